What follows belongs to an exercise in optimizing a design on an open flow for small area, a short achievable clock period and few clock cycles per item; a production flow would make more cautious choices.
The RTL was checked by simulation tests, not by an equivalence proof against the original design.
Order is by start time. A run may have started before the one above it ended, and the first run may already hold edits.
Not every run is shown, and edits may drop behaviour that the tests do not exercise.

$ cat flow/run.sh
#!/bin/bash
# synth_recipe.tcl (not shown) runs the flow's synth.tcl, then flattens the netlist and writes it again
# the make line also repeats each setting of config.mk as NAME=value (left out here)
make -C /OpenROAD-flow-scripts/flow DESIGN_CONFIG=/design/flow/config.mk WORK_HOME=/design/flow/orfs CLKGATE_MAP_FILE= SYNTH_SCRIPT=/design/flow/synth_recipe.tcl finish
$ cat flow/design.v
module qip_qnt (
    input  wire        clk,
    input  wire        rst,           
    input  wire        in_valid,
    output wire        in_ready,
    input  wire [2:0]  in_op,
    input  wire [23:0] in_data,
    input  wire        in_mix,        
    input  wire [6:0]  in_draw,       
    output reg         out_valid,
    input  wire        out_ready,
    output reg  [7:0]  out_byte,
    output reg  [11:0] out_slot,
    output reg         out_last       
);
    localparam [2:0] OP_START    = 3'd0;
    localparam [2:0] OP_TRKBEGIN = 3'd1;
    localparam [2:0] OP_TRKEND   = 3'd2;
    localparam [2:0] OP_PUSHP    = 3'd3;
    localparam [2:0] OP_PUSHG    = 3'd4;
    localparam [2:0] OP_PUSHS    = 3'd5;
    localparam [2:0] OP_PAD      = 3'd6;
    localparam [2:0] OP_PUSHB    = 3'd7;
    reg [4:0] rphase;    
    reg [2:0] sphase;    
    reg [4:0] wcur;      
    reg [6:0] fcnt;      
    function [7:0] palette;
        input [1:0] s;
        case (s)
            2'd0: palette = 8'hA0;
            2'd1: palette = 8'hA1;
            2'd2: palette = 8'hA2;
            default: palette = 8'hA3;
        endcase
    endfunction
    reg [11:0] delay_mod;
    always @(*) begin
        case (wcur)
            5'd0: delay_mod = 12'd24;
            5'd1: delay_mod = 12'd53;
            5'd2: delay_mod = 12'd82;
            5'd3: delay_mod = 12'd111;
            5'd4: delay_mod = 12'd44;
            5'd5: delay_mod = 12'd49;
            5'd6: delay_mod = 12'd78;
            5'd7: delay_mod = 12'd107;
            5'd8: delay_mod = 12'd40;
            5'd9: delay_mod = 12'd69;
            5'd10: delay_mod = 12'd74;
            5'd11: delay_mod = 12'd103;
            5'd12: delay_mod = 12'd36;    
            5'd13: delay_mod = 12'd65;    
            5'd14: delay_mod = 12'd94;    
            5'd15: delay_mod = 12'd99;    
            5'd16: delay_mod = 12'd32;    
            5'd17: delay_mod = 12'd61;    
            5'd18: delay_mod = 12'd90;    
            5'd19: delay_mod = 12'd119;    
            5'd20: delay_mod = 12'd28;    
            5'd21: delay_mod = 12'd57;    
            5'd22: delay_mod = 12'd86;    
            5'd23: delay_mod = 12'd115;    
            default: delay_mod = 12'd0;
        endcase
    end
    wire [7:0]  r = in_data[23:16];
    wire [7:0]  g = in_data[15:8];
    wire [7:0]  b = in_data[7:0];
    wire [17:0] luma_sum  = 18'd299 * r + 18'd587 * g + 18'd114 * b;
    wire [17:0] luma_gray = luma_sum / 18'd1000;
    wire [7:0]  gray = (in_op == OP_PUSHP) ? luma_gray[7:0] : in_data[7:0];
    wire [7:0]  low_w  = gray / 8'd85;
    wire [7:0]  rem    = gray % 8'd85;
    wire [1:0]  low    = low_w[1:0];
    wire [1:0]  high   = (low == 2'd3) ? 2'd3 : low + 2'd1;
    wire [6:0]  thresh = in_mix ? in_draw : (7'd5 * rphase + {4'd0, sphase});
    wire        pick_high = (rem > {1'b0, thresh}) || (rem == 8'd84);
    wire [1:0]  sym_q  = pick_high ? high : low;
    wire [1:0]  sym_s  = (in_data[7:0] > 8'd3) ? 2'd3 : in_data[1:0];
    reg  [7:0]  push_byte;
    always @(*) begin
        case (in_op)
            OP_PUSHP, OP_PUSHG: push_byte = palette(sym_q);
            OP_PUSHS:           push_byte = palette(sym_s);
            OP_PAD:             push_byte = palette(2'd0);
            default:            push_byte = in_data[7:0];
        endcase
    end
    wire is_push = (in_op == OP_PUSHP) || (in_op == OP_PUSHG) || (in_op == OP_PUSHS) ||
                   (in_op == OP_PAD)   || (in_op == OP_PUSHB);
    wire [12:0] slot_sum = 13'd24 * fcnt + delay_mod;
    wire [11:0] slot     = (slot_sum >= 13'd2688) ? slot_sum[11:0] - 12'd2688 : slot_sum[11:0];
    assign in_ready = !out_valid || out_ready;
    wire accept = in_valid && in_ready;
    always @(posedge clk) begin
        if (rst) begin
            out_valid <= 1'b0;
            out_byte  <= 8'd0;
            out_slot  <= 12'd0;
            out_last  <= 1'b0;
            rphase    <= 5'd0;
            sphase    <= 3'd0;
            wcur      <= 5'd0;
            fcnt      <= 7'd0;
        end else begin
            if (out_valid && out_ready)
                out_valid <= 1'b0;
            if (accept) begin
                case (in_op)
                    OP_START: begin
                        rphase <= 5'd0;
                        sphase <= 3'd0;
                        wcur   <= 5'd0;
                        fcnt   <= 7'd0;
                    end
                    OP_TRKBEGIN: sphase <= 3'd0;
                    OP_TRKEND:   rphase <= (rphase == 5'd16) ? 5'd0 : rphase + 5'd1;
                    default: ;
                endcase
                if (in_op == OP_PUSHP || in_op == OP_PUSHG)
                    sphase <= (sphase == 3'd4) ? 3'd0 : sphase + 3'd1;
                if (is_push) begin
                    out_valid <= 1'b1;
                    out_byte  <= push_byte;
                    out_slot  <= slot;
                    out_last  <= (wcur == 5'd23);
                    if (wcur == 5'd23) begin
                        wcur <= 5'd0;
                        fcnt <= (fcnt == 7'd111) ? 7'd0 : fcnt + 7'd1;
                    end else begin
                        wcur <= wcur + 5'd1;
                    end
                end
            end
        end
    end
endmodule
$ cat flow/constraint.sdc
create_clock -name core_clock -period 20.0 [get_ports {clk}]
set_input_delay 4.0000 -clock core_clock [delete_from_list [all_inputs] [get_ports {clk}]]
set_output_delay 4.0000 -clock core_clock [all_outputs]
set_load 0.01 [all_outputs]
$ cat flow/config.mk
export PLATFORM = sky130hd
export DESIGN_NAME = qip_qnt
export DESIGN_NICKNAME = qip_qnt
export VERILOG_FILES = /design/flow/design.v
export SDC_FILE = /design/flow/constraint.sdc
export NUM_CORES = 4
export LEC_CHECK = 0
export CAP_MARGIN = 20
export CORE_MARGIN = 2
export CORE_UTILIZATION = 40
export SLEW_MARGIN = 20
==> results.yml, run 1 <==
run_status:
  status: "timing/DRC/antenna clean"
worst_setup_path:
  critPathMostFrequentCell: "ha_1"
  slowest_stage: "clkdlybuf4s50_1"
  worstSetupPathType: "input port to register"
  critPathMaxFanout: 18
  slowest_delay_ns: 0.63
  r2r_cells: 17
  worstSetupStartpointType: "input port"
  required_ns: 20.18
  critical_path.startpoint: "in_data[2]"
  cp.arrival_ns: 19.10
  reg2reg_to: "out_slot[10]"
  end_kind: "register"
  r2r_slack_ns: 15.89
  r2r_start: "fcnt[0]"
clock_network:
  clkTransAtPathRegs_ns: 0.06
  cts_max_path_buffers: 2
  clock-sinks: 49
  holdBufCountCts: 0
  cts-htree-levels: 2
  cts_tree: "built"
  numCtsBuffers: 5
  clk_latency_ns: 0.29
  clockRootBuffer: "clkbuf_16"
routing:
  wirelength_met1_mm: 13.90
  detail-route-antenna-nets: 0
  viasPerCell: 5.615
  totalWireLength_mm: 27.13
  drc: 0
  wl_per_cell_um: 15.74
  vias: 9681
  dr.pass1.iters: 5
  top_layer: "met4"
  route.met2.wl_mm: 11.97
  drt_iter0_drc: 720
  dr_wl_met3_mm: 1.229
timing:
  setup_tns_ns: 0
  fin_crit_ns: 18.93
  setup_violations: 0
  period_share_pct: 94.63
  grt_setup_unrepaired: "no"
  maxSlewHeadroom_pct: 35.20
  max_freq_ghz: 0.05284
  slew_viol_final: 0
  fin_skew_ns: 0.008269
  worstMarginPinSlew_ns: 0.9651
  final_hold_viol_count: 0
global_routing:
  grt_max_degree: 46
  grt_pass1_vias: 9104
  grt_remaining_overflow: 0
  grt_usage_pct: 18.91
  antenna_found_initial: 0
  grt_pass1_wl_mm: 45.10
synth:
  synth_comb_area_leader: "adder cells"
  ys_top_cells_by_area: "ha_1, fa_1, dfxtp_1"
  synth.net_count: 1604
  synth_mux_area_share_pct: 2.449
  ys_seq_area_share_pct: 9.142
  async_reset_ff_share_pct: 0
  ys_seq_elements: 49
  synth_compound_area_share_pct: 25.36
  yosys.area.top_type_share_pct: 17.96
  synth.distinct_cells: 114
  avgSynthCellArea_um2: 8.032
  synth_edf_count: 0
  synth_cells: 1336
  synth_ff_type: "dfxtp_1"
  synth_fa_ha_area_share_pct: 32.23
  synth_most_common_cell: "inv_1"
  synth_xor_area_share_pct: 5.772
  synth_top_area_cell: "ha_1"
  yosysWarnings: 1
  syn_area_um2: 10730
  synthTopCellsByCount: "inv_1, ha_1, a21oi_1, nor2_1, nand2_1"
  synthSimpleGateAreaFrac_pct: 16.90
final_layout:
  area_growth_syn_to_layout_pct: 12.53
  fillers: 2575
  drive_above_1_share_pct: 8.207
  final_net_count: 1656
  num_antenna_cells: 0
job:
  cap_violations: 0
place:
  portBuffers: 61
  hpwl_mm: 22.43
  routabilityCongestion: 0.8944
die:
  die_area_um2: 28150
  coreArea_um2: 26210
  dieHeight_um: 167.8
  fp.dieW_um: 167.8
  row_count: 59
  initial_utilization_pct: 40.95
  io_pins: 62
hold_path:
  hold_class: "register to register"
  min_from: "out_slot[3]"
  hold-path-cell-count: 2
  hold_end: "out_slot[3]"
## worst max-delay path, delay by kind of cell
kind            cells  cell delay, ns
fa+ha+maj          11            4.07
xor+xnor            2            0.38
simple gates       13            2.61
compound gates     27            6.30
mux                 2            0.54
buf+inv             6            1.20
## kinds of logic (layout without fill, tap and decap cells)
family                   Yosys count  count (layout)
AO/OA/AOI/OAI                    373             373
XOR/XNOR                          69              69
adder cells (fa/ha/maj)          232             232
buffers and inverters            227             279
flip-flops                        49              49
multiplexers                      24              25
AND/OR/NAND/NOR                  362             362
## layout by cell type, fill, tap and decap left out, types with 25 or more instances in the layout
cell type | synthesis | layout
a21oi_1 | 100 | 100
clkdlybuf4s50_1 | 0 | 60
dfxtp_1 | 49 | 49
fa_1 | 75 | 75
ha_1 | 154 | 153
inv_1 | 185 | 185
nand2_1 | 89 | 88
nand3_1 | 25 | 25
nor2_1 | 95 | 95
nor3_1 | 38 | 38
o21ai_0 | 45 | 45
xnor2_1 | 43 | 41
## routing by layer
metal  GRT usage [%]  vias up
li1                -     4864
met1           28.26     4578
met2           30.22      233
met3           2.492        6
met4           1.474        0
met5               0        -
## sequential cells by signal (all words and copies together), names as in the netlist
name and cells:
fcnt 7, sphase 3, out_byte 8, wcur 5, delay_mod 7, rphase 5, out_valid 1, out_slot 12
out_last 1
## per-stage QoR
step,utilization (%),std cells,hold slack (ns),instance area [um2],worst slack [ns]
floorplan,-,1336,0.4318,10730,2.807
global placement,44.76,1710,0.4439,11730,0.5048
detailed placement,44.76,1710,0.4505,11730,0.1284
CTS,45.42,1718,0.4590,11900,0.3940
global route,46.08,1724,0.4774,12080,0.07645
finish,46.08,1724,0.4556,12080,1.075
## final cells by class
type                       count  area, um2  area share [%]
inverter                     186      698.2           5.782
clock buffer                   7      142.6           1.181
tap                          335      419.2           3.471
sequential                    49      980.9           8.124
clock inverter                 1      30.03          0.2487
timing repair buffer          85      793.3           6.569
multi-input combinational   1061       9011           74.62
## how the worst max path moves through the flow
stage          slack, ns  cells after the start          end
6_report            1.07                     61  out_byte[1]
5_1_grt             0.08                     63  out_byte[1]
3_3_place_gp        0.50                     60  out_byte[1]
4_1_cts             0.39                     60  out_byte[1]
2_1_floorplan       2.81                     61  out_byte[1]
3_5_place_dp        0.13                     59  out_byte[1]
## repair_timing
item / 4_1_cts / 5_1_grt
endpoints found under the setup margin: 0 / 2
gates resized for setup: 0 / 22
setup buffers: 0 / 5
endpoints found under the hold margin: 0 / 0
Testbench counts, summed over its fixed seeds: cycles 32,008, items 31,428.
Power of run 1 is not shown: default switching activity piles up to over one toggle a cycle in this logic, so the estimate is an artifact.
==> run 2: changes to the inputs <==
==> flow/design.v (replaced) <==
module qip_qnt (
    input  wire        clk,
    input  wire        rst,           
    input  wire        in_valid,
    output reg         in_ready,
    input  wire [2:0]  in_op,
    input  wire [23:0] in_data,
    input  wire        in_mix,        
    input  wire [6:0]  in_draw,       
    output reg         out_valid,
    input  wire        out_ready,
    output reg  [7:0]  out_byte,
    output reg  [11:0] out_slot,
    output wire        out_last       
);
    localparam [2:0] OP_START    = 3'd0;
    localparam [2:0] OP_TRKBEGIN = 3'd1;
    localparam [2:0] OP_TRKEND   = 3'd2;
    localparam [2:0] OP_PUSHP    = 3'd3;
    localparam [2:0] OP_PUSHG    = 3'd4;
    localparam [2:0] OP_PUSHS    = 3'd5;
    localparam [2:0] OP_PAD      = 3'd6;
    localparam [2:0] OP_PUSHB    = 3'd7;
    reg [4:0] rphase;    
    reg [2:0] sphase;    
    wire accept   = in_valid && in_ready;
    wire in_push  = in_op[2] | (in_op[1] & in_op[0]);
    reg [2:0] s1_op;     
    reg [7:0] s1_r, s1_g, s1_b;
    reg [6:0] s1_t;
    wire [6:0] t_ord = {rphase, 2'b00} + {2'b00, rphase} + {4'b0000, sphase};
    wire       in_g  = (in_op == OP_PUSHG);
    always @(posedge clk) begin
        s1_r <= in_g ? in_data[7:0] : in_data[23:16];
        s1_g <= in_g ? in_data[7:0] : in_data[15:8];
        s1_b <= in_data[7:0];
        s1_t <= in_mix ? in_draw : t_ord;
        if (rst) begin
            s1_op  <= OP_TRKBEGIN;
            rphase <= 5'd0;
            sphase <= 3'd0;
        end else begin
            s1_op <= accept ? in_op : OP_TRKBEGIN;
            if (accept) begin
                case (in_op)
                    OP_START: begin
                        rphase <= 5'd0;
                        sphase <= 3'd0;
                    end
                    OP_TRKBEGIN: sphase <= 3'd0;
                    OP_TRKEND:   rphase <= (rphase == 5'd16) ? 5'd0 : rphase + 5'd1;
                    OP_PUSHP, OP_PUSHG: sphase <= (sphase == 3'd4) ? 3'd0 : sphase + 3'd1;
                    default: ;
                endcase
            end
        end
    end
    wire       t_big = s1_t[6] & (s1_t[5] | (s1_t[4] & (s1_t[3] | s1_t[2])));    
    wire [6:0] tp = t_big ? 7'd83 : s1_t;
    wire [7:0] r = s1_r, g = s1_g, b = s1_b;
    wire [7:0] bn = ~b;
    wire [6:0] tn = ~tp;
    wire ts1, tc1; qfa u1 (b[0], g[0], g[1], ts1, tc1);
    wire ts2, tc2; qha u2 (r[0], r[1], ts2, tc2);
    wire ts3, tc3; qfa u3 (b[1], g[1], g[2], ts3, tc3);
    wire ts4, tc4; qfa u4 (r[1], r[2], tc2, ts4, tc4);
    wire ts5, tc5; qha u5 (tc1, ts3, ts5, tc5);
    wire ts6, tc6; qfa u6 (b[2], g[0], g[2], ts6, tc6);
    wire ts7, tc7; qfa u7 (g[3], r[0], r[2], ts7, tc7);
    wire ts8, tc8; qfa u8 (r[3], tc3, ts6, ts8, tc8);
    wire ts9, tc9; qfa u9 (ts7, tp[0], tc4, ts9, tc9);
    wire ts10, tc10; qha u10 (tc5, ts8, ts10, tc10);
    wire ts11, tc11; qfa u11 (b[3], g[1], g[3], ts11, tc11);
    wire ts12, tc12; qfa u12 (g[4], r[1], r[3], ts12, tc12);
    wire ts13, tc13; qfa u13 (r[4], bn[0], tc6, ts13, tc13);
    wire ts14, tc14; qfa u14 (tc7, ts11, ts12, ts14, tc14);
    wire ts15, tc15; qfa u15 (tp[0], tp[1], tc8, ts15, tc15);
    wire ts16, tc16; qfa u16 (ts13, ts14, tc9, ts16, tc16);
    wire ts17, tc17; qha u17 (tc10, ts15, ts17, tc17);
    wire ts18, tc18; qfa u18 (b[4], g[2], g[4], ts18, tc18);
    wire ts19, tc19; qfa u19 (g[5], r[0], r[2], ts19, tc19);
    wire ts20, tc20; qfa u20 (r[4], r[5], bn[1], ts20, tc20);
    wire ts21, tc21; qfa u21 (tc11, tc12, ts18, ts21, tc21);
    wire ts22, tc22; qfa u22 (ts19, tp[1], tp[2], ts22, tc22);
    wire ts23, tc23; qfa u23 (ts20, tc13, tc14, ts23, tc23);
    wire ts24, tc24; qfa u24 (ts21, ts22, tc15, ts24, tc24);
    wire ts25, tc25; qfa u25 (ts23, tc16, tc17, ts25, tc25);
    wire ts26, tc26; qfa u26 (b[5], g[0], g[3], ts26, tc26);
    wire ts27, tc27; qfa u27 (g[5], g[6], r[1], ts27, tc27);
    wire ts28, tc28; qfa u28 (r[3], r[5], r[6], ts28, tc28);
    wire ts29, tc29; qfa u29 (bn[2], tc18, tc19, ts29, tc29);
    wire ts30, tc30; qfa u30 (ts26, ts27, ts28, ts30, tc30);
    wire ts31, tc31; qfa u31 (tc20, tp[2], tp[3], ts31, tc31);
    wire ts32, tc32; qfa u32 (tc21, ts29, ts30, ts32, tc32);
    wire ts33, tc33; qfa u33 (tc22, ts31, tc23, ts33, tc33);
    wire ts34, tc34; qfa u34 (ts32, tc24, ts33, ts34, tc34);
    wire ts35, tc35; qfa u35 (b[0], b[6], g[1], ts35, tc35);
    wire ts36, tc36; qfa u36 (g[4], g[6], g[7], ts36, tc36);
    wire ts37, tc37; qfa u37 (r[2], r[4], r[6], ts37, tc37);
    wire ts38, tc38; qfa u38 (r[7], bn[3], tc26, ts38, tc38);
    wire ts39, tc39; qfa u39 (tc27, tc28, ts35, ts39, tc39);
    wire ts40, tc40; qfa u40 (ts36, ts37, tp[3], ts40, tc40);
    wire ts41, tc41; qfa u41 (tp[4], tc29, tc30, ts41, tc41);
    wire ts42, tc42; qfa u42 (ts38, ts39, tc31, ts42, tc42);
    wire ts43, tc43; qfa u43 (ts40, tc32, ts41, ts43, tc43);
    wire ts44, tc44; qfa u44 (ts42, tc33, ts43, ts44, tc44);
    wire ts45, tc45; qfa u45 (b[1], b[7], g[2], ts45, tc45);
    wire ts46, tc46; qfa u46 (g[5], g[7], r[0], ts46, tc46);
    wire ts47, tc47; qfa u47 (r[3], r[5], r[7], ts47, tc47);
    wire ts48, tc48; qfa u48 (bn[4], tc35, tc36, ts48, tc48);
    wire ts49, tc49; qfa u49 (tc37, ts45, ts46, ts49, tc49);
    wire ts50, tc50; qfa u50 (ts47, tp[4], tp[5], ts50, tc50);
    wire ts51, tc51; qfa u51 (tc38, tc39, ts48, ts51, tc51);
    wire ts52, tc52; qfa u52 (ts49, tc40, ts50, ts52, tc52);
    wire ts53, tc53; qfa u53 (tc41, ts51, tc42, ts53, tc53);
    wire ts54, tc54; qfa u54 (ts52, tc43, ts53, ts54, tc54);
    wire ts55, tc55; qfa u55 (b[2], g[0], g[3], ts55, tc55);
    wire ts56, tc56; qfa u56 (g[6], r[1], r[4], ts56, tc56);
    wire ts57, tc57; qfa u57 (r[6], bn[5], tc45, ts57, tc57);
    wire ts58, tc58; qfa u58 (tc46, tc47, ts55, ts58, tc58);
    wire ts59, tc59; qfa u59 (ts56, tp[5], tp[6], ts59, tc59);
    wire ts60, tc60; qfa u60 (tc48, tc49, ts57, ts60, tc60);
    wire ts61, tc61; qfa u61 (ts58, tc50, ts59, ts61, tc61);
    wire ts62, tc62; qfa u62 (tc51, ts60, tc52, ts62, tc62);
    wire ts63, tc63; qfa u63 (ts61, tc53, ts62, ts63, tc63);
    wire ts64, tc64; qfa u64 (b[3], g[1], g[4], ts64, tc64);
    wire ts65, tc65; qfa u65 (g[7], r[2], r[5], ts65, tc65);
    wire ts66, tc66; qfa u66 (r[7], bn[6], tc55, ts66, tc66);
    wire ts67, tc67; qfa u67 (tc56, ts64, ts65, ts67, tc67);
    wire ts68, tc68; qfa u68 (tn[0], tp[6], tc57, ts68, tc68);
    wire ts69, tc69; qfa u69 (tc58, ts66, ts67, ts69, tc69);
    wire ts70, tc70; qfa u70 (tc59, tc60, ts68, ts70, tc70);
    wire ts71, tc71; qfa u71 (ts69, tc61, ts70, ts71, tc71);
    wire ts72, tc72; qha u72 (tc62, ts71, ts72, tc72);
    wire ts73, tc73; qfa u73 (b[4], g[2], g[5], ts73, tc73);
    wire ts74, tc74; qfa u74 (r[3], r[6], bn[7], ts74, tc74);
    wire ts75, tc75; qfa u75 (tc64, tc65, ts73, ts75, tc75);
    wire ts76, tc76; qfa u76 (tn[1], ts74, tc66, ts76, tc76);
    wire ts77, tc77; qfa u77 (tc67, ts75, tc68, ts77, tc77);
    wire ts78, tc78; qfa u78 (ts76, tc69, tc70, ts78, tc78);
    wire ts79, tc79; qfa u79 (ts77, ts78, tc71, ts79, tc79);
    wire ts80, tc80; qfa u80 (b[5], g[3], g[6], ts80, tc80);
    wire ts81, tc81; qfa u81 (r[4], r[7], tc73, ts81, tc81);
    wire ts82, tc82; qfa u82 (ts80, tc74, tn[2], ts82, tc82);
    wire ts83, tc83; qfa u83 (tc75, ts81, ts82, ts83, tc83);
    wire ts84, tc84; qfa u84 (tc76, ts83, tc77, ts84, tc84);
    wire ts85, tc85; qha u85 (tc78, ts84, ts85, tc85);
    wire ts86, tc86; qfa u86 (b[6], g[4], g[7], ts86, tc86);
    wire ts87, tc87; qfa u87 (r[5], tc80, ts86, ts87, tc87);
    wire ts88, tc88; qfa u88 (tn[3], tc81, ts87, ts88, tc88);
    wire ts89, tc89; qfa u89 (tc82, ts88, tc83, ts89, tc89);
    wire ts90, tc90; qha u90 (ts89, tc84, ts90, tc90);
    wire ts91, tc91; qfa u91 (b[7], g[5], r[6], ts91, tc91);
    wire ts92, tc92; qfa u92 (tc86, ts91, tn[4], ts92, tc92);
    wire ts93, tc93; qfa u93 (tc87, ts92, tc88, ts93, tc93);
    wire ts94, tc94; qha u94 (ts93, tc89, ts94, tc94);
    wire ts95, tc95; qfa u95 (g[6], r[7], tc91, ts95, tc95);
    wire ts96, tc96; qfa u96 (tn[5], ts95, tc92, ts96, tc96);
    wire ts97, tc97; qha u97 (ts96, tc93, ts97, tc97);
    wire ts98, tc98; qfa u98 (g[7], tn[6], tc95, ts98, tc98);
    wire ts99, tc99; qha u99 (ts98, tc96, ts99, tc99);
    wire [18:0] tA = {1'b0, tc98, ts99, tc94, ts94, tc85, ts85, tc72, tc63, tc54, tc44, tc34, tc25, ts24, ts16, ts9, ts4, ts2, g[0]};
    wire [18:0] tB = {1'b0, tc99, tc97, ts97, tc90, ts90, tc79, ts79, ts72, ts63, ts54, ts44, ts34, ts25, ts17, ts10, ts5, ts1, r[0]};
    localparam [18:0] KOFF = 19'd135128;
    wire [18:0] fg = tA & tB;
    wire [18:0] fp = tA ^ tB;
    wire sg0_1 = fg[1] | (fp[1] & fg[0]);
    wire sp0_1 = fp[1] & fp[0];
    wire sg0_3 = fg[3] | (fp[3] & fg[2]);
    wire sp0_3 = fp[3] & fp[2];
    wire sg0_5 = fg[5] | (fp[5] & fg[4]);
    wire sp0_5 = fp[5] & fp[4];
    wire sg0_7 = fg[7] | (fp[7] & fg[6]);
    wire sp0_7 = fp[7] & fp[6];
    wire sg0_9 = fg[9] | (fp[9] & fg[8]);
    wire sp0_9 = fp[9] & fp[8];
    wire sg0_11 = fg[11] | (fp[11] & fg[10]);
    wire sp0_11 = fp[11] & fp[10];
    wire sg0_13 = fg[13] | (fp[13] & fg[12]);
    wire sp0_13 = fp[13] & fp[12];
    wire sg0_15 = fg[15] | (fp[15] & fg[14]);
    wire sp0_15 = fp[15] & fp[14];
    wire sg0_17 = fg[17] | (fp[17] & fg[16]);
    wire sp0_17 = fp[17] & fp[16];
    wire sg1_2 = fg[2] | (fp[2] & sg0_1);
    wire sp1_2 = fp[2] & sp0_1;
    wire sg1_3 = sg0_3 | (sp0_3 & sg0_1);
    wire sp1_3 = sp0_3 & sp0_1;
    wire sg1_6 = fg[6] | (fp[6] & sg0_5);
    wire sp1_6 = fp[6] & sp0_5;
    wire sg1_7 = sg0_7 | (sp0_7 & sg0_5);
    wire sp1_7 = sp0_7 & sp0_5;
    wire sg1_10 = fg[10] | (fp[10] & sg0_9);
    wire sp1_10 = fp[10] & sp0_9;
    wire sg1_11 = sg0_11 | (sp0_11 & sg0_9);
    wire sp1_11 = sp0_11 & sp0_9;
    wire sg1_14 = fg[14] | (fp[14] & sg0_13);
    wire sp1_14 = fp[14] & sp0_13;
    wire sg1_15 = sg0_15 | (sp0_15 & sg0_13);
    wire sp1_15 = sp0_15 & sp0_13;
    wire sg1_18 = fg[18] | (fp[18] & sg0_17);
    wire sp1_18 = fp[18] & sp0_17;
    wire sg2_4 = fg[4] | (fp[4] & sg1_3);
    wire sp2_4 = fp[4] & sp1_3;
    wire sg2_5 = sg0_5 | (sp0_5 & sg1_3);
    wire sp2_5 = sp0_5 & sp1_3;
    wire sg2_6 = sg1_6 | (sp1_6 & sg1_3);
    wire sp2_6 = sp1_6 & sp1_3;
    wire sg2_7 = sg1_7 | (sp1_7 & sg1_3);
    wire sp2_7 = sp1_7 & sp1_3;
    wire sg2_12 = fg[12] | (fp[12] & sg1_11);
    wire sp2_12 = fp[12] & sp1_11;
    wire sg2_13 = sg0_13 | (sp0_13 & sg1_11);
    wire sp2_13 = sp0_13 & sp1_11;
    wire sg2_14 = sg1_14 | (sp1_14 & sg1_11);
    wire sp2_14 = sp1_14 & sp1_11;
    wire sg2_15 = sg1_15 | (sp1_15 & sg1_11);
    wire sp2_15 = sp1_15 & sp1_11;
    wire sg3_8 = fg[8] | (fp[8] & sg2_7);
    wire sp3_8 = fp[8] & sp2_7;
    wire sg3_9 = sg0_9 | (sp0_9 & sg2_7);
    wire sp3_9 = sp0_9 & sp2_7;
    wire sg3_10 = sg1_10 | (sp1_10 & sg2_7);
    wire sp3_10 = sp1_10 & sp2_7;
    wire sg3_11 = sg1_11 | (sp1_11 & sg2_7);
    wire sp3_11 = sp1_11 & sp2_7;
    wire sg3_12 = sg2_12 | (sp2_12 & sg2_7);
    wire sp3_12 = sp2_12 & sp2_7;
    wire sg3_13 = sg2_13 | (sp2_13 & sg2_7);
    wire sp3_13 = sp2_13 & sp2_7;
    wire sg3_14 = sg2_14 | (sp2_14 & sg2_7);
    wire sp3_14 = sp2_14 & sp2_7;
    wire sg3_15 = sg2_15 | (sp2_15 & sg2_7);
    wire sp3_15 = sp2_15 & sp2_7;
    wire sg4_16 = fg[16] | (fp[16] & sg3_15);
    wire sp4_16 = fp[16] & sp3_15;
    wire sg4_17 = sg0_17 | (sp0_17 & sg3_15);
    wire sp4_17 = sp0_17 & sp3_15;
    wire sg4_18 = sg1_18 | (sp1_18 & sg3_15);
    wire sp4_18 = sp1_18 & sp3_15;
    wire [18:0] fc = {sg4_17, sg4_16, sg3_15, sg3_14, sg3_13, sg3_12, sg3_11, sg3_10, sg3_9, sg3_8, sg2_7, sg2_6, sg2_5, sg2_4, sg1_3, sg1_2, sg0_1, fg[0], 1'b0};
    wire [18:0] psum = fp ^ fc;
    wire cmp0 = (psum[18] | (psum[17] & (psum[16] | (psum[15] | (psum[14] | (psum[13] | (psum[12] | (psum[11] & (psum[10] & (psum[9] & (psum[8] & (psum[7] & (psum[6] & (psum[5] | (psum[4] & psum[3])))))))))))))));
    wire cmp1 = (psum[18] | (psum[17] & (psum[16] & (psum[15] | (psum[14] & (psum[13] | (psum[12] & (psum[11] & (psum[10] | (psum[9] & (psum[8] & (psum[7] & (psum[6] & psum[5])))))))))))));
    wire cmp2 = (psum[18] & (psum[17] | (psum[16] | (psum[15] & (psum[14] | (psum[13] & (psum[12] | (psum[11] | (psum[10] & (psum[9] & (psum[8] & (psum[7] & (psum[6] & (psum[5] & (psum[4] | psum[3])))))))))))))));
    wire q1 = cmp1;
    wire q0 = (cmp0 & ~cmp1) | cmp2;
    wire [1:0] sym_s = s1_b[1:0] | {2{|s1_b[7:2]}};
    reg  [1:0] sym;
    always @(*) begin
        case (s1_op)
            OP_PUSHP, OP_PUSHG: sym = {q1, q0};
            OP_PUSHS:           sym = sym_s;
            default:            sym = 2'd0;
        endcase
    end
    wire [7:0] res_byte  = (s1_op == OP_PUSHB) ? s1_b : {6'b101000, sym};
    wire       res_push  = s1_op[2] | (s1_op[1] & s1_op[0]);
    wire       res_start = (s1_op == OP_START);
    reg       st_pend;           
    reg       v1, v2;
    reg [7:0] q1_byte, q2_byte;
    reg       q1_st, q2_st;
    reg [4:0] kc;                
    assign out_last = kc[4] & kc[2] & kc[1] & kc[0];    
    wire pop = out_valid && out_ready;
    wire [8:0] sh = out_slot[11:3];
    wire [2:0] sl = out_slot[2:0];
    localparam [31:0] E0 = 32'h002d6735, E1 = 32'h00252525, E2 = 32'h005a1042,
                      E3 = 32'h00808888, E4 = 32'h00888888;
    wire [4:0] e = {E4[kc], E3[kc], E2[kc], E1[kc], E0[kc]};
    wire [4:0] lc;
    wire [3:0] ls;
    assign lc[0] = 1'b0;
    genvar gi;
    generate
        for (gi = 0; gi < 4; gi = gi + 1) begin : g_lo
            assign ls[gi]   = sh[gi] ^ e[gi] ^ lc[gi];
            assign lc[gi+1] = (sh[gi] & e[gi]) | (lc[gi] & (sh[gi] ^ e[gi]));
        end
    endgenerate
    wire       c4 = lc[4];
    wire [5:0] ht;
    wire [4:0] hs;
    assign ht[0] = e[4] ^ c4;
    generate
        for (gi = 0; gi < 5; gi = gi + 1) begin : g_hi
            assign hs[gi]   = sh[gi+4] ^ ht[gi];
            assign ht[gi+1] = (sh[gi+4] ^ e[4]) & ht[gi];
        end
    endgenerate
    wire       pwrap = !e[4] && c4 && sh[8] && sh[6];           
    wire       nwrap = e[4] && !c4 && !(|sh[8:4]);              
    wire [4:0] nh_hi = nwrap ? 5'b10100 : pwrap ? 5'b00000 : hs;
    wire [2:0] nl    = {~(sl[2] ^ (sl[1] & sl[0])), sl[1] ^ sl[0], ~sl[0]};
    wire [11:0] nslot = {nh_hi, ls, nl};
    wire       kc23  = kc[4] & kc[2] & kc[1] & kc[0];
    wire [4:0] nkc   = kc23 ? 5'd0 : {kc[4] ^ (&kc[3:0]), kc[3] ^ (&kc[2:0]), kc[2] ^ (&kc[1:0]),
                                       kc[1] ^ kc[0], ~kc[0]};
    wire       ld_skid = v1;
    wire [7:0] ld_byte = ld_skid ? q1_byte : res_byte;
    wire       ld_st   = ld_skid ? q1_st : st_pend;
    wire head_free = !out_valid || pop;
    wire ld_head   = head_free && (v1 || res_push);
    wire v1_n = pop ? (v2 || (v1 && res_push)) : (v1 || (out_valid && res_push));
    wire v2_n = pop ? (v2 && res_push) : (v2 || (v1 && res_push));
    always @(posedge clk) begin
        if (ld_head) begin
            out_byte <= ld_byte;
            out_slot <= ld_st ? 12'd24 : nslot;
            kc       <= ld_st ? 5'd0 : nkc;
        end
        if (pop) begin
            if (v2) begin
                q1_byte <= q2_byte;
                q1_st   <= q2_st;
            end else begin
                q1_byte <= res_byte;
                q1_st   <= st_pend;
            end
        end else if (!v1) begin
            q1_byte <= res_byte;
            q1_st   <= st_pend;
        end
        if (!(v2 && !pop)) begin
            q2_byte <= res_byte;
            q2_st   <= st_pend;
        end
        if (rst) begin
            out_valid <= 1'b0;
            v1        <= 1'b0;
            v2        <= 1'b0;
            st_pend   <= 1'b1;
            in_ready  <= 1'b1;
        end else begin
            out_valid <= (out_valid && !pop) || v1 || res_push;
            v1        <= v1_n;
            v2        <= v2_n;
            if (res_start)
                st_pend <= 1'b1;
            else if (res_push)
                st_pend <= 1'b0;
            in_ready  <= !v2_n && !(v1_n && accept && in_push);
        end
    end
endmodule
module qfa (input wire a, input wire b, input wire c, output wire s, output wire co);
    assign s  = a ^ b ^ c;
    assign co = (a & b) | (a & c) | (b & c);
endmodule
module qha (input wire a, input wire b, output wire s, output wire co);
    assign s  = a ^ b;
    assign co = a & b;
endmodule
--- a/flow/config.mk
+++ b/flow/config.mk
@@ -10,2 +10,4 @@
 export CORE_UTILIZATION = 40
 export SLEW_MARGIN = 20
+export SYNTH_HIERARCHICAL = 1
+export SYNTH_MINIMUM_KEEP_SIZE = 0
==> run 2 against run 1 <==
Cell count shrank 43%. Hold slack gained 0.010 ns. Synthesized area shrank 32%. Clock-buffer cell count grew 4. Largest cell class unchanged. Via count shrank 45%.
==> results.yml, run 2 <==
timing:
  worstMarginPinSlew_ns: 0.7840
  max_freq_ghz: 0.1553
  fin_crit_ns: 6.440
  hold_slack_ns: 0.4658
  maxSlewHeadroom_pct: 47.38
  period_share_pct: 32.20
  setup_violations: 0
  slew_viol_final: 0
  grt_setup_unrepaired: "no"
  fin_skew_ns: 0.005476
  final_hold_viol_count: 0
  setup_tns_ns: 0
synth:
  synth.net_count: 889
  ys_seq_elements: 90
  synth_ff_type: "dfxtp_1"
  async_reset_ff_share_pct: 0
  avgSynthCellArea_um2: 10.38
  synth_cells: 701
  yosys.area.top_type_share_pct: 26.68
  ys_top_cells_by_area: "fa_1, dfxtp_1, edfxtp_1"
  ys_seq_area_share_pct: 29.43
  yosysWarnings: 7
  synth_edf_count: 34
  syn_area_um2: 7279
  synth_most_common_cell: "nand2_1"
  synth.distinct_cells: 67
  synth_top_area_cell: "fa_1"
  synthTopCellsByCount: "nand2_1, fa_1, dfxtp_1, ha_1"
final_layout:
  final_cell_mix: "nand2_1, fa_1, clkdlybuf4s50_1, dfxtp_1, ha_1"
  fin_area_um2: 8411
  final_net_count: 943
  fillers: 1641
  final_common_cell: "nand2_1"
  largest-register: "out_slot"
  largest_reg_flops: 12
  area_growth_syn_to_layout_pct: 15.54
  num_antenna_cells: 0
  drive_above_1_share_pct: 6.316
global_routing:
  grt_pass1_wl_mm: 28.62
  grt_usage_pct: 18.95
  grt_remaining_overflow: 0
  antenna_found_initial: 0
  grt_max_degree: 26
  grt_pass1_vias: 5577
clock_network:
  clock-sinks: 90
  cts_tree: "built"
  numCtsBuffers: 9
  cts_resized: 0
  clkTransAtPathRegs_ns: 0.06
  cts-htree-levels: 3
  post_cts_buffers: 0
  cts_max_path_buffers: 2
  holdBufCountCts: 0
  clockRootBuffer: "clkbuf_16"
  clk_latency_ns: 0.34
routing:
  drt_iter0_drc: 289
  top_layer: "met4"
  dr.pass1.iters: 5
  wirelength_met1_mm: 8.180
  route.met2.wl_mm: 8.519
  drc: 0
  dr_wl_met3_um: 780
  vias: 5338
  wl_per_cell_um: 17.99
  totalWireLength_mm: 17.79
  detail-route-antenna-nets: 0
  viasPerCell: 5.397
die:
  row_count: 49
  fp.dieW_um: 138.9
  initial_utilization_pct: 40.66
  coreArea_um2: 17900
  die_area_um2: 19290
  io_pins: 62
  dieHeight_um: 138.9
place:
  place_area_um2: 8120
  hpwl_mm: 14.86
  portBuffers: 61
  routabilityCongestion: 0.8841
worst_setup_path:
  worstSetupPathType: "register to register"
  slowest_stage: "fa_1"
  cp_top_family: "adder cells"
  slowest_delay_ns: 0.54
  cp_num_buf_inv: 1
  cp.arrival_ns: 6.51
  cp_cell_sequence: "fa_1 > fa_1 > fa_1 > fa_1 > fa_1 > fa_1 > ha_1 > and3_1 > o21ai_0 > or2_2 > a31oi_1 > nor3_1 > fa_1 > inv_1 > nor2_1 > nand2_1 > o211a_1 > a211oi_2 > o31ai_2"
  end_kind: "register"
  critPathMostFrequentCell: "fa_1"
  worstSetupStartpointType: "register"
  required_ns: 20.07
  critPathMaxFanout: 5
hold_path:
  hold_class: "register to register"
job:
  cap_violations: 0
run_status:
  status: "timing/DRC/antenna clean"
==> run 2: kinds of logic (layout without fill, tap and decap cells) <==
kind of cell	Yosys count	after routing	synth area share (%)
mux	13	13	2.131
simple gates	219	219	13.48
buf+inv	70	129	3.609
fa+ha+maj	150	150	35.75
compound gates	140	140	13.32
flops	90	90	29.43
xor+xnor	19	19	2.286
==> run 2: final timing paths <==
| kind | startpoint | endpoint | slack [ns] | cells past startpoint |
|---|---|---|---|---|
| max | s1_g[2] | out_byte[0] | 13.56 | 19 |
| min | st_pend | q2_st | 0.47 | 0 |
| max reg2reg | s1_g[2] | out_byte[0] | 13.56 | 19 |
| min reg2reg | st_pend | q2_st | 0.47 | 0 |
==> run 2: modules after synthesis (local to each module, per instance) <==
| module | copies in the design | area [um2] | flops+latches | cells inside |
|---|---|---|---|---|
| qha | 10 | 12.51 | 0 | 1 |
| qip_qnt | 1 | 5373 | 90 | 602 |
| qfa | 89 | 20.02 | 0 | 1 |
==> run 2: cell type report <==
class	instances	area, um2	share of cell area (%)
multi-input combinational	541	4881	58.03
sequential	90	2142	25.47
timing repair buffer	63	625.6	7.438
tap	229	286.5	3.407
clock buffer	11	232.7	2.767
inverter	50	187.7	2.231
clock inverter	5	55.05	0.6546
==> run 2: metrics by stage <==
| stage | setup WS, ns | cells | utilization (%) |
|---|---|---|---|
| 6_report | 13.56 | 989 | 46.98 |
| 5_1_grt | 13.24 | 989 | 46.98 |
| 4_1_cts | 13.57 | 989 | 46.97 |
| 3_5_place_dp | 13.60 | 973 | 45.36 |
| 3_3_place_gp | 13.67 | 973 | 45.36 |
| 2_1_floorplan | 14.09 | 701 | - |
==> run 2: layer usage <==
layer / track usage (%) / up-vias
met3: 4.040 / 25
met2: 31.22 / 143
met5: 0 / -
met4: 4.997 / 0
met1: 25.60 / 2644
li1: - / 2526
Testbench counts for the RTL of run 2, summed over its fixed seeds: cycles 32,016, items 31,428.
Power of run 2 is not shown: the default activity estimate is doubtful for this run.
==> run 3: changes to the inputs <==
==> flow/design.v (replaced) <==
module qip_qnt (
    input  wire        clk,
    input  wire        rst,           
    input  wire        in_valid,
    output reg         in_ready,
    input  wire [2:0]  in_op,
    input  wire [23:0] in_data,
    input  wire        in_mix,        
    input  wire [6:0]  in_draw,       
    output reg         out_valid,
    input  wire        out_ready,
    output reg  [7:0]  out_byte,
    output wire [11:0] out_slot,
    output wire        out_last       
);
    localparam [2:0] OP_START    = 3'd0;
    localparam [2:0] OP_TRKBEGIN = 3'd1;
    localparam [2:0] OP_TRKEND   = 3'd2;
    localparam [2:0] OP_PUSHP    = 3'd3;
    localparam [2:0] OP_PUSHG    = 3'd4;
    localparam [2:0] OP_PUSHS    = 3'd5;
    localparam [2:0] OP_PAD      = 3'd6;
    localparam [2:0] OP_PUSHB    = 3'd7;
    reg [4:0] rphase;    
    reg [2:0] sphase;    
    wire accept   = in_valid && in_ready;
    wire in_push  = in_op[2] | (in_op[1] & in_op[0]);
    reg [2:0] s1_op;     
    reg [7:0] s1_r, s1_g, s1_b;
    reg [6:0] s1_t;
    wire [6:0] t_ord = {rphase, 2'b00} + {2'b00, rphase} + {4'b0000, sphase};
    wire       in_g  = (in_op == OP_PUSHG);
    always @(posedge clk) begin
        s1_r <= in_g ? in_data[7:0] : in_data[23:16];
        s1_g <= in_g ? in_data[7:0] : in_data[15:8];
        s1_b <= in_data[7:0];
        s1_t <= in_mix ? in_draw : t_ord;
        if (rst) begin
            s1_op  <= OP_TRKBEGIN;
            rphase <= 5'd0;
            sphase <= 3'd0;
        end else begin
            s1_op <= accept ? in_op : OP_TRKBEGIN;
            if (accept) begin
                case (in_op)
                    OP_START: begin
                        rphase <= 5'd0;
                        sphase <= 3'd0;
                    end
                    OP_TRKBEGIN: sphase <= 3'd0;
                    OP_TRKEND:   rphase <= (rphase == 5'd16) ? 5'd0 : rphase + 5'd1;
                    OP_PUSHP, OP_PUSHG: sphase <= (sphase == 3'd4) ? 3'd0 : sphase + 3'd1;
                    default: ;
                endcase
            end
        end
    end
    wire       t_big = s1_t[6] & (s1_t[5] | (s1_t[4] & (s1_t[3] | s1_t[2])));    
    wire [6:0] tp = t_big ? 7'd83 : s1_t;
    wire [7:0] r = s1_r, g = s1_g, b = s1_b;
    wire [7:0] bn = ~b;
    wire [6:0] tn = ~tp;
    wire w1, w2; qha u1 (r[1], r[3], w1, w2);
    wire w3, w4; qfa u2 (r[0], r[2], r[4], w3, w4);
    wire w5, w6; qha u3 (r[5], g[2], w5, w6);
    wire w7, w8; qfa u4 (r[1], r[3], r[5], w7, w8);
    wire w9, w10; qfa u5 (r[6], g[0], g[3], w9, w10);
    wire w11, w12; qha u6 (g[5], g[6], w11, w12);
    wire w13, w14; qfa u7 (r[2], r[4], r[6], w13, w14);
    wire w15, w16; qfa u8 (r[7], g[1], g[4], w15, w16);
    wire w17, w18; qfa u9 (g[6], g[7], b[0], w17, w18);
    wire w19, w20; qha u10 (b[6], bn[3], w19, w20);
    wire w21, w22; qfa u11 (r[0], r[3], r[5], w21, w22);
    wire w23, w24; qfa u12 (r[7], g[2], g[5], w23, w24);
    wire w25, w26; qfa u13 (g[7], b[1], b[7], w25, w26);
    wire w27, w28; qha u14 (bn[4], tp[4], w27, w28);
    wire w29, w30; qfa u15 (r[1], r[4], r[6], w29, w30);
    wire w31, w32; qfa u16 (g[0], g[3], g[6], w31, w32);
    wire w33, w34; qha u17 (b[2], bn[5], w33, w34);
    wire w35, w36; qfa u18 (r[2], r[5], r[7], w35, w36);
    wire w37, w38; qfa u19 (g[1], g[4], g[7], w37, w38);
    wire w39, w40; qfa u20 (r[0], r[2], r[3], w39, w40);
    wire w41, w42; qfa u21 (w1, r[4], g[1], w41, w42);
    wire w43, w44; qfa u22 (g[3], g[4], b[3], w43, w44);
    wire w45, w46; qfa u23 (w2, w3, w5, w45, w46);
    wire w47, w48; qfa u24 (g[4], g[5], b[4], w47, w48);
    wire w49, w50; qha u25 (bn[1], tp[1], w49, w50);
    wire w51, w52; qfa u26 (w4, w6, w7, w51, w52);
    wire w53, w54; qfa u27 (w9, w11, b[5], w53, w54);
    wire w55, w56; qfa u28 (bn[2], tp[2], tp[3], w55, w56);
    wire w57, w58; qfa u29 (w8, w10, w12, w57, w58);
    wire w59, w60; qfa u30 (w13, w15, w17, w59, w60);
    wire w61, w62; qfa u31 (w19, tp[3], tp[4], w61, w62);
    wire w63, w64; qfa u32 (w14, w16, w18, w63, w64);
    wire w65, w66; qfa u33 (w20, w21, w23, w65, w66);
    wire w67, w68; qfa u34 (w25, w27, tp[5], w67, w68);
    wire w69, w70; qfa u35 (w22, w24, w26, w69, w70);
    wire w71, w72; qfa u36 (w28, w29, w31, w71, w72);
    wire w73, w74; qfa u37 (w33, tp[5], tp[6], w73, w74);
    wire w75, w76; qfa u38 (w30, w32, w34, w75, w76);
    wire w77, w78; qfa u39 (w35, w37, b[3], w77, w78);
    wire w79, w80; qfa u40 (bn[6], tn[0], tp[6], w79, w80);
    wire w81, w82; qfa u41 (w36, w38, r[3], w81, w82);
    wire w83, w84; qfa u42 (r[6], g[2], g[5], w83, w84);
    wire w85, w86; qfa u43 (b[4], bn[7], tn[1], w85, w86);
    wire w87, w88; qfa u44 (r[4], r[7], g[3], w87, w88);
    wire w89, w90; qha u45 (g[6], b[5], w89, w90);
    wire w91, w92; qha u46 (r[5], g[4], w91, w92);
    wire w93, w94; qha u47 (r[0], r[1], w93, w94);
    wire w95, w96; qfa u48 (r[1], r[2], g[1], w95, w96);
    wire w97, w98; qfa u49 (w39, g[0], g[2], w97, w98);
    wire w99, w100; qha u50 (g[3], b[2], w99, w100);
    wire w101, w102; qfa u51 (w40, w41, w43, w101, w102);
    wire w103, w104; qfa u52 (bn[0], tp[0], tp[1], w103, w104);
    wire w105, w106; qfa u53 (w42, w44, w45, w105, w106);
    wire w107, w108; qfa u54 (w47, w49, tp[2], w107, w108);
    wire w109, w110; qfa u55 (w46, w48, w50, w109, w110);
    wire w111, w112; qfa u56 (w51, w53, w55, w111, w112);
    wire w113, w114; qfa u57 (w52, w54, w56, w113, w114);
    wire w115, w116; qfa u58 (w57, w59, w61, w115, w116);
    wire w117, w118; qfa u59 (w58, w60, w62, w117, w118);
    wire w119, w120; qfa u60 (w63, w65, w67, w119, w120);
    wire w121, w122; qfa u61 (w64, w66, w68, w121, w122);
    wire w123, w124; qfa u62 (w69, w71, w73, w123, w124);
    wire w125, w126; qfa u63 (w70, w72, w74, w125, w126);
    wire w127, w128; qfa u64 (w75, w77, w79, w127, w128);
    wire w129, w130; qfa u65 (w76, w78, w80, w129, w130);
    wire w131, w132; qfa u66 (w81, w83, w85, w131, w132);
    wire w133, w134; qfa u67 (w82, w84, w86, w133, w134);
    wire w135, w136; qfa u68 (w87, w89, tn[2], w135, w136);
    wire w137, w138; qfa u69 (w88, w90, w91, w137, w138);
    wire w139, w140; qfa u70 (g[7], b[6], tn[3], w139, w140);
    wire w141, w142; qfa u71 (w92, r[6], g[5], w141, w142);
    wire w143, w144; qha u72 (b[7], tn[4], w143, w144);
    wire w145, w146; qha u73 (r[7], g[6], w145, w146);
    wire w147, w148; qha u74 (w93, g[0], w147, w148);
    wire w149, w150; qfa u75 (w94, w95, g[2], w149, w150);
    wire w151, w152; qfa u76 (w96, w97, w99, w151, w152);
    wire w153, w154; qfa u77 (w98, w100, w101, w153, w154);
    wire w155, w156; qfa u78 (w102, w104, w105, w155, w156);
    wire w157, w158; qfa u79 (w106, w108, w109, w157, w158);
    wire w159, w160; qfa u80 (w110, w112, w113, w159, w160);
    wire w161, w162; qfa u81 (w114, w116, w117, w161, w162);
    wire w163, w164; qfa u82 (w118, w120, w121, w163, w164);
    wire w165, w166; qfa u83 (w122, w124, w125, w165, w166);
    wire w167, w168; qfa u84 (w126, w128, w129, w167, w168);
    wire w169, w170; qfa u85 (w130, w132, w133, w169, w170);
    wire w171, w172; qfa u86 (w134, w136, w137, w171, w172);
    wire w173, w174; qfa u87 (w138, w140, w141, w173, w174);
    wire w175, w176; qfa u88 (w142, w144, w145, w175, w176);
    wire w177, w178; qha u89 (w146, g[7], w177, w178);
    wire w179, w180; qha u90 (w147, g[1], w179, w180);
    wire w181, w182; qfa u91 (w148, w149, b[1], w181, w182);
    wire w183, w184; qfa u92 (w150, w151, tp[0], w183, w184);
    wire w185, w186; qfa u93 (w152, w153, w103, w185, w186);
    wire w187, w188; qfa u94 (w154, w155, w107, w187, w188);
    wire w189, w190; qfa u95 (w156, w157, w111, w189, w190);
    wire w191, w192; qfa u96 (w158, w159, w115, w191, w192);
    wire w193, w194; qfa u97 (w160, w161, w119, w193, w194);
    wire w195, w196; qfa u98 (w162, w163, w123, w195, w196);
    wire w197, w198; qfa u99 (w164, w165, w127, w197, w198);
    wire w199, w200; qfa u100 (w166, w167, w131, w199, w200);
    wire w201, w202; qfa u101 (w168, w169, w135, w201, w202);
    wire w203, w204; qfa u102 (w170, w171, w139, w203, w204);
    wire w205, w206; qfa u103 (w172, w173, w143, w205, w206);
    wire w207, w208; qfa u104 (w174, w175, tn[5], w207, w208);
    wire w209, w210; qfa u105 (w176, w177, tn[6], w209, w210);
    wire [18:0] tA = {1'b0, w210, w208, w206, w204, w202, w200, w198, w196, w194, w192, w190, w188, w186, w184, w182, w180, w179, r[0]};
    wire [18:0] tB = {1'b0, w178, w209, w207, w205, w203, w201, w199, w197, w195, w193, w191, w189, w187, w185, w183, w181, b[0], g[0]};
    localparam [18:0] KOFF = 19'd135128;
    wire [18:0] fx = tA ^ tB;
    wire [18:0] fa_ = tA & tB;
    wire [18:0] fo = tA | tB;
    wire k0g1 = (fx[1]) & fa_[0];
    wire k0p1 = (fx[1]) | fa_[0];
    wire k0g2 = (fx[2]) & fa_[1];
    wire k0p2 = (fx[2]) | fa_[1];
    wire k0g3 = (~fx[3]) & fa_[2];
    wire k0p3 = (~fx[3]) | fa_[2];
    wire k0g4 = (fx[4]) & fo[3];
    wire k0p4 = (fx[4]) | fo[3];
    wire k0g5 = (~fx[5]) & fa_[4];
    wire k0p5 = (~fx[5]) | fa_[4];
    wire k0g6 = (fx[6]) & fo[5];
    wire k0p6 = (fx[6]) | fo[5];
    wire k0g7 = (fx[7]) & fa_[6];
    wire k0p7 = (fx[7]) | fa_[6];
    wire k0g8 = (fx[8]) & fa_[7];
    wire k0p8 = (fx[8]) | fa_[7];
    wire k0g9 = (fx[9]) & fa_[8];
    wire k0p9 = (fx[9]) | fa_[8];
    wire k0g10 = (fx[10]) & fa_[9];
    wire k0p10 = (fx[10]) | fa_[9];
    wire k0g11 = (fx[11]) & fa_[10];
    wire k0p11 = (fx[11]) | fa_[10];
    wire k0g12 = (~fx[12]) & fa_[11];
    wire k0p12 = (~fx[12]) | fa_[11];
    wire k0g13 = (~fx[13]) & fo[12];
    wire k0p13 = (~fx[13]) | fo[12];
    wire k0g14 = (~fx[14]) & fo[13];
    wire k0p14 = (~fx[14]) | fo[13];
    wire k0g15 = (~fx[15]) & fo[14];
    wire k0p15 = (~fx[15]) | fo[14];
    wire k0g16 = (~fx[16]) & fo[15];
    wire k0p16 = (~fx[16]) | fo[15];
    wire k0g17 = (fx[17]) & fo[16];
    wire k0p17 = (fx[17]) | fo[16];
    wire k0g18 = (~fx[18]) & fa_[17];
    wire k0p18 = (~fx[18]) | fa_[17];
    wire k0G0_0 = k0g1 | (k0p1 & 1'b0);
    wire k0P0_0 = k0p1 & (fx[0]);
    wire k0G0_2 = k0g3 | (k0p3 & k0g2);
    wire k0P0_2 = k0p3 & k0p2;
    wire k0G0_4 = k0g5 | (k0p5 & k0g4);
    wire k0P0_4 = k0p5 & k0p4;
    wire k0G0_6 = k0g7 | (k0p7 & k0g6);
    wire k0P0_6 = k0p7 & k0p6;
    wire k0G0_8 = k0g9 | (k0p9 & k0g8);
    wire k0P0_8 = k0p9 & k0p8;
    wire k0G0_10 = k0g11 | (k0p11 & k0g10);
    wire k0P0_10 = k0p11 & k0p10;
    wire k0G0_12 = k0g13 | (k0p13 & k0g12);
    wire k0P0_12 = k0p13 & k0p12;
    wire k0G0_14 = k0g15 | (k0p15 & k0g14);
    wire k0P0_14 = k0p15 & k0p14;
    wire k0G0_16 = k0g17 | (k0p17 & k0g16);
    wire k0P0_16 = k0p17 & k0p16;
    wire k0G1_0 = k0G0_2 | (k0P0_2 & k0G0_0);
    wire k0P1_0 = k0P0_2 & k0P0_0;
    wire k0G1_2 = k0G0_6 | (k0P0_6 & k0G0_4);
    wire k0P1_2 = k0P0_6 & k0P0_4;
    wire k0G1_4 = k0G0_10 | (k0P0_10 & k0G0_8);
    wire k0P1_4 = k0P0_10 & k0P0_8;
    wire k0G1_6 = k0G0_14 | (k0P0_14 & k0G0_12);
    wire k0P1_6 = k0P0_14 & k0P0_12;
    wire k0G1_8 = k0g18 | (k0p18 & k0G0_16);
    wire k0P1_8 = k0p18 & k0P0_16;
    wire k0G2_0 = k0G1_2 | (k0P1_2 & k0G1_0);
    wire k0P2_0 = k0P1_2 & k0P1_0;
    wire k0G2_2 = k0G1_6 | (k0P1_6 & k0G1_4);
    wire k0P2_2 = k0P1_6 & k0P1_4;
    wire k0G3_0 = k0G2_2 | (k0P2_2 & k0G2_0);
    wire k0P3_0 = k0P2_2 & k0P2_0;
    wire k0G4_0 = k0G1_8 | (k0P1_8 & k0G3_0);
    wire k0P4_0 = k0P1_8 & k0P3_0;
    wire cmp0 = fo[18] | k0G4_0;
    wire k1g1 = (fx[1]) & fa_[0];
    wire k1p1 = (fx[1]) | fa_[0];
    wire k1g2 = (fx[2]) & fa_[1];
    wire k1p2 = (fx[2]) | fa_[1];
    wire k1g3 = (fx[3]) & fa_[2];
    wire k1p3 = (fx[3]) | fa_[2];
    wire k1g4 = (fx[4]) & fa_[3];
    wire k1p4 = (fx[4]) | fa_[3];
    wire k1g5 = (~fx[5]) & fa_[4];
    wire k1p5 = (~fx[5]) | fa_[4];
    wire k1g6 = (fx[6]) & fo[5];
    wire k1p6 = (fx[6]) | fo[5];
    wire k1g7 = (fx[7]) & fa_[6];
    wire k1p7 = (fx[7]) | fa_[6];
    wire k1g8 = (fx[8]) & fa_[7];
    wire k1p8 = (fx[8]) | fa_[7];
    wire k1g9 = (fx[9]) & fa_[8];
    wire k1p9 = (fx[9]) | fa_[8];
    wire k1g10 = (~fx[10]) & fa_[9];
    wire k1p10 = (~fx[10]) | fa_[9];
    wire k1g11 = (fx[11]) & fo[10];
    wire k1p11 = (fx[11]) | fo[10];
    wire k1g12 = (fx[12]) & fa_[11];
    wire k1p12 = (fx[12]) | fa_[11];
    wire k1g13 = (~fx[13]) & fa_[12];
    wire k1p13 = (~fx[13]) | fa_[12];
    wire k1g14 = (fx[14]) & fo[13];
    wire k1p14 = (fx[14]) | fo[13];
    wire k1g15 = (~fx[15]) & fa_[14];
    wire k1p15 = (~fx[15]) | fa_[14];
    wire k1g16 = (fx[16]) & fo[15];
    wire k1p16 = (fx[16]) | fo[15];
    wire k1g17 = (fx[17]) & fa_[16];
    wire k1p17 = (fx[17]) | fa_[16];
    wire k1g18 = (~fx[18]) & fa_[17];
    wire k1p18 = (~fx[18]) | fa_[17];
    wire k1G0_0 = k1g1 | (k1p1 & 1'b0);
    wire k1P0_0 = k1p1 & (fx[0]);
    wire k1G0_2 = k1g3 | (k1p3 & k1g2);
    wire k1P0_2 = k1p3 & k1p2;
    wire k1G0_4 = k1g5 | (k1p5 & k1g4);
    wire k1P0_4 = k1p5 & k1p4;
    wire k1G0_6 = k1g7 | (k1p7 & k1g6);
    wire k1P0_6 = k1p7 & k1p6;
    wire k1G0_8 = k1g9 | (k1p9 & k1g8);
    wire k1P0_8 = k1p9 & k1p8;
    wire k1G0_10 = k1g11 | (k1p11 & k1g10);
    wire k1P0_10 = k1p11 & k1p10;
    wire k1G0_12 = k1g13 | (k1p13 & k1g12);
    wire k1P0_12 = k1p13 & k1p12;
    wire k1G0_14 = k1g15 | (k1p15 & k1g14);
    wire k1P0_14 = k1p15 & k1p14;
    wire k1G0_16 = k1g17 | (k1p17 & k1g16);
    wire k1P0_16 = k1p17 & k1p16;
    wire k1G1_0 = k1G0_2 | (k1P0_2 & k1G0_0);
    wire k1P1_0 = k1P0_2 & k1P0_0;
    wire k1G1_2 = k1G0_6 | (k1P0_6 & k1G0_4);
    wire k1P1_2 = k1P0_6 & k1P0_4;
    wire k1G1_4 = k1G0_10 | (k1P0_10 & k1G0_8);
    wire k1P1_4 = k1P0_10 & k1P0_8;
    wire k1G1_6 = k1G0_14 | (k1P0_14 & k1G0_12);
    wire k1P1_6 = k1P0_14 & k1P0_12;
    wire k1G1_8 = k1g18 | (k1p18 & k1G0_16);
    wire k1P1_8 = k1p18 & k1P0_16;
    wire k1G2_0 = k1G1_2 | (k1P1_2 & k1G1_0);
    wire k1P2_0 = k1P1_2 & k1P1_0;
    wire k1G2_2 = k1G1_6 | (k1P1_6 & k1G1_4);
    wire k1P2_2 = k1P1_6 & k1P1_4;
    wire k1G3_0 = k1G2_2 | (k1P2_2 & k1G2_0);
    wire k1P3_0 = k1P2_2 & k1P2_0;
    wire k1G4_0 = k1G1_8 | (k1P1_8 & k1G3_0);
    wire k1P4_0 = k1P1_8 & k1P3_0;
    wire cmp1 = fo[18] | k1G4_0;
    wire k2g1 = (fx[1]) & fa_[0];
    wire k2p1 = (fx[1]) | fa_[0];
    wire k2g2 = (fx[2]) & fa_[1];
    wire k2p2 = (fx[2]) | fa_[1];
    wire k2g3 = (~fx[3]) & fa_[2];
    wire k2p3 = (~fx[3]) | fa_[2];
    wire k2g4 = (~fx[4]) & fo[3];
    wire k2p4 = (~fx[4]) | fo[3];
    wire k2g5 = (fx[5]) & fo[4];
    wire k2p5 = (fx[5]) | fo[4];
    wire k2g6 = (fx[6]) & fa_[5];
    wire k2p6 = (fx[6]) | fa_[5];
    wire k2g7 = (fx[7]) & fa_[6];
    wire k2p7 = (fx[7]) | fa_[6];
    wire k2g8 = (fx[8]) & fa_[7];
    wire k2p8 = (fx[8]) | fa_[7];
    wire k2g9 = (fx[9]) & fa_[8];
    wire k2p9 = (fx[9]) | fa_[8];
    wire k2g10 = (fx[10]) & fa_[9];
    wire k2p10 = (fx[10]) | fa_[9];
    wire k2g11 = (~fx[11]) & fa_[10];
    wire k2p11 = (~fx[11]) | fa_[10];
    wire k2g12 = (~fx[12]) & fo[11];
    wire k2p12 = (~fx[12]) | fo[11];
    wire k2g13 = (fx[13]) & fo[12];
    wire k2p13 = (fx[13]) | fo[12];
    wire k2g14 = (~fx[14]) & fa_[13];
    wire k2p14 = (~fx[14]) | fa_[13];
    wire k2g15 = (fx[15]) & fo[14];
    wire k2p15 = (fx[15]) | fo[14];
    wire k2g16 = (~fx[16]) & fa_[15];
    wire k2p16 = (~fx[16]) | fa_[15];
    wire k2g17 = (~fx[17]) & fo[16];
    wire k2p17 = (~fx[17]) | fo[16];
    wire k2g18 = (fx[18]) & fo[17];
    wire k2p18 = (fx[18]) | fo[17];
    wire k2G0_0 = k2g1 | (k2p1 & 1'b0);
    wire k2P0_0 = k2p1 & (fx[0]);
    wire k2G0_2 = k2g3 | (k2p3 & k2g2);
    wire k2P0_2 = k2p3 & k2p2;
    wire k2G0_4 = k2g5 | (k2p5 & k2g4);
    wire k2P0_4 = k2p5 & k2p4;
    wire k2G0_6 = k2g7 | (k2p7 & k2g6);
    wire k2P0_6 = k2p7 & k2p6;
    wire k2G0_8 = k2g9 | (k2p9 & k2g8);
    wire k2P0_8 = k2p9 & k2p8;
    wire k2G0_10 = k2g11 | (k2p11 & k2g10);
    wire k2P0_10 = k2p11 & k2p10;
    wire k2G0_12 = k2g13 | (k2p13 & k2g12);
    wire k2P0_12 = k2p13 & k2p12;
    wire k2G0_14 = k2g15 | (k2p15 & k2g14);
    wire k2P0_14 = k2p15 & k2p14;
    wire k2G0_16 = k2g17 | (k2p17 & k2g16);
    wire k2P0_16 = k2p17 & k2p16;
    wire k2G1_0 = k2G0_2 | (k2P0_2 & k2G0_0);
    wire k2P1_0 = k2P0_2 & k2P0_0;
    wire k2G1_2 = k2G0_6 | (k2P0_6 & k2G0_4);
    wire k2P1_2 = k2P0_6 & k2P0_4;
    wire k2G1_4 = k2G0_10 | (k2P0_10 & k2G0_8);
    wire k2P1_4 = k2P0_10 & k2P0_8;
    wire k2G1_6 = k2G0_14 | (k2P0_14 & k2G0_12);
    wire k2P1_6 = k2P0_14 & k2P0_12;
    wire k2G1_8 = k2g18 | (k2p18 & k2G0_16);
    wire k2P1_8 = k2p18 & k2P0_16;
    wire k2G2_0 = k2G1_2 | (k2P1_2 & k2G1_0);
    wire k2P2_0 = k2P1_2 & k2P1_0;
    wire k2G2_2 = k2G1_6 | (k2P1_6 & k2G1_4);
    wire k2P2_2 = k2P1_6 & k2P1_4;
    wire k2G3_0 = k2G2_2 | (k2P2_2 & k2G2_0);
    wire k2P3_0 = k2P2_2 & k2P2_0;
    wire k2G4_0 = k2G1_8 | (k2P1_8 & k2G3_0);
    wire k2P4_0 = k2P1_8 & k2P3_0;
    wire cmp2 = fa_[18] | k2G4_0;
    wire q1 = cmp1;
    wire q0 = (cmp0 & ~cmp1) | cmp2;
    wire [1:0] sym_s  = s1_b[1:0] | {2{|s1_b[7:2]}};
    wire       is_pg  = (s1_op == OP_PUSHP) || (s1_op == OP_PUSHG);
    wire       is_b   = (s1_op == OP_PUSHB);
    wire [1:0] base   = is_b ? s1_b[1:0] : (s1_op == OP_PUSHS) ? sym_s : 2'd0;
    wire [7:0] res_hi = is_b ? s1_b : 8'hA0;
    wire [1:0] qq     = {q1, q0};
    wire [7:0] res_byte = {res_hi[7:2], ({2{is_pg}} & qq) | base};
    wire       res_push  = s1_op[2] | (s1_op[1] & s1_op[0]);
    wire       res_start = (s1_op == OP_START);
    reg       st_pend;           
    reg       v1, v2;
    reg [7:0] q1_byte, q2_byte;
    reg       q1_st, q2_st;
    reg [4:0] kc;                
    assign out_last = kc[4] & kc[2] & kc[1] & kc[0];    
    wire pop = out_valid && out_ready;
    reg  [8:0] sh;               
    assign out_slot = {sh, kc[2] ^ kc[0], kc[1], kc[0]};
    localparam [31:0] E0 = 32'h002d6735, E1 = 32'h00252525, E2 = 32'h005a1042,
                      E3 = 32'h00808888, E4 = 32'h00888888;
    wire [4:0] e = {E4[kc], E3[kc], E2[kc], E1[kc], E0[kc]};
    wire [4:0] lc;
    wire [3:0] ls;
    assign lc[0] = 1'b0;
    genvar gi;
    generate
        for (gi = 0; gi < 4; gi = gi + 1) begin : g_lo
            assign ls[gi]   = sh[gi] ^ e[gi] ^ lc[gi];
            assign lc[gi+1] = (sh[gi] & e[gi]) | (lc[gi] & (sh[gi] ^ e[gi]));
        end
    endgenerate
    wire       c4 = lc[4];
    wire [5:0] ht;
    wire [4:0] hs;
    assign ht[0] = e[4] ^ c4;
    generate
        for (gi = 0; gi < 5; gi = gi + 1) begin : g_hi
            assign hs[gi]   = sh[gi+4] ^ ht[gi];
            assign ht[gi+1] = (sh[gi+4] ^ e[4]) & ht[gi];
        end
    endgenerate
    wire       pwrap = !e[4] && c4 && sh[8] && sh[6];           
    wire       nwrap = e[4] && !c4 && !(|sh[8:4]);              
    wire [4:0] nh_hi = nwrap ? 5'b10100 : pwrap ? 5'b00000 : hs;
    wire [8:0] nsh   = {nh_hi, ls};
    wire       kc23  = kc[4] & kc[2] & kc[1] & kc[0];
    wire [4:0] nkc   = kc23 ? 5'd0 : {kc[4] ^ (&kc[3:0]), kc[3] ^ (&kc[2:0]), kc[2] ^ (&kc[1:0]),
                                       kc[1] ^ kc[0], ~kc[0]};
    wire       ld_skid = v1;
    wire [7:0] ld_byte = {ld_skid ? q1_byte[7:2] : res_hi[7:2],
                          ({2{!ld_skid && is_pg}} & qq) | (ld_skid ? q1_byte[1:0] : base)};
    wire       ld_st   = ld_skid ? q1_st : st_pend;
    wire head_free = !out_valid || pop;
    wire       q1_take = pop ? !v2 : !v1;
    wire [7:0] q1_keep = pop ? q2_byte : q1_byte;
    wire ld_head   = head_free && (v1 || res_push);
    wire v1_n = pop ? (v2 || (v1 && res_push)) : (v1 || (out_valid && res_push));
    wire v2_n = pop ? (v2 && res_push) : (v2 || (v1 && res_push));
    always @(posedge clk) begin
        if (ld_head) begin
            out_byte <= ld_byte;
            sh       <= ld_st ? 9'd3 : nsh;
            kc       <= ld_st ? 5'd0 : nkc;
        end
        q1_byte <= {q1_take ? res_hi[7:2] : q1_keep[7:2],
                    ({2{q1_take && is_pg}} & qq) | (q1_take ? base : q1_keep[1:0])};
        q1_st   <= q1_take ? st_pend : (pop ? q2_st : q1_st);
        if (!(v2 && !pop)) begin
            q2_byte <= res_byte;
            q2_st   <= st_pend;
        end
        if (rst) begin
            out_valid <= 1'b0;
            v1        <= 1'b0;
            v2        <= 1'b0;
            st_pend   <= 1'b1;
            in_ready  <= 1'b1;
        end else begin
            out_valid <= (out_valid && !pop) || v1 || res_push;
            v1        <= v1_n;
            v2        <= v2_n;
            if (res_start)
                st_pend <= 1'b1;
            else if (res_push)
                st_pend <= 1'b0;
            in_ready  <= !v2_n && !(v1_n && accept && in_push);
        end
    end
endmodule
module qfa (input wire a, input wire b, input wire c, output wire s, output wire co);
    assign s  = a ^ b ^ c;
    assign co = (a & b) | (a & c) | (b & c);
endmodule
module qha (input wire a, input wire b, output wire s, output wire co);
    assign s  = a ^ b;
    assign co = a & b;
endmodule
==> flow/flow/run.sh (new file) <==
#!/bin/bash
# Layout flow: the standard flow (standard.sh, unchanged synthesis), with
# small buffers on the ports and timing repair aimed at a setup slack of
# 14.6 ns on the design's 20 ns clock (the SDC is the design's, unchanged).
# make's full output goes to flow_make.log here; ORFS keeps each step's own
# log under orfs/logs/.
set -euo pipefail
bash standard.sh \
  "BUFFER_PORTS_ARGS=-buffer_cell sky130_fd_sc_hd__buf_2" \
  SETUP_SLACK_MARGIN=14.6 \
  finish > flow_make.log 2>&1
==> flow/standard.sh (new file) <==
#!/bin/bash
# synth_recipe.tcl (not shown) runs the flow's synth.tcl, then flattens the netlist and writes it again
# the make line also repeats each setting of config.mk as NAME=value (left out here)
make -C /OpenROAD-flow-scripts/flow DESIGN_CONFIG=/design/flow/config.mk WORK_HOME=/design/flow/orfs CLKGATE_MAP_FILE= SYNTH_SCRIPT=/design/flow/synth_recipe.tcl "${@:-finish}"
--- a/flow/config.mk
+++ b/flow/config.mk
@@ -8,5 +8,6 @@
 export CAP_MARGIN = 20
 export CORE_MARGIN = 2
-export CORE_UTILIZATION = 40
+export CORE_UTILIZATION = 50
+export CTS_BUF_LIST = sky130_fd_sc_hd__clkbuf_8
 export SLEW_MARGIN = 20
 export SYNTH_HIERARCHICAL = 1
removed: flow/run.sh
==> run 3 against run 2 <==
Still clean on timing, DRC and antenna. Setup slack gained 1.2 ns. Critical path depth shrank 16. Die area shrank 19%. Non-clock buffer count grew 11. Cell count shrank 1.8%. Core utilization grew 10 points.
==> results.yml, run 3 <==
worst_setup_path:
  cp_top_family: "flip-flops"
  r2r_start: "s1_r[2]"
  worstSetupPathType: "register to output port"
  critPathMaxFanout: 7
  cp_num_cells: 3
  cp_cell_sequence: "nand4_1 > inv_1 > buf_2"
  end_kind: "output port"
  cp.arrival_ns: 1.28
  critical_path.startpoint: "kc[1]"
  slowest_stage: "edfxtp_1"
  r2r_cells: 14
  worstSetupStartpointType: "register"
  r2r_slack_ns: 14.77
  required_ns: 16.00
  slowest_delay_ns: 0.48
  cp_num_buf_inv: 2
synth:
  ys_seq_elements: 87
  yosys.area.top_type_share_pct: 25.76
  syn_area_um2: 7305
  synth.net_count: 916
  synth_most_common_cell: "fa_1"
  synth_xor_area_share_pct: 1.559
  async_reset_ff_share_pct: 0
  avgSynthCellArea_um2: 10.23
  yosysWarnings: 7
  synth_fa_ha_area_share_pct: 38.42
  synth_cells: 714
  ys_seq_area_share_pct: 29.05
  synth_compound_area_share_pct: 10.48
  synth_ff_type: "dfxtp_1"
  synthSimpleGateAreaFrac_pct: 13.84
  synth.distinct_cells: 60
  ys_top_cells_by_area: "fa_1, edfxtp_1, dfxtp_1"
  synth_comb_area_leader: "adder cells"
  synth_edf_count: 38
  synth_mux_area_share_pct: 1.764
  synthTopCellsByCount: "fa_1, nand2_1, inv_1, ha_1, dfxtp_1"
  synth_top_area_cell: "fa_1"
die:
  initial_utilization_pct: 50.64
  dieHeight_um: 124.9
  fp.dieW_um: 124.9
  row_count: 44
  io_pins: 62
  coreArea_um2: 14420
  die_area_um2: 15590
timing:
  setup_violations: 0
  fin_skew_ns: 0.009623
  final_hold_viol_count: 0
  slew_viol_final: 0
  worstMarginPinSlew_ns: 0.7503
  setup_tns_ns: 0
  grt_setup_unrepaired: "no"
  fin_crit_ns: 5.278
  period_share_pct: 26.39
  maxSlewHeadroom_pct: 49.91
  max_freq_ghz: 0.1895
place:
  hpwl_mm: 13.47
  portBuffers: 61
  routabilityCongestion: 0.9516
final_layout:
  largest_reg_flops: 9
  area_growth_syn_to_layout_pct: 12.76
  drive_above_1_share_pct: 17.03
  final_cell_mix: "nand2_1, fa_1, inv_1, ha_1, buf_2"
  final_common_cell: "nand2_1"
  fillers: 1284
  largest-register: "sh"
  final_net_count: 984
  num_antenna_cells: 0
routing:
  vias: 5345
  totalWireLength_mm: 16.38
  drt_iter0_drc: 274
  drc: 0
  detail-route-antenna-nets: 0
  wl_per_cell_um: 16.87
  viasPerCell: 5.505
  dr.pass1.iters: 5
hold_path:
  hold-path-cell-count: 2
  min_from: "q2_byte[1]"
  hold_class: "register to register"
global_routing:
  grt_remaining_overflow: 0
  grt_pass1_vias: 5473
  grt_max_degree: 23
  antenna_found_initial: 0
  grt_pass1_wl_mm: 26.92
  grt_usage_pct: 21.91
clock_network:
  clockRootBuffer: "clkbuf_8"
  clk_latency_ns: 0.37
  cts_max_path_buffers: 2
  clock-sinks: 87
  clkTransAtPathRegs_ns: 0.09
  cts-htree-levels: 3
  numCtsBuffers: 9
  cts_tree: "built"
run_status:
  status: "timing/DRC/antenna clean"
job:
  cap_violations: 0
[run 3: cell count changes in the layout (fill, tap and decap cells not counted), moves of 8 or more]
cell / previous run / this run
buf_2: 0 / 61
clkdlybuf4s50_1: 61 / 0
dfxtp_1: 56 / 29
inv_1: 50 / 77
o21ai_0: 35 / 13
o21ai_1: 1 / 16
ha_1: 52 / 66
dfxtp_4: 0 / 12
buf_4: 2 / 13
clkbuf_8: 0 / 10
clkbuf_16: 9 / 0
dfxtp_2: 0 / 8
nand2_1: 101 / 93
o21a_1: 9 / 1
[run 3: area by class of cell]
type	instances	area, um2	area share (%)
Clock inverter	6	58.81	0.7140
Inverter	76	285.3	3.463
Tap cell	184	230.2	2.795
Clock buffer	10	137.6	1.671
Multi-Input combinational cell	534	4945	60.03
Sequential cell	87	2177	26.43
Timing Repair Buffer	74	402.9	4.891
[run 3: cell families (layout without fill, tap and decap cells)]
family          after synthesis  in the layout
fa+ha+maj                   169            169
simple gates                221            221
buf+inv                      93            166
xor+xnor                     13             13
flops                        87             87
mux                          12             12
compound gates              119            119
[run 3: repair_timing]
item	in CTS	in global routing
endpoints found under the setup margin	4	7
pin swaps	0	6
setup buffers	4	8
gates resized for setup	19	34
hold buffers	0	0
[run 3: routing by layer]
| layer | vias up | wire length, um | global-route usage [%] |
|---|---|---|---|
| li1 | 2563 | - | - |
| met1 | 2636 | 7529 | 30.10 |
| met2 | 131 | 7920 | 36.39 |
| met3 | 15 | 665 | 3.565 |
| met4 | 0 | 265 | 5.948 |
| met5 | - | 0 | 0 |
[run 3: final timing paths]
path                      end
setup reg to reg  out_byte[0]
hold reg to reg    q1_byte[1]
setup / recovery     out_last
hold / removal     q1_byte[1]
[run 3: per-stage QoR]
step | cell area (um2) | std cells | utilization [%] | setup WS, ns | hold WS [ns]
6_report | 8237 | 971 | 57.10 | 14.72 | 0.4826
5_1_grt | 8237 | 971 | 57.10 | 14.61 | 0.5107
4_1_cts | 8033 | 963 | 55.69 | 14.60 | 0.4728
3_5_place_dp | 7780 | 943 | 53.94 | 14.37 | 0.4579
3_3_place_gp | 7780 | 943 | 53.94 | 14.43 | 0.4544
2_1_floorplan | 7308 | 714 | - | 14.67 | 0.4251
[run 3: modules after synthesis, one instance, submodules excluded]
module   cell area (um2)  cells inside  copies in the design  flip-flops and latches
qip_qnt             5323           609                     1                      87
qfa                20.02             1                    89                       0
qha                12.51             1                    16                       0
[run 3: worst register-to-register path, delay by kind of cell (launching register included)]
| family | cells | cell delay, ns |
|---|---|---|
| AND/OR/NAND/NOR | 3 | 0.69 |
| flip-flops | 1 | 0.39 |
| adder cells (fa/ha/maj) | 6 | 2.95 |
| buffers and inverters | 1 | 0.05 |
| AO/OA/AOI/OAI | 4 | 0.90 |
Testbench counts for the RTL of run 3, summed over its fixed seeds: cycles 32,016, items 31,428.
Power of run 3 is not shown: the default activity estimate is doubtful for this run.
==> run 4: changes to the inputs <==
--- a/flow/design.v
+++ b/flow/design.v
@@ -12,5 +12,5 @@
     output reg  [7:0]  out_byte,
     output wire [11:0] out_slot,
-    output wire        out_last       
+    output reg         out_last       
 );
     localparam [2:0] OP_START    = 3'd0;
@@ -407,8 +407,8 @@
     reg       q1_st, q2_st;
     reg [4:0] kc;                
-    assign out_last = kc[4] & kc[2] & kc[1] & kc[0];    
     wire pop = out_valid && out_ready;
     reg  [8:0] sh;               
-    assign out_slot = {sh, kc[2] ^ kc[0], kc[1], kc[0]};
+    reg  [2:0] sl;               
+    assign out_slot = {sh, sl};
     localparam [31:0] E0 = 32'h002d6735, E1 = 32'h00252525, E2 = 32'h005a1042,
                       E3 = 32'h00808888, E4 = 32'h00888888;
@@ -456,4 +456,6 @@
             sh       <= ld_st ? 9'd3 : nsh;
             kc       <= ld_st ? 5'd0 : nkc;
+            out_last <= !ld_st && (kc == 5'd22);
+            sl       <= ld_st ? 3'd0 : {nkc[2] ^ nkc[0], nkc[1], nkc[0]};
         end
         q1_byte <= {q1_take ? res_hi[7:2] : q1_keep[7:2],
==> flow/flow/run.sh (replaced) <==
#!/bin/bash
# Layout flow: the standard flow (standard.sh, unchanged synthesis), with
# the smallest buffers on the ports and timing repair aimed at a setup slack of
# 14.9 ns on the design's 20 ns clock (the SDC is the design's, unchanged).
# make's full output goes to flow_make.log here; ORFS keeps each step's own
# log under orfs/logs/.
set -euo pipefail
bash standard.sh \
  "BUFFER_PORTS_ARGS=-buffer_cell sky130_fd_sc_hd__buf_1" \
  SETUP_SLACK_MARGIN=14.9 \
  finish > flow_make.log 2>&1
--- a/flow/config.mk
+++ b/flow/config.mk
@@ -6,7 +6,8 @@
 export NUM_CORES = 4
 export LEC_CHECK = 0
+export ABC_AREA = 1
 export CAP_MARGIN = 20
 export CORE_MARGIN = 2
-export CORE_UTILIZATION = 50
+export CORE_UTILIZATION = 60
 export CTS_BUF_LIST = sky130_fd_sc_hd__clkbuf_8
 export SLEW_MARGIN = 20
==> run 4 against run 3 <==
Register-to-register slack gained 0.44 ns. Critical path depth decreased by 2. Die area down 15%. Sequential share of layout area grew 0.52 points. Sequential cell count rose by 2. Synthesized area increased by 1.9%. Clock skew up 0.0035 ns. Highest routed layer unchanged. First-iteration DRC count rose by 48%. Routed wire length decreased by 3.1%. Design area fell by 1.2%. Hold slack improved by 0.014 ns. Still clean on timing, DRC and antenna.
==> results.yml, run 4 <==
clock_network:
  cts_max_path_buffers: 2
  clock-sinks: 89
  cts_tree: "built"
  clkTransAtPathRegs_ns: 0.09
  clockRootBuffer: "clkbuf_8"
  numCtsBuffers: 9
  holdBufCountCts: 0
  cts-htree-levels: 3
  clk_latency_ns: 0.37
worst_setup_path:
  endpoint: "out_slot[1]"
  critical_path.startpoint: "kc[1]"
  worstSetupPathType: "register to output port"
  reg2reg_to: "out_byte[1]"
  r2r_slack_ns: 15.21
  cp.arrival_ns: 1.01
  worstSetupStartpointType: "register"
  cp_num_buf_inv: 1
  r2r_start: "s1_g[3]"
  required_ns: 16.00
  cp_top_family: "flip-flops"
  r2r_cells: 18
  critPathMaxFanout: 6
  end_kind: "output port"
  slowest_stage: "edfxtp_1"
  cp_cell_sequence: "buf_1"
  slowest_delay_ns: 0.48
  cp_num_cells: 1
synth:
  synth_ff_type: "dfxtp_1"
  synthTopCellsByCount: "nand2_1, inv_1, fa_1, nor2_1, ha_1"
  ys_top_cells_by_area: "fa_1, edfxtp_1, dfxtp_1"
  async_reset_ff_share_pct: 0
  avgSynthCellArea_um2: 8.988
  ys_seq_area_share_pct: 29.32
  synth_most_common_cell: "nand2_1"
  synth.net_count: 1029
  synth_top_area_cell: "fa_1"
  synth_edf_count: 40
  yosys.area.top_type_share_pct: 25.29
  yosysWarnings: 7
  synth.distinct_cells: 48
  syn_area_um2: 7442
  ys_seq_elements: 89
  synth_cells: 828
run_status:
  status: "timing/DRC/antenna clean"
die:
  die_area_um2: 13310
  row_count: 40
  initial_utilization_pct: 61.70
  coreArea_um2: 12060
  fp.dieW_um: 115.4
  dieHeight_um: 115.4
  io_pins: 62
timing:
  worstMarginPinSlew_ns: 0.5259
  period_share_pct: 25.05
  final_hold_viol_count: 0
  hold_slack_ns: 0.4965
  grt_setup_unrepaired: "no"
  max_freq_ghz: 0.1996
  maxSlewHeadroom_pct: 64.64
  fin_crit_ns: 5.010
  setup_tns_ns: 0
  fin_skew_ns: 0.01312
  slew_viol_final: 0
  setup_violations: 0
final_layout:
  area_growth_syn_to_layout_pct: 9.348
  num_antenna_cells: 0
  drive_above_1_share_pct: 7.880
  final_common_cell: "nand2_1"
  final_cell_mix: "nand2_1, inv_1, fa_1, nor2_1, ha_1"
  fin_cells: 1069
  final_net_count: 1097
  largest_reg_flops: 9
  largest-register: "sh"
place:
  routabilityCongestion: 0.9007
  post-place-cells: 1050
  portBuffers: 61
  hpwl_mm: 13.39
routing:
  vias: 5662
  wl_per_cell_um: 14.86
  drc: 0
  drt_iter0_drc: 405
  totalWireLength_mm: 15.88
  dr.pass1.iters: 5
  detail-route-antenna-nets: 0
  viasPerCell: 5.297
global_routing:
  antenna_found_initial: 0
  grt_pass1_wl_mm: 26.78
  grt_remaining_overflow: 0
  grt_max_degree: 25
  grt_pass1_vias: 5632
  grt_usage_pct: 26.04
hold_path:
  hold_class: "register to register"
job:
  cap_violations: 0
==> run 4: changes by cell type after synthesis, moves of 9 or more <==
cell | before | now
o21ai_0 | 13 | 24
clkbuf_1 | 14 | 4
inv_2 | 0 | 12
nor2b_1 | 9 | 0
nand2b_1 | 13 | 0
inv_1 | 76 | 121
nand2_1 | 93 | 208
o21ai_1 | 16 | 4
nor2_1 | 48 | 78
==> run 4: routing by layer <==
metal | up-vias | wire, um | global-route usage, %
li1 | 2753 | - | -
met3 | 13 | 923 | 5.430
met4 | 0 | 176 | 5.703
met5 | - | 0 | 0
met1 | 2728 | 7115 | 35.44
met2 | 168 | 7664 | 43.43
==> run 4: worst min-delay path by stage <==
stage / startpoint / endpoint / slack [ns] / cells after the start
floorplan: st_pend / q2_st / 0.42 / 0
global placement: st_pend / q2_st / 0.47 / 0
detailed placement: st_pend / q2_st / 0.46 / 0
CTS: st_pend / q2_st / 0.49 / 0
global route: st_pend / q2_st / 0.50 / 0
finish: st_pend / q2_st / 0.50 / 0
==> run 4: cell type report <==
| cell class | instances | area [um2] |
|---|---|---|
| multi-input combinational | 597 | 4752 |
| fill | 996 | 3924 |
| sequential | 89 | 2193 |
| inverter | 135 | 508.0 |
| timing repair buffer | 64 | 251.5 |
| tap | 168 | 210.2 |
| clock buffer | 9 | 123.9 |
| clock inverter | 7 | 98.84 |
==> run 4: kinds of logic (layout without fill, tap and decap cells) <==
family | Yosys count | in the layout | synth area share [%]
AND/OR/NAND/NOR | 336 | 336 | 18.54
adder cells (fa/ha/maj) | 162 | 162 | 36.72
buffers and inverters | 142 | 215 | 7.296
AO/OA/AOI/OAI | 95 | 95 | 7.650
flip-flops | 89 | 89 | 29.32
XOR/XNOR | 4 | 4 | 0.4707
==> run 4: Yosys stat by module (local to each module, per instance) <==
module / cells / flops+latches / times used / area, um2
qip_qnt: 723 / 89 / 1 / 5460
qfa: 1 / 0 / 89 / 20.02
qha: 1 / 0 / 16 / 12.51
==> run 4: per-stage QoR <==
stage                     instance area, um2  worst slack, ns  util [%]
after global routing                    8138            14.91     67.47
after global placement                  7849            14.63     65.07
final                                   8138            14.99     67.47
after floorplan                         7445            14.96         -
after CTS                               8071            14.91     66.92
after detailed placement                7849            14.52     65.07
==> run 4: what timing repair did <==
item / CTS / global route
setup endpoints to repair: 0 / 10
resized for setup: 0 / 19
setup buffers: 0 / 3
Testbench counts for the RTL of run 4, summed over its fixed seeds: cycles 32,016, items 31,428.
Power of run 4 is not shown: the default activity estimate is doubtful for this run.
==> run 5: changes to the inputs <==
--- a/flow/design.v
+++ b/flow/design.v
@@ -406,12 +406,12 @@
     reg [7:0] q1_byte, q2_byte;
     reg       q1_st, q2_st;
-    reg [4:0] kc;                
+    reg [4:0] yc;                
     wire pop = out_valid && out_ready;
     reg  [8:0] sh;               
-    reg  [2:0] sl;               
-    assign out_slot = {sh, sl};
-    localparam [31:0] E0 = 32'h002d6735, E1 = 32'h00252525, E2 = 32'h005a1042,
-                      E3 = 32'h00808888, E4 = 32'h00888888;
-    wire [4:0] e = {E4[kc], E3[kc], E2[kc], E1[kc], E0[kc]};
+    assign out_slot = {sh, yc[2:0]};
+    wire       y_m3  = yc[1] & yc[0];
+    wire       y_23  = y_m3 & yc[4] & yc[2];
+    wire [4:0] e     = y_m3 ? (y_23 ? 5'b10101 : 5'b11000) :
+                       !yc[2] ? 5'd3 : yc[4] ? 5'd1 : 5'd4;
     wire [4:0] lc;
     wire [3:0] ls;
@@ -438,7 +438,6 @@
     wire [4:0] nh_hi = nwrap ? 5'b10100 : pwrap ? 5'b00000 : hs;
     wire [8:0] nsh   = {nh_hi, ls};
-    wire       kc23  = kc[4] & kc[2] & kc[1] & kc[0];
-    wire [4:0] nkc   = kc23 ? 5'd0 : {kc[4] ^ (&kc[3:0]), kc[3] ^ (&kc[2:0]), kc[2] ^ (&kc[1:0]),
-                                       kc[1] ^ kc[0], ~kc[0]};
+    wire [4:0] y5    = yc + 5'd5;
+    wire [4:0] nyc   = (yc[4] & (yc[2] | (yc[1] & yc[0]))) ? y5 - 5'd24 : y5;    
     wire       ld_skid = v1;
     wire [7:0] ld_byte = {ld_skid ? q1_byte[7:2] : res_hi[7:2],
@@ -455,7 +454,6 @@
             out_byte <= ld_byte;
             sh       <= ld_st ? 9'd3 : nsh;
-            kc       <= ld_st ? 5'd0 : nkc;
-            out_last <= !ld_st && (kc == 5'd22);
-            sl       <= ld_st ? 3'd0 : {nkc[2] ^ nkc[0], nkc[1], nkc[0]};
+            yc       <= ld_st ? 5'd0 : nyc;
+            out_last <= !ld_st && (yc == 5'd14);            
         end
         q1_byte <= {q1_take ? res_hi[7:2] : q1_keep[7:2],
==> run 5 against run 4 <==
Routed wire length is 3.7% lower. Hold slack better by 0.014 ns. Largest cell class unchanged. First-iteration DRC count is 15% lower. Fmax is 0.33% lower. Non-clock buffer count is 1 lower. Critical path depth stayed put. Via count is 5.5% lower. Clock skew is 0.0023 ns lower. Design area is 3.5% lower. Critical endpoint is now out_slot[9]. Die area is 2.8% lower. Sequential share of layout area is 0.61 points higher.
==> results.yml, run 5 <==
synth:
  yosys.area.top_type_share_pct: 26.03
  ys_top_cells_by_area: "fa_1, edfxtp_1, dfxtp_1"
  ys_seq_area_share_pct: 29.77
  avgSynthCellArea_um2: 9.058
  synth_edf_count: 39
  async_reset_ff_share_pct: 0
  synth.net_count: 994
  synth_most_common_cell: "nand2_1"
  synth_cells: 798
  yosysWarnings: 7
  synth_ff_type: "dfxtp_1"
  synthTopCellsByCount: "nand2_1, inv_1, fa_1, nor2_1, ha_1"
  syn_area_um2: 7228
  synth_top_area_cell: "fa_1"
  synth.distinct_cells: 36
  ys_seq_elements: 88
global_routing:
  grt_pass1_vias: 5534
  grt_pass1_wl_mm: 26.09
  antenna_found_initial: 0
  grt_max_degree: 24
  grt_remaining_overflow: 0
  grt_usage_pct: 25.96
clock_network:
  numCtsBuffers: 9
  clk_latency_ns: 0.37
  cts-htree-levels: 3
  clockRootBuffer: "clkbuf_8"
  clkTransAtPathRegs_ns: 0.10
  cts_max_path_buffers: 2
  cts_tree: "built"
  holdBufCountCts: 0
  clock-sinks: 88
routing:
  drt_iter0_drc: 343
  totalWireLength_mm: 15.30
  detail-route-antenna-nets: 0
  viasPerCell: 5.268
  vias: 5352
  wl_per_cell_um: 15.06
  drc: 0
  dr.pass1.iters: 5
place:
  hpwl_mm: 12.78
  post-place-cells: 999
  place_area_um2: 7609
  routabilityCongestion: 0.8929
  portBuffers: 61
timing:
  setup_tns_ns: 0
  fin_crit_ns: 5.026
  grt_setup_unrepaired: "no"
  setup_violations: 0
  period_share_pct: 25.13
  slew_viol_final: 0
  maxSlewHeadroom_pct: 62.17
  final_hold_viol_count: 0
  max_freq_ghz: 0.1990
  fin_skew_ns: 0.01086
  hold_slack_ns: 0.5107
  worstMarginPinSlew_ns: 0.5615
final_layout:
  final_cell_mix: "nand2_1, inv_1, fa_1, nor2_1, ha_1"
  largest-register: "sh"
  drive_above_1_share_pct: 5.984
  final_common_cell: "nand2_1"
  fin_area_um2: 7853
  fin_cells: 1016
  area_growth_syn_to_layout_pct: 8.638
  num_antenna_cells: 0
  largest_reg_flops: 9
  final_net_count: 1060
  fillers: 1020
worst_setup_path:
  worstSetupPathType: "register to output port"
  slowest_stage: "edfxtp_1"
  worstSetupStartpointType: "register"
  cp_cell_sequence: "buf_1"
  required_ns: 16.00
  cp_top_family: "flip-flops"
  cp.arrival_ns: 1.03
  slowest_delay_ns: 0.49
  end_kind: "output port"
  cp_num_buf_inv: 1
  critPathMaxFanout: 7
die:
  coreArea_um2: 11860
  fp.dieW_um: 113.8
  row_count: 40
  dieHeight_um: 113.8
  initial_utilization_pct: 60.94
  die_area_um2: 12940
  io_pins: 62
hold_path:
  hold_class: "register to register"
job:
  cap_violations: 0
run_status:
  status: "timing/DRC/antenna clean"
==> run 5: stage by stage <==
step	util, %	worst slack, ns
finish	66.20	14.97
global route	66.20	14.90
CTS	65.81	14.90
detailed placement	64.15	14.51
global placement	64.15	14.57
floorplan	-	14.93
==> run 5: layout make-up <==
class | count | area (um2) | share of cell area, %
clock buffers | 9 | 123.9 | 1.577
clock inverters | 7 | 73.82 | 0.9401
inverters | 128 | 483.0 | 6.150
multi-input cells | 574 | 4579 | 58.32
flip-flops and latches | 88 | 2165 | 27.57
well taps | 147 | 183.9 | 2.342
repair buffers | 63 | 244.0 | 3.107
==> run 5: path summary, 6_finish.rpt <==
path | slack [ns] | depth (start not counted) | start | to
min | 0.51 | 0 | st_pend | q2_st
min reg2reg | 0.51 | 0 | st_pend | q2_st
max | 14.97 | 1 | sh[6] | out_slot[9]
max reg2reg | 15.18 | 18 | s1_g[4] | out_byte[0]
==> run 5: per-module statistics from Yosys, one instance, submodules excluded <==
module / cells / copies in the design / flip-flops and latches / cell area [um2]
qha: 1 / 16 / 0 / 12.51
qip_qnt: 693 / 1 / 88 / 5246
qfa: 1 / 89 / 0 / 20.02
==> run 5: layer usage <==
metal	GRT usage (%)	vias to the layer above	share of wire [%]
li1	-	2639	-
met1	36.30	2543	46
met2	43.43	153	47
met3	5.207	17	5.6
met4	4.065	0	1.3
met5	0	-	0
==> run 5: timing repair <==
action	in CTS	in global routing
setup endpoints to repair	0	9
setup buffers	0	1
gates resized for setup	0	16
hold endpoints to repair	0	0
==> run 5: cell families (layout without fill, tap and decap cells) <==
kind of cell	after synthesis	in the layout	synth area share [%]
AOI/OAI and AO/OA	89	89	7.201
DFF	88	88	29.77
xor gates and xnor gates	7	7	0.8482
buffers and inverters	136	207	7.305
and+or+nand+nor	321	321	17.93
adders and majority gates	157	157	36.94
Testbench counts for the RTL of run 5, summed over its fixed seeds: cycles 32,016, items 31,428.
Power of run 5 is not shown: the default activity estimate is doubtful for this run.
==> run 6: changes to the inputs <==
==> flow/run.sh (new file) <==
#!/bin/bash
# synth_recipe.tcl (not shown) runs the flow's synth.tcl, then flattens the netlist and writes it again
# the make line also repeats each setting of config.mk as NAME=value (left out here)
make -C /OpenROAD-flow-scripts/flow DESIGN_CONFIG=/design/flow/config.mk WORK_HOME=/design/flow/orfs CLKGATE_MAP_FILE= SYNTH_SCRIPT=/design/flow/synth_recipe.tcl finish
--- a/flow/config.mk
+++ b/flow/config.mk
@@ -11,4 +11,5 @@
 export CORE_UTILIZATION = 60
 export CTS_BUF_LIST = sky130_fd_sc_hd__clkbuf_8
+export SETUP_SLACK_MARGIN = 5
 export SLEW_MARGIN = 20
 export SYNTH_HIERARCHICAL = 1
removed: flow/flow/run.sh
removed: flow/standard.sh
==> run 6 against run 5 <==
Hold slack got worse by 0.030 ns. Die area unchanged. Cell count barely moved. Sequential cell count unchanged. Routed wire length is 2.5% higher. Clock skew decreased by 0.0018 ns. Sequential share of layout area down 1.3 points. Design area increased by 4.4%. Critical endpoint is now q1_byte[4].
==> results.yml, run 6 <==
worst_setup_path:
  r2r_cells: 23
  critical_path.startpoint: "out_ready"
  cp.arrival_ns: 5.62
  worstSetupStartpointType: "input port"
  r2r_start: "s1_t[6]"
  r2r_slack_ns: 14.95
  critPathMaxFanout: 8
  endpoint: "q1_byte[4]"
  worstSetupPathType: "input port to register"
  required_ns: 20.13
  end_kind: "register"
  reg2reg_to: "out_byte[0]"
routing:
  drc: 0
  viasPerCell: 5.309
  dr.pass1.iters: 7
  detail-route-antenna-nets: 0
  totalWireLength_mm: 15.67
  drt_iter0_drc: 314
  wl_per_cell_um: 15.44
  vias: 5389
timing:
  maxSlewHeadroom_pct: 41.08
  period_share_pct: 27.48
  fin_skew_ns: 0.009070
  fin_crit_ns: 5.496
  final_hold_viol_count: 0
  grt_setup_unrepaired: "no"
  setup_violations: 0
  worstMarginPinSlew_ns: 0.8829
  max_freq_ghz: 0.1819
  setup_tns_ns: 0
  slew_viol_final: 0
clock_network:
  clock-sinks: 88
  clkTransAtPathRegs_ns: 0.09
  clk_latency_ns: 0.37
  cts_resized: 0
  clockRootBuffer: "clkbuf_8"
  post_cts_buffers: 0
  cts_tree: "built"
  cts-htree-levels: 3
  holdBufCountCts: 0
  numCtsBuffers: 9
  cts_max_path_buffers: 2
final_layout:
  multi_input_area_um2: 4548
  largest_reg_flops: 9
  final_net_count: 1059
  fin_cells: 1015
  drive_above_1_share_pct: 3.687
  final_cell_mix: "nand2_1, inv_1, fa_1, nor2_1, ha_1"
  fillers: 941
  seq_area_um2: 2152
  num_antenna_cells: 0
  largest-register: "sh"
  final_common_cell: "nand2_1"
  area_growth_syn_to_layout_pct: 13.38
synth:
  ys_seq_area_share_pct: 29.77
  synthTopCellsByCount: "nand2_1, inv_1, fa_1, nor2_1, ha_1"
  synth_most_common_cell: "nand2_1"
  synth_edf_count: 39
  synth_top_area_cell: "fa_1"
  syn_area_um2: 7228
  yosysWarnings: 7
  ys_top_cells_by_area: "fa_1, edfxtp_1, dfxtp_1"
  async_reset_ff_share_pct: 0
  synth.net_count: 994
  synth_ff_type: "dfxtp_1"
  synth.distinct_cells: 36
  yosys.area.top_type_share_pct: 26.03
  avgSynthCellArea_um2: 9.058
  synth_cells: 798
  ys_seq_elements: 88
global_routing:
  grt_max_degree: 24
  grt_usage_pct: 26.43
  grt_pass1_wl_mm: 26.49
  grt_remaining_overflow: 0
  antenna_found_initial: 0
  grt_pass1_vias: 5531
place:
  portBuffers: 61
  routabilityCongestion: 0.9781
  hpwl_mm: 13.17
  post-place-cells: 999
die:
  dieHeight_um: 113.8
  io_pins: 62
  fp.dieW_um: 113.8
  die_area_um2: 12940
  row_count: 40
  initial_utilization_pct: 60.94
  coreArea_um2: 11860
hold_path:
  min_from: "st_pend"
  hold_class: "register to register"
job:
  cap_violations: 0
run_status:
  status: "timing/DRC/antenna clean"
-- run 6: cell counts after synthesis --
Identical to the previous run, type by type.
-- run 6: stage by stage --
stage	instance area, um2	worst slack (ns)	hold slack, ns	utilization (%)
2_1_floorplan	7228	14.85	0.4249	-
3_3_place_gp	7985	14.19	0.4518	67.32
3_5_place_dp	7985	14.14	0.4563	67.32
4_1_cts	8195	14.53	0.4808	69.09
5_1_grt	8195	14.37	0.5072	69.09
6_report	8195	14.50	0.4809	69.09
-- run 6: Yosys stat by module, one instance, submodules excluded --
module,cells inside,times used,flip-flops and latches
qip_qnt,693,1,88
qfa,1,89,0
qha,1,16,0
-- run 6: layout make-up --
class	count	area share [%]
Multi-Input combinational cell	574	55.50
Sequential cell	88	26.26
Timing Repair Buffer	62	7.542
Inverter	128	5.893
Tap cell	147	2.244
Clock buffer	9	1.511
Clock inverter	7	1.053
-- run 6: metal layers --
metal / global-route usage [%] / up-vias / part of all wire (%) / wire length, um
met2: 43.87 / 143 / 48 / 7518
met1: 36.48 / 2584 / 45 / 7004
met4: 5.854 / 0 / 1.7 / 264
met3: 5.313 / 22 / 5.6 / 885
met5: 0 / - / 0 / 0
li1: - / 2640 / - / -
-- run 6: logic make-up after synthesis --
family | after synthesis | synth area share [%]
simple gates | 321 | 17.93
compound gates | 89 | 7.201
fa+ha+maj | 157 | 36.94
flops | 88 | 29.77
buf+inv | 136 | 7.305
xor+xnor | 7 | 0.8482
-- run 6: worst min path at each step --
| stage | endpoint | slack, ns | cells past startpoint |
|---|---|---|---|
| finish | q2_st | 0.48 | 0 |
| global route | q2_st | 0.51 | 0 |
| CTS | q2_st | 0.48 | 0 |
| detailed placement | q2_st | 0.46 | 0 |
| global placement | q2_st | 0.45 | 0 |
| floorplan | q2_st | 0.42 | 0 |
-- run 6: worst max-delay path: stages --
cell and delay (ns):
clkdlybuf4s50_1 0.46, nand2_1 0.12, nor2_1 0.41, inv_1 0.08, nand2_1 0.20, inv_1 0.15, a22o_1 0.20
Power of run 6 is not shown: the default activity estimate is doubtful for this run.
==> run 7: changes to the inputs <==
--- a/flow/design.v
+++ b/flow/design.v
@@ -61,111 +61,110 @@
     wire [7:0] bn = ~b;
     wire [6:0] tn = ~tp;
-    wire w1, w2; qha u1 (r[1], r[3], w1, w2);
-    wire w3, w4; qfa u2 (r[0], r[2], r[4], w3, w4);
-    wire w5, w6; qha u3 (r[5], g[2], w5, w6);
-    wire w7, w8; qfa u4 (r[1], r[3], r[5], w7, w8);
-    wire w9, w10; qfa u5 (r[6], g[0], g[3], w9, w10);
-    wire w11, w12; qha u6 (g[5], g[6], w11, w12);
-    wire w13, w14; qfa u7 (r[2], r[4], r[6], w13, w14);
-    wire w15, w16; qfa u8 (r[7], g[1], g[4], w15, w16);
-    wire w17, w18; qfa u9 (g[6], g[7], b[0], w17, w18);
-    wire w19, w20; qha u10 (b[6], bn[3], w19, w20);
-    wire w21, w22; qfa u11 (r[0], r[3], r[5], w21, w22);
-    wire w23, w24; qfa u12 (r[7], g[2], g[5], w23, w24);
-    wire w25, w26; qfa u13 (g[7], b[1], b[7], w25, w26);
-    wire w27, w28; qha u14 (bn[4], tp[4], w27, w28);
-    wire w29, w30; qfa u15 (r[1], r[4], r[6], w29, w30);
-    wire w31, w32; qfa u16 (g[0], g[3], g[6], w31, w32);
-    wire w33, w34; qha u17 (b[2], bn[5], w33, w34);
-    wire w35, w36; qfa u18 (r[2], r[5], r[7], w35, w36);
-    wire w37, w38; qfa u19 (g[1], g[4], g[7], w37, w38);
-    wire w39, w40; qfa u20 (r[0], r[2], r[3], w39, w40);
-    wire w41, w42; qfa u21 (w1, r[4], g[1], w41, w42);
-    wire w43, w44; qfa u22 (g[3], g[4], b[3], w43, w44);
-    wire w45, w46; qfa u23 (w2, w3, w5, w45, w46);
-    wire w47, w48; qfa u24 (g[4], g[5], b[4], w47, w48);
-    wire w49, w50; qha u25 (bn[1], tp[1], w49, w50);
-    wire w51, w52; qfa u26 (w4, w6, w7, w51, w52);
-    wire w53, w54; qfa u27 (w9, w11, b[5], w53, w54);
-    wire w55, w56; qfa u28 (bn[2], tp[2], tp[3], w55, w56);
-    wire w57, w58; qfa u29 (w8, w10, w12, w57, w58);
-    wire w59, w60; qfa u30 (w13, w15, w17, w59, w60);
-    wire w61, w62; qfa u31 (w19, tp[3], tp[4], w61, w62);
-    wire w63, w64; qfa u32 (w14, w16, w18, w63, w64);
-    wire w65, w66; qfa u33 (w20, w21, w23, w65, w66);
-    wire w67, w68; qfa u34 (w25, w27, tp[5], w67, w68);
-    wire w69, w70; qfa u35 (w22, w24, w26, w69, w70);
-    wire w71, w72; qfa u36 (w28, w29, w31, w71, w72);
-    wire w73, w74; qfa u37 (w33, tp[5], tp[6], w73, w74);
-    wire w75, w76; qfa u38 (w30, w32, w34, w75, w76);
-    wire w77, w78; qfa u39 (w35, w37, b[3], w77, w78);
-    wire w79, w80; qfa u40 (bn[6], tn[0], tp[6], w79, w80);
-    wire w81, w82; qfa u41 (w36, w38, r[3], w81, w82);
-    wire w83, w84; qfa u42 (r[6], g[2], g[5], w83, w84);
-    wire w85, w86; qfa u43 (b[4], bn[7], tn[1], w85, w86);
-    wire w87, w88; qfa u44 (r[4], r[7], g[3], w87, w88);
-    wire w89, w90; qha u45 (g[6], b[5], w89, w90);
-    wire w91, w92; qha u46 (r[5], g[4], w91, w92);
-    wire w93, w94; qha u47 (r[0], r[1], w93, w94);
-    wire w95, w96; qfa u48 (r[1], r[2], g[1], w95, w96);
-    wire w97, w98; qfa u49 (w39, g[0], g[2], w97, w98);
-    wire w99, w100; qha u50 (g[3], b[2], w99, w100);
-    wire w101, w102; qfa u51 (w40, w41, w43, w101, w102);
-    wire w103, w104; qfa u52 (bn[0], tp[0], tp[1], w103, w104);
-    wire w105, w106; qfa u53 (w42, w44, w45, w105, w106);
-    wire w107, w108; qfa u54 (w47, w49, tp[2], w107, w108);
-    wire w109, w110; qfa u55 (w46, w48, w50, w109, w110);
-    wire w111, w112; qfa u56 (w51, w53, w55, w111, w112);
-    wire w113, w114; qfa u57 (w52, w54, w56, w113, w114);
-    wire w115, w116; qfa u58 (w57, w59, w61, w115, w116);
-    wire w117, w118; qfa u59 (w58, w60, w62, w117, w118);
-    wire w119, w120; qfa u60 (w63, w65, w67, w119, w120);
-    wire w121, w122; qfa u61 (w64, w66, w68, w121, w122);
-    wire w123, w124; qfa u62 (w69, w71, w73, w123, w124);
-    wire w125, w126; qfa u63 (w70, w72, w74, w125, w126);
-    wire w127, w128; qfa u64 (w75, w77, w79, w127, w128);
-    wire w129, w130; qfa u65 (w76, w78, w80, w129, w130);
-    wire w131, w132; qfa u66 (w81, w83, w85, w131, w132);
-    wire w133, w134; qfa u67 (w82, w84, w86, w133, w134);
-    wire w135, w136; qfa u68 (w87, w89, tn[2], w135, w136);
-    wire w137, w138; qfa u69 (w88, w90, w91, w137, w138);
-    wire w139, w140; qfa u70 (g[7], b[6], tn[3], w139, w140);
-    wire w141, w142; qfa u71 (w92, r[6], g[5], w141, w142);
-    wire w143, w144; qha u72 (b[7], tn[4], w143, w144);
-    wire w145, w146; qha u73 (r[7], g[6], w145, w146);
-    wire w147, w148; qha u74 (w93, g[0], w147, w148);
-    wire w149, w150; qfa u75 (w94, w95, g[2], w149, w150);
-    wire w151, w152; qfa u76 (w96, w97, w99, w151, w152);
-    wire w153, w154; qfa u77 (w98, w100, w101, w153, w154);
-    wire w155, w156; qfa u78 (w102, w104, w105, w155, w156);
-    wire w157, w158; qfa u79 (w106, w108, w109, w157, w158);
-    wire w159, w160; qfa u80 (w110, w112, w113, w159, w160);
-    wire w161, w162; qfa u81 (w114, w116, w117, w161, w162);
-    wire w163, w164; qfa u82 (w118, w120, w121, w163, w164);
-    wire w165, w166; qfa u83 (w122, w124, w125, w165, w166);
-    wire w167, w168; qfa u84 (w126, w128, w129, w167, w168);
-    wire w169, w170; qfa u85 (w130, w132, w133, w169, w170);
-    wire w171, w172; qfa u86 (w134, w136, w137, w171, w172);
-    wire w173, w174; qfa u87 (w138, w140, w141, w173, w174);
-    wire w175, w176; qfa u88 (w142, w144, w145, w175, w176);
-    wire w177, w178; qha u89 (w146, g[7], w177, w178);
-    wire w179, w180; qha u90 (w147, g[1], w179, w180);
-    wire w181, w182; qfa u91 (w148, w149, b[1], w181, w182);
-    wire w183, w184; qfa u92 (w150, w151, tp[0], w183, w184);
-    wire w185, w186; qfa u93 (w152, w153, w103, w185, w186);
-    wire w187, w188; qfa u94 (w154, w155, w107, w187, w188);
-    wire w189, w190; qfa u95 (w156, w157, w111, w189, w190);
-    wire w191, w192; qfa u96 (w158, w159, w115, w191, w192);
-    wire w193, w194; qfa u97 (w160, w161, w119, w193, w194);
-    wire w195, w196; qfa u98 (w162, w163, w123, w195, w196);
-    wire w197, w198; qfa u99 (w164, w165, w127, w197, w198);
-    wire w199, w200; qfa u100 (w166, w167, w131, w199, w200);
-    wire w201, w202; qfa u101 (w168, w169, w135, w201, w202);
-    wire w203, w204; qfa u102 (w170, w171, w139, w203, w204);
-    wire w205, w206; qfa u103 (w172, w173, w143, w205, w206);
-    wire w207, w208; qfa u104 (w174, w175, tn[5], w207, w208);
-    wire w209, w210; qfa u105 (w176, w177, tn[6], w209, w210);
-    wire [18:0] tA = {1'b0, w210, w208, w206, w204, w202, w200, w198, w196, w194, w192, w190, w188, w186, w184, w182, w180, w179, r[0]};
-    wire [18:0] tB = {1'b0, w178, w209, w207, w205, w203, w201, w199, w197, w195, w193, w191, w189, w187, w185, w183, w181, b[0], g[0]};
+    wire [7:0] ug = r & g;
+    wire [7:0] up = r ^ g;
+    wire usg0_1 = ug[1] | (up[1] & ug[0]);
+    wire usp0_1 = up[1] & up[0];
+    wire usg0_3 = ug[3] | (up[3] & ug[2]);
+    wire usp0_3 = up[3] & up[2];
+    wire usg0_5 = ug[5] | (up[5] & ug[4]);
+    wire usp0_5 = up[5] & up[4];
+    wire usg0_7 = ug[7] | (up[7] & ug[6]);
+    wire usp0_7 = up[7] & up[6];
+    wire usg1_2 = ug[2] | (up[2] & usg0_1);
+    wire usp1_2 = up[2] & usp0_1;
+    wire usg1_3 = usg0_3 | (usp0_3 & usg0_1);
+    wire usp1_3 = usp0_3 & usp0_1;
+    wire usg1_6 = ug[6] | (up[6] & usg0_5);
+    wire usp1_6 = up[6] & usp0_5;
+    wire usg1_7 = usg0_7 | (usp0_7 & usg0_5);
+    wire usp1_7 = usp0_7 & usp0_5;
+    wire usg2_4 = ug[4] | (up[4] & usg1_3);
+    wire usp2_4 = up[4] & usp1_3;
+    wire usg2_5 = usg0_5 | (usp0_5 & usg1_3);
+    wire usp2_5 = usp0_5 & usp1_3;
+    wire usg2_6 = usg1_6 | (usp1_6 & usg1_3);
+    wire usp2_6 = usp1_6 & usp1_3;
+    wire usg2_7 = usg1_7 | (usp1_7 & usg1_3);
+    wire usp2_7 = usp1_7 & usp1_3;
+    wire [8:0] u = {usg2_7, up ^ {usg2_6, usg2_5, usg2_4, usg1_3, usg1_2, usg0_1, ug[0], 1'b0}};
+    wire ts1, tc1; qha u1 (b[0], u[0], ts1, tc1);
+    wire ts2, tc2; qfa u2 (b[1], u[1], u[2], ts2, tc2);
+    wire ts3, tc3; qfa u3 (b[2], tp[0], u[0], ts3, tc3);
+    wire ts4, tc4; qfa u4 (u[2], u[3], tc2, ts4, tc4);
+    wire ts5, tc5; qfa u5 (b[3], bn[0], tp[0], ts5, tc5);
+    wire ts6, tc6; qfa u6 (tp[1], ts5, u[1], ts6, tc6);
+    wire ts7, tc7; qfa u7 (u[3], u[4], tc3, ts7, tc7);
+    wire ts8, tc8; qha u8 (ts6, tc4, ts8, tc8);
+    wire ts9, tc9; qfa u9 (b[4], r[0], bn[1], ts9, tc9);
+    wire ts10, tc10; qfa u10 (tp[1], tp[2], ts9, ts10, tc10);
+    wire ts11, tc11; qfa u11 (tc5, ts10, u[2], ts11, tc11);
+    wire ts12, tc12; qfa u12 (u[4], u[5], tc6, ts12, tc12);
+    wire ts13, tc13; qfa u13 (ts11, tc7, ts12, ts13, tc13);
+    wire ts14, tc14; qfa u14 (b[5], g[0], r[1], ts14, tc14);
+    wire ts15, tc15; qfa u15 (bn[2], ts14, tc9, ts15, tc15);
+    wire ts16, tc16; qfa u16 (tp[2], tp[3], tc10, ts16, tc16);
+    wire ts17, tc17; qfa u17 (ts15, u[3], u[5], ts17, tc17);
+    wire ts18, tc18; qfa u18 (u[6], ts16, tc11, ts18, tc18);
+    wire ts19, tc19; qfa u19 (ts17, tc12, ts18, ts19, tc19);
+    wire ts20, tc20; qfa u20 (b[0], b[6], g[1], ts20, tc20);
+    wire ts21, tc21; qfa u21 (r[2], bn[3], tc14, ts21, tc21);
+    wire ts22, tc22; qfa u22 (ts20, tp[3], tp[4], ts22, tc22);
+    wire ts23, tc23; qfa u23 (ts21, tc15, ts22, ts23, tc23);
+    wire ts24, tc24; qfa u24 (u[4], u[6], u[7], ts24, tc24);
+    wire ts25, tc25; qfa u25 (tc16, ts23, tc17, ts25, tc25);
+    wire ts26, tc26; qfa u26 (ts24, tc18, ts25, ts26, tc26);
+    wire ts27, tc27; qfa u27 (b[1], b[7], g[2], ts27, tc27);
+    wire ts28, tc28; qfa u28 (r[0], r[3], bn[4], ts28, tc28);
+    wire ts29, tc29; qfa u29 (tc20, ts27, tp[4], ts29, tc29);
+    wire ts30, tc30; qfa u30 (tp[5], ts28, tc21, ts30, tc30);
+    wire ts31, tc31; qfa u31 (tc22, ts29, u[5], ts31, tc31);
+    wire ts32, tc32; qfa u32 (u[7], u[8], ts30, ts32, tc32);
+    wire ts33, tc33; qfa u33 (tc23, tc24, ts31, ts33, tc33);
+    wire ts34, tc34; qfa u34 (ts32, tc25, ts33, ts34, tc34);
+    wire ts35, tc35; qfa u35 (b[2], g[0], g[3], ts35, tc35);
+    wire ts36, tc36; qfa u36 (r[1], r[4], bn[5], ts36, tc36);
+    wire ts37, tc37; qfa u37 (tc27, ts35, tc28, ts37, tc37);
+    wire ts38, tc38; qfa u38 (tp[5], tp[6], ts36, ts38, tc38);
+    wire ts39, tc39; qfa u39 (tc29, ts37, ts38, ts39, tc39);
+    wire ts40, tc40; qfa u40 (u[6], u[8], tc30, ts40, tc40);
+    wire ts41, tc41; qfa u41 (ts39, tc31, tc32, ts41, tc41);
+    wire ts42, tc42; qfa u42 (ts40, tc33, ts41, ts42, tc42);
+    wire ts43, tc43; qfa u43 (b[3], g[1], g[4], ts43, tc43);
+    wire ts44, tc44; qfa u44 (r[2], r[5], bn[6], ts44, tc44);
+    wire ts45, tc45; qfa u45 (tc35, ts43, tc36, ts45, tc45);
+    wire ts46, tc46; qfa u46 (tn[0], tp[6], ts44, ts46, tc46);
+    wire ts47, tc47; qfa u47 (tc37, tc38, ts45, ts47, tc47);
+    wire ts48, tc48; qfa u48 (ts46, u[7], tc39, ts48, tc48);
+    wire ts49, tc49; qfa u49 (ts47, tc40, ts48, ts49, tc49);
+    wire ts50, tc50; qha u50 (tc41, ts49, ts50, tc50);
+    wire ts51, tc51; qfa u51 (b[4], g[2], g[5], ts51, tc51);
+    wire ts52, tc52; qfa u52 (r[3], r[6], bn[7], ts52, tc52);
+    wire ts53, tc53; qfa u53 (tc43, ts51, tc44, ts53, tc53);
+    wire ts54, tc54; qfa u54 (tn[1], ts52, tc45, ts54, tc54);
+    wire ts55, tc55; qfa u55 (tc46, ts53, u[8], ts55, tc55);
+    wire ts56, tc56; qfa u56 (tc47, ts54, ts55, ts56, tc56);
+    wire ts57, tc57; qfa u57 (tc48, ts56, tc49, ts57, tc57);
+    wire ts58, tc58; qfa u58 (b[5], g[3], g[6], ts58, tc58);
+    wire ts59, tc59; qfa u59 (r[4], r[7], tc51, ts59, tc59);
+    wire ts60, tc60; qfa u60 (ts58, tc52, tn[2], ts60, tc60);
+    wire ts61, tc61; qfa u61 (ts59, tc53, ts60, ts61, tc61);
+    wire ts62, tc62; qfa u62 (tc54, ts61, tc55, ts62, tc62);
+    wire ts63, tc63; qha u63 (tc56, ts62, ts63, tc63);
+    wire ts64, tc64; qfa u64 (b[6], g[4], g[7], ts64, tc64);
+    wire ts65, tc65; qfa u65 (r[5], tc58, ts64, ts65, tc65);
+    wire ts66, tc66; qfa u66 (tn[3], tc59, ts65, ts66, tc66);
+    wire ts67, tc67; qfa u67 (tc60, ts66, tc61, ts67, tc67);
+    wire ts68, tc68; qha u68 (ts67, tc62, ts68, tc68);
+    wire ts69, tc69; qfa u69 (b[7], g[5], r[6], ts69, tc69);
+    wire ts70, tc70; qfa u70 (tc64, ts69, tn[4], ts70, tc70);
+    wire ts71, tc71; qfa u71 (tc65, ts70, tc66, ts71, tc71);
+    wire ts72, tc72; qha u72 (ts71, tc67, ts72, tc72);
+    wire ts73, tc73; qfa u73 (g[6], r[7], tc69, ts73, tc73);
+    wire ts74, tc74; qfa u74 (tn[5], ts73, tc70, ts74, tc74);
+    wire ts75, tc75; qha u75 (ts74, tc71, ts75, tc75);
+    wire ts76, tc76; qfa u76 (g[7], tn[6], tc73, ts76, tc76);
+    wire ts77, tc77; qha u77 (ts76, tc74, ts77, tc77);
+    wire [18:0] tA = {1'b0, tc76, ts77, tc72, tc68, tc63, ts63, tc50, tc42, tc34, tc26, tc19, tc13, tc8, ts7, ts3, tc1, u[1], 1'b0};
+    wire [18:0] tB = {1'b0, tc77, tc75, ts75, ts72, ts68, tc57, ts57, ts50, ts42, ts34, ts26, ts19, ts13, ts8, ts4, ts2, ts1, u[0]};
     localparam [18:0] KOFF = 19'd135128;
     wire [18:0] fx = tA ^ tB;
==> flow/flow/run.sh (new file) <==
#!/bin/bash
# Layout flow: the standard flow (standard.sh, unchanged synthesis), with
# the smallest buffers on the ports and timing repair aimed at a setup slack of
# 14.9 ns on the design's 20 ns clock (the SDC is the design's, unchanged).
# make's full output goes to flow_make.log here; ORFS keeps each step's own
# log under orfs/logs/.
set -euo pipefail
bash standard.sh \
  "BUFFER_PORTS_ARGS=-buffer_cell sky130_fd_sc_hd__buf_1" \
  SETUP_SLACK_MARGIN=14.9 \
  finish > flow_make.log 2>&1
==> flow/standard.sh (new file) <==
#!/bin/bash
# synth_recipe.tcl (not shown) runs the flow's synth.tcl, then flattens the netlist and writes it again
# the make line also repeats each setting of config.mk as NAME=value (left out here)
make -C /OpenROAD-flow-scripts/flow DESIGN_CONFIG=/design/flow/config.mk WORK_HOME=/design/flow/orfs CLKGATE_MAP_FILE= SYNTH_SCRIPT=/design/flow/synth_recipe.tcl "${@:-finish}"
--- a/flow/config.mk
+++ b/flow/config.mk
@@ -11,5 +11,4 @@
 export CORE_UTILIZATION = 60
 export CTS_BUF_LIST = sky130_fd_sc_hd__clkbuf_8
-export SETUP_SLACK_MARGIN = 5
 export SLEW_MARGIN = 20
 export SYNTH_HIERARCHICAL = 1
removed: flow/run.sh
==> run 7 against run 6 <==
Cell count is 1.5% lower. Clock-buffer cell count stayed put. Global-route usage is 1.7 points lower. First-iteration DRC count is 28% higher. Design area is 7.3% lower. Hold slack better by 0.0072 ns. Non-clock buffer count is 2 higher.
==> results.yml, run 7 <==
routing:
  drt_iter0_drc: 403
  wirelength_met1_mm: 6.736
  totalWireLength_mm: 14.57
  dr_wl_met3_um: 796
  vias: 5296
  top_layer: "met4"
  dr.pass1.iters: 5
  route.met2.wl_mm: 6.808
  viasPerCell: 5.296
  wl_per_cell_um: 14.57
  detail-route-antenna-nets: 0
  drc: 0
clock_network:
  cts_max_path_buffers: 2
  cts-htree-levels: 3
  numCtsBuffers: 9
  clockRootBuffer: "clkbuf_8"
  clock-sinks: 88
  clkTransAtPathRegs_ns: 0.09
  cts_tree: "built"
  clk_latency_ns: 0.37
timing:
  worstMarginPinSlew_ns: 0.5249
  grt_setup_unrepaired: "yes"
  fin_skew_ns: 0.008237
  setup_violations: 0
  slew_viol_final: 0
  maxSlewHeadroom_pct: 64.89
  fin_crit_ns: 5.037
  final_hold_viol_count: 0
  period_share_pct: 25.18
  setup_tns_ns: 0
  max_freq_ghz: 0.1985
  fin_ws_ns: 14.96
final_layout:
  area_growth_syn_to_layout_pct: 9.506
  largest_reg_flops: 9
  final_util_pct: 66.81
  largest-register: "sh"
  fillers: 949
  final_net_count: 1029
  num_antenna_cells: 0
  final_common_cell: "nand2_1"
  drive_above_1_share_pct: 8.168
  final_cell_mix: "nand2_1, inv_1, fa_1, nor2_1, buf_1"
  fin_area_um2: 7596
synth:
  avgSynthCellArea_um2: 8.814
  synth_top_area_cell: "fa_1"
  synthTopCellsByCount: "nand2_1, inv_1, fa_1, nor2_1, ha_1"
  syn_area_um2: 6937
  async_reset_ff_share_pct: 0
  ys_top_cells_by_area: "fa_1, edfxtp_1, dfxtp_1"
  yosysWarnings: 7
  synth.distinct_cells: 35
  synth_edf_count: 39
  synth.net_count: 964
  synth_cells: 787
  synth_most_common_cell: "nand2_1"
  yosys.area.top_type_share_pct: 22.22
  ys_seq_elements: 88
  synth_ff_type: "dfxtp_1"
  ys_seq_area_share_pct: 31.02
worst_setup_path:
  required_ns: 16.00
  slowest_delay_ns: 0.50
  cp.arrival_ns: 1.04
  cp_top_family: "flip-flops"
  worstSetupPathType: "register to output port"
  cp_cell_sequence: "buf_1"
  critPathMaxFanout: 7
  cp_num_buf_inv: 1
  slowest_stage: "edfxtp_1"
  end_kind: "output port"
  worstSetupStartpointType: "register"
global_routing:
  grt_remaining_overflow: 0
  grt_usage_pct: 24.77
  antenna_found_initial: 0
  grt_pass1_vias: 5335
  grt_max_degree: 24
  grt_pass1_wl_mm: 24.52
job:
  cap_violations: 0
die:
  die_area_um2: 12440
  io_pins: 62
  fp.dieW_um: 111.5
  row_count: 39
  coreArea_um2: 11370
  initial_utilization_pct: 61.01
  dieHeight_um: 111.5
place:
  place_area_um2: 7302
  hpwl_mm: 12.23
  portBuffers: 61
  dp_slack_ns: 14.56
  routabilityCongestion: 0.9075
hold_path:
  hold_class: "register to register"
run_status:
  status: "timing/DRC/antenna clean"
## run 7: path summary, 6_finish.rpt
path                              start          end  slack (ns)  cells past startpoint
worst max-delay path              sh[6]  out_slot[9]       14.96                      1
worst min-delay path            st_pend        q2_st        0.49                      0
worst max register to register  s1_b[5]   q2_byte[0]       15.13                     18
worst min register to register  st_pend        q2_st        0.49                      0
## run 7: area by class of cell
type | count | area, um2 | share of cell area, %
Sequential cell | 88 | 2165 | 28.50
Tap cell | 143 | 178.9 | 2.355
Timing Repair Buffer | 64 | 251.5 | 3.311
Inverter | 130 | 490.5 | 6.457
Clock inverter | 7 | 46.29 | 0.6095
Multi-Input combinational cell | 559 | 4340 | 57.14
Clock buffer | 9 | 123.9 | 1.631
## run 7: Yosys stat by module (local to each module, per instance)
module,cells,times used,area (um2),flip-flops and latches
qip_qnt,710,1,5455,88
qha,1,8,12.51,0
qfa,1,69,20.02,0
## run 7: logic make-up after synthesis
family | synth area share [%]
buffers and inverters | 7.828
AOI/OAI and AO/OA | 8.369
adders and majority gates | 33.23
DFF | 31.02
and+or+nand+nor | 18.04
xor gates and xnor gates | 1.515
## run 7: repair_timing
| action | CTS | global route |
|---|---|---|
| resized for setup | 4 | 27 |
| setup buffers | 0 | 2 |
| hold buffers | 0 | 0 |
| gates cloned | 0 | 0 |
| endpoints found under the setup margin | 4 | 8 |
| pin swaps | 0 | 4 |
## run 7: through the flow
stage	hold WS, ns	instances
6_report	0.4881	1000
5_1_grt	0.4919	1000
4_1_cts	0.4815	998
3_5_place_dp	0.4585	982
3_3_place_gp	0.4705	982
2_1_floorplan	0.4249	787
## run 7: layer usage
layer,up-vias,global-route usage (%)
li1,2620,-
met4,0,6.831
met5,-,0
met2,157,40.24
met1,2499,33.70
met3,20,6.042
Testbench counts for the RTL of run 7, summed over its fixed seeds: cycles 32,016, items 31,428.
Power of run 7 is not shown: the default activity estimate is doubtful for this run.
==> run 8: changes to the inputs <==
--- a/flow/design.v
+++ b/flow/design.v
@@ -404,5 +404,4 @@
     reg       v1, v2;
     reg [7:0] q1_byte, q2_byte;
-    reg       q1_st, q2_st;
     reg [4:0] yc;                
     wire pop = out_valid && out_ready;
@@ -442,5 +441,5 @@
     wire [7:0] ld_byte = {ld_skid ? q1_byte[7:2] : res_hi[7:2],
                           ({2{!ld_skid && is_pg}} & qq) | (ld_skid ? q1_byte[1:0] : base)};
-    wire       ld_st   = ld_skid ? q1_st : st_pend;
+    wire       ld_st   = !ld_skid && st_pend;
     wire head_free = !out_valid || pop;
     wire       q1_take = pop ? !v2 : !v1;
@@ -449,4 +448,5 @@
     wire v1_n = pop ? (v2 || (v1 && res_push)) : (v1 || (out_valid && res_push));
     wire v2_n = pop ? (v2 && res_push) : (v2 || (v1 && res_push));
+    wire out_valid_n = (out_valid && !pop) || v1 || res_push;
     always @(posedge clk) begin
         if (ld_head) begin
@@ -458,9 +458,6 @@
         q1_byte <= {q1_take ? res_hi[7:2] : q1_keep[7:2],
                     ({2{q1_take && is_pg}} & qq) | (q1_take ? base : q1_keep[1:0])};
-        q1_st   <= q1_take ? st_pend : (pop ? q2_st : q1_st);
-        if (!(v2 && !pop)) begin
+        if (!(v2 && !pop))
             q2_byte <= res_byte;
-            q2_st   <= st_pend;
-        end
         if (rst) begin
             out_valid <= 1'b0;
@@ -470,5 +467,5 @@
             in_ready  <= 1'b1;
         end else begin
-            out_valid <= (out_valid && !pop) || v1 || res_push;
+            out_valid <= out_valid_n;
             v1        <= v1_n;
             v2        <= v2_n;
@@ -477,5 +474,7 @@
             else if (res_push)
                 st_pend <= 1'b0;
-            in_ready  <= !v2_n && !(v1_n && accept && in_push);
+            in_ready  <= !v2_n && !(v1_n && accept && in_push) &&
+                         !(accept && (in_op == OP_START)) &&
+                         !((res_start || (st_pend && !res_push)) && (out_valid_n || v1_n));
         end
     end
--- a/flow/config.mk
+++ b/flow/config.mk
@@ -9,5 +9,5 @@
 export CAP_MARGIN = 20
 export CORE_MARGIN = 2
-export CORE_UTILIZATION = 60
+export CORE_UTILIZATION = 70
 export CTS_BUF_LIST = sky130_fd_sc_hd__clkbuf_8
 export SLEW_MARGIN = 20
==> run 8 against run 7 <==
Register-to-register slack barely moved. Die area fell by 15%. Sequential cell count fell by 2. First-iteration DRC count fell by 34%. Non-clock buffer count rose by 5. Setup slack improved by 0.015 ns. Synthesized area fell by 1.1%.
==> results.yml, run 8 <==
run_status:
  status: "timing/DRC/antenna clean"
worst_setup_path:
  worstSetupStartpointType: "register"
  slowest_stage: "edfxtp_1"
  worstSetupPathType: "register to output port"
  cp.arrival_ns: 1.02
  cp_top_family: "flip-flops"
  r2r_cells: 23
  r2r_start: "s1_r[3]"
  required_ns: 16.00
  cp_cell_sequence: "buf_1"
  critPathMaxFanout: 5
  cp_num_buf_inv: 1
  r2r_slack_ns: 15.14
  reg2reg_to: "out_byte[0]"
  slowest_delay_ns: 0.49
  end_kind: "output port"
die:
  die_area_um2: 10610
  initial_utilization_pct: 71.16
  io_pins: 62
  row_count: 36
  dieHeight_um: 103.0
  coreArea_um2: 9639
  fp.dieW_um: 103.0
final_layout:
  final_net_count: 1029
  final_cell_mix: "nand2_1, inv_1, fa_1, nor2_1, buf_1"
  largest-register: "sh"
  area_growth_syn_to_layout_pct: 10.98
  multi_input_area_um2: 4375
  largest_reg_flops: 9
  seq_area_um2: 2108
  drive_above_1_share_pct: 8.285
  final_common_cell: "nand2_1"
  fin_area_um2: 7612
  num_antenna_cells: 0
  fillers: 678
synth:
  ys_seq_elements: 86
  avgSynthCellArea_um2: 8.794
  ys_seq_area_share_pct: 30.50
  synthTopCellsByCount: "nand2_1, inv_1, fa_1, nor2_1, ha_1"
  synth_most_common_cell: "nand2_1"
  async_reset_ff_share_pct: 0
  ys_top_cells_by_area: "fa_1, edfxtp_1, dfxtp_1"
  synth_top_area_cell: "fa_1"
  yosysWarnings: 7
  yosys.area.top_type_share_pct: 22.47
  synth.net_count: 957
  synth_ff_type: "dfxtp_1"
  synth_edf_count: 37
  synth.distinct_cells: 37
  syn_area_um2: 6859
  synth_cells: 780
timing:
  slew_viol_final: 0
  fin_crit_ns: 5.021
  max_freq_ghz: 0.1992
  maxSlewHeadroom_pct: 49.69
  worstMarginPinSlew_ns: 0.7467
  fin_skew_ns: 0.01766
  period_share_pct: 25.11
  grt_setup_unrepaired: "yes"
  setup_tns_ns: 0
  setup_violations: 0
  final_hold_viol_count: 0
routing:
  vias: 5392
  viasPerCell: 5.446
  dr.pass1.iters: 6
  totalWireLength_mm: 14.95
  drc: 0
  detail-route-antenna-nets: 0
  wl_per_cell_um: 15.10
  drt_iter0_drc: 265
clock_network:
  clk_latency_ns: 0.37
  holdBufCountCts: 0
  clkTransAtPathRegs_ns: 0.10
  clockRootBuffer: "clkbuf_8"
  numCtsBuffers: 9
  clock-sinks: 86
  cts_tree: "built"
  cts-htree-levels: 3
  cts_max_path_buffers: 2
global_routing:
  grt_pass1_wl_mm: 23.98
  grt_pass1_vias: 5164
  grt_usage_pct: 29.61
  grt_remaining_overflow: 0
  grt_max_degree: 24
  antenna_found_initial: 0
hold_path:
  hold_end: "out_byte[4]"
  min_from: "q1_byte[4]"
  hold-path-cell-count: 2
  hold_class: "register to register"
job:
  cap_violations: 0
place:
  place_area_um2: 7208
  routabilityCongestion: 0.9279
  hpwl_mm: 12.09
  portBuffers: 61
[run 8: worst max-delay path by stage]
stage | startpoint | to | slack (ns) | depth (start not counted)
finish | sh[4] | out_slot[7] | 14.98 | 1
global route | s1_r[3] | out_byte[0] | 14.86 | 26
CTS | in_op[2] | sphase[0] | 14.93 | 8
detailed placement | in_op[2] | sphase[0] | 14.54 | 8
global placement | out_ready | out_last | 14.60 | 5
floorplan | out_ready | out_byte[0] | 14.91 | 4
[run 8: logic make-up (layout without fill, tap and decap cells)]
kind of cell / Yosys count / count (layout) / share of synthesized area, %
adder cells (fa/ha/maj): 138 / 138 / 33.60
AO/OA/AOI/OAI: 95 / 95 / 8.172
AND/OR/NAND/NOR: 315 / 315 / 18.53
flip-flops: 86 / 86 / 30.50
XOR/XNOR: 13 / 13 / 1.660
buffers and inverters: 133 / 210 / 7.534
[run 8: layout make-up]
class,count,share of cell area [%]
Tap cell,133,2.186
Timing Repair Buffer,69,3.797
Multi-Input combinational cell,561,57.48
Clock inverter,7,0.9204
Clock buffer,9,1.627
Timing Repair inverter,1,0.09862
Inverter,124,6.197
Sequential cell,86,27.70
[run 8: per-module statistics from Yosys, one instance, submodules excluded]
module | flops+latches | area [um2] | cells
qfa | 0 | 20.02 | 1
qip_qnt | 86 | 5378 | 703
qha | 0 | 12.51 | 1
[run 8: per-stage QoR]
step                      instances  utilization [%]  hold WS [ns]  worst slack [ns]
final                           990            78.97        0.5137             14.98
after global routing            990            78.97        0.5359             14.86
after global placement          965            74.78        0.4970             14.60
after floorplan                 780                -        0.4718             14.91
after detailed placement        965            74.78        0.5100             14.54
after CTS                       981            77.02        0.5116             14.93
[run 8: repair_timing]
| item | 4_1_cts | 5_1_grt |
|---|---|---|
| resized for setup | 4 | 36 |
| setup buffers | 0 | 8 |
| cloned | 0 | 1 |
| setup endpoints to repair | 3 | 33 |
| pin swaps | 0 | 10 |
[run 8: routing by layer]
metal	vias up	global-route usage [%]	part of all wire (%)	wire, um
li1	2605	-	-	-
met1	2593	40.23	42	6333
met2	174	49.00	50	7490
met3	20	6.780	6.3	943
met4	0	6.883	1.2	180
met5	-	0	0	0
Testbench counts for the RTL of run 8, summed over its fixed seeds: cycles 32,024, items 31,428.
Power of run 8 is not shown: the default activity estimate is doubtful for this run.
==> run 9: changes to the inputs <==
--- a/flow/design.v
+++ b/flow/design.v
@@ -404,4 +404,5 @@
     reg       v1, v2;
     reg [7:0] q1_byte, q2_byte;
+    reg       q1_st, q2_st;
     reg [4:0] yc;                
     wire pop = out_valid && out_ready;
@@ -441,5 +442,5 @@
     wire [7:0] ld_byte = {ld_skid ? q1_byte[7:2] : res_hi[7:2],
                           ({2{!ld_skid && is_pg}} & qq) | (ld_skid ? q1_byte[1:0] : base)};
-    wire       ld_st   = !ld_skid && st_pend;
+    wire       ld_st   = ld_skid ? q1_st : st_pend;
     wire head_free = !out_valid || pop;
     wire       q1_take = pop ? !v2 : !v1;
@@ -448,5 +449,4 @@
     wire v1_n = pop ? (v2 || (v1 && res_push)) : (v1 || (out_valid && res_push));
     wire v2_n = pop ? (v2 && res_push) : (v2 || (v1 && res_push));
-    wire out_valid_n = (out_valid && !pop) || v1 || res_push;
     always @(posedge clk) begin
         if (ld_head) begin
@@ -458,6 +458,9 @@
         q1_byte <= {q1_take ? res_hi[7:2] : q1_keep[7:2],
                     ({2{q1_take && is_pg}} & qq) | (q1_take ? base : q1_keep[1:0])};
-        if (!(v2 && !pop))
+        q1_st   <= q1_take ? st_pend : (pop ? q2_st : q1_st);
+        if (!(v2 && !pop)) begin
             q2_byte <= res_byte;
+            q2_st   <= st_pend;
+        end
         if (rst) begin
             out_valid <= 1'b0;
@@ -467,5 +470,5 @@
             in_ready  <= 1'b1;
         end else begin
-            out_valid <= out_valid_n;
+            out_valid <= (out_valid && !pop) || v1 || res_push;
             v1        <= v1_n;
             v2        <= v2_n;
@@ -474,7 +477,5 @@
             else if (res_push)
                 st_pend <= 1'b0;
-            in_ready  <= !v2_n && !(v1_n && accept && in_push) &&
-                         !(accept && (in_op == OP_START)) &&
-                         !((res_start || (st_pend && !res_push)) && (out_valid_n || v1_n));
+            in_ready  <= !v2_n && !(v1_n && accept && in_push);
         end
     end
==> flow/flow/run.sh (replaced) <==
#!/bin/bash
# Layout flow: the standard flow (standard.sh, unchanged synthesis), with
# the smallest buffers on the ports and timing repair aimed at a setup slack of
# 14.95 ns on the design's 20 ns clock (the SDC is the design's, unchanged).
# make's full output goes to flow_make.log here; ORFS keeps each step's own
# log under orfs/logs/.
set -euo pipefail
bash standard.sh \
  "BUFFER_PORTS_ARGS=-buffer_cell sky130_fd_sc_hd__buf_1" \
  SETUP_SLACK_MARGIN=14.95 \
  finish > flow_make.log 2>&1
--- a/flow/config.mk
+++ b/flow/config.mk
@@ -9,5 +9,5 @@
 export CAP_MARGIN = 20
 export CORE_MARGIN = 2
-export CORE_UTILIZATION = 70
+export CORE_UTILIZATION = 65
 export CTS_BUF_LIST = sky130_fd_sc_hd__clkbuf_8
 export SLEW_MARGIN = 20
==> run 9 against run 8 <==
Synthesized area rose by 1.1%. Die area grew 8.6%. Global-route usage decreased by 1.7 points. Non-clock buffer count is the same. Clock-buffer cell count unchanged. Via count rose by 0.15%. Critical path depth unchanged. Cell count grew 0.81%. Sequential share of layout area increased by 0.56 points. Still clean on timing, DRC and antenna. Core utilization fell by 4.4 points.
==> results.yml, run 9 <==
hold_path:
  hold-path-cell-count: 0
  min_from: "st_pend"
  hold_class: "register to register"
  hold_end: "q2_st"
synth:
  synth_most_common_cell: "nand2_1"
  synthTopCellsByCount: "nand2_1, inv_1, fa_1, nor2_1, ha_1"
  synth.distinct_cells: 35
  synth_edf_count: 39
  async_reset_ff_share_pct: 0
  ys_seq_area_share_pct: 31.02
  yosys.area.top_type_share_pct: 22.22
  synth.net_count: 964
  ys_seq_elements: 88
  yosysWarnings: 7
  synth_top_area_cell: "fa_1"
  synth_cells: 787
  synth_ff_type: "dfxtp_1"
  avgSynthCellArea_um2: 8.814
  syn_area_um2: 6937
  ys_top_cells_by_area: "fa_1, edfxtp_1, dfxtp_1"
timing:
  maxSlewHeadroom_pct: 60.68
  setup_violations: 0
  max_freq_ghz: 0.2002
  setup_tns_ns: 0
  slew_viol_final: 0
  period_share_pct: 24.98
  grt_setup_unrepaired: "yes"
  worstMarginPinSlew_ns: 0.5876
  final_hold_viol_count: 0
  fin_skew_ns: 0.01444
  fin_crit_ns: 4.995
final_layout:
  largest_reg_flops: 9
  drive_above_1_share_pct: 9.397
  area_growth_syn_to_layout_pct: 11.02
  final_common_cell: "nand2_1"
  largest-register: "sh"
  final_cell_mix: "nand2_1, inv_1, fa_1, nor2_1, buf_1"
  num_antenna_cells: 0
  final_net_count: 1034
global_routing:
  antenna_found_initial: 0
  met3_usage_pct: 6.114
  grt_most_used_layer: "met2"
  use_met2_pct: 46.79
  grtUsageMet1_pct: 36.35
  grt_remaining_overflow: 0
  grt_max_degree: 24
  grt_pass1_vias: 5488
  grt_pass1_wl_mm: 24.81
  grt_usage_pct: 27.93
clock_network:
  numCtsBuffers: 9
  clkTransAtPathRegs_ns: 0.10
  cts-htree-levels: 3
  clockRootBuffer: "clkbuf_8"
  clock-sinks: 88
  cts_max_path_buffers: 2
  holdBufCountCts: 0
  clk_latency_ns: 0.36
  cts_tree: "built"
worst_setup_path:
  worstSetupStartpointType: "register"
  r2r_start: "s1_r[0]"
  r2r_cells: 25
  slowest_delay_ns: 0.47
  cp.arrival_ns: 1.00
  cp_top_family: "flip-flops"
  r2r_slack_ns: 15.13
  worstSetupPathType: "register to output port"
  critPathMaxFanout: 5
  cp_cell_sequence: "buf_1"
  cp_num_buf_inv: 1
  reg2reg_to: "out_byte[0]"
  slowest_stage: "edfxtp_1"
  required_ns: 16.00
  end_kind: "output port"
place:
  hpwl_mm: 12.26
  routabilityCongestion: 0.9051
  portBuffers: 61
routing:
  viasPerCell: 5.411
  drc: 0
  dr.pass1.iters: 5
  vias: 5400
  totalWireLength_mm: 15.05
  wl_per_cell_um: 15.08
  detail-route-antenna-nets: 0
  drt_iter0_drc: 397
die:
  dieHeight_um: 107.3
  fp.dieW_um: 107.3
  initial_utilization_pct: 67.19
  io_pins: 62
  die_area_um2: 11510
  coreArea_um2: 10320
  row_count: 37
job:
  cap_violations: 0
run_status:
  status: "timing/DRC/antenna clean"
==> run 9: layout make-up <==
cell class / instances / area, um2
fill: 758 / 2623
sequential: 88 / 2176
multi-input combinational: 559 / 4358
clock inverter: 7 / 93.84
clock buffer: 9 / 123.9
tap: 136 / 170.2
inverter: 130 / 490.5
timing repair buffer: 69 / 289.0
==> run 9: timing repair <==
| action | 4_1_cts | 5_1_grt |
|---|---|---|
| gates resized for setup | 6 | 34 |
| endpoints found under the setup margin | 6 | 7 |
| pin swaps | 1 | 9 |
| setup buffers | 1 | 6 |
==> run 9: how the worst max path moves through the flow <==
stage	to	cells after the start	from	slack (ns)
after floorplan	q1_byte[2]	7	out_ready	14.96
after detailed placement	sphase[2]	8	in_op[2]	14.55
after global placement	sphase[2]	8	in_op[2]	14.64
after global routing	out_byte[0]	25	s1_r[0]	14.89
final	out_slot[7]	1	sh[4]	15.00
after CTS	out_byte[0]	24	s1_g[0]	14.95
==> run 9: cells by family (layout without fill, tap and decap cells) <==
family	after synthesis	in the layout	share of synthesized area, %
fa+ha+maj	138	138	33.23
buf+inv	140	215	7.828
xor+xnor	12	12	1.515
flops	88	88	31.02
simple gates	309	309	18.04
compound gates	100	100	8.369
==> run 9: Yosys stat by module, one instance, submodules excluded <==
module	cells	flip-flops and latches	cell area (um2)	times used
qfa	1	0	20.02	69
qip_qnt	710	88	5455	1
qha	1	0	12.51	8
==> run 9: stage by stage <==
step | cell area [um2] | hold WS [ns] | utilization [%] | setup slack, ns | std cells
after CTS | 7542 | 0.4857 | 73.06 | 14.95 | 992
after floorplan | 6939 | 0.4249 | - | 14.96 | 787
after detailed placement | 7293 | 0.4627 | 70.65 | 14.55 | 975
final | 7701 | 0.5002 | 74.60 | 15.00 | 998
after global placement | 7293 | 0.4487 | 70.65 | 14.64 | 975
after global routing | 7701 | 0.5135 | 74.60 | 14.89 | 998
==> run 9: per-layer routing <==
metal	vias up	wire length (um)
met2	162	7316
met1	2583	6498
met5	-	0
li1	2626	-
met3	29	909
met4	0	325
Testbench counts for the RTL of run 9, summed over its fixed seeds: cycles 32,016, items 31,428.
Power of run 9 is not shown: the default activity estimate is doubtful for this run.

[what the ideal ports hide]
No port has a modelled driver above. Below, the same layouts with a new extraction and two added sets of constraints.
Step 1 (the two cells are an assumption about what drives the block):
set clk [get_ports {clk}]
set_driving_cell -lib_cell sky130_fd_sc_hd__clkbuf_16 $clk
set_driving_cell -lib_cell sky130_fd_sc_hd__buf_2 [delete_from_list [all_inputs] $clk]
Step 2 also shifts input and output timing later by t, the mid clock arrival at the registers, as if the neighbouring blocks saw the same clock.
a / b / c = ideal / step 1 / step 2; a / b = the first two.
run | shift t [ns] | slack for setup (ns) | clock arrival spread, ns
run 1 | 0.327 | 1.075 / 1.089 / 0.762 | 0.009 / 0.008
run 2 | 0.382 | 13.560 / 13.560 / 13.560 | 0.007 / 0.006
run 3 | 0.404 | 14.722 / 14.685 / 14.396 | 0.010 / 0.010
run 4 | 0.395 | 14.990 / 14.954 / 14.698 | 0.014 / 0.014
run 5 | 0.398 | 14.974 / 14.937 / 14.637 | 0.012 / 0.013
run 6 | 0.397 | 14.504 / 14.501 / 14.104 | 0.012 / 0.013
run 7 | 0.393 | 14.963 / 14.931 / 14.689 | 0.008 / 0.008
run 8 | 0.388 | 14.979 / 14.949 / 14.639 | 0.017 / 0.017
run 9 | 0.390 | 15.005 / 14.972 / 14.708 | 0.014 / 0.014
After both steps setup and hold are still met in every run listed. For run 6, which loses most, drivers alone change the setup slack by -0.003 ns; drivers and shift together by -0.400 ns.
